Source: an optimization exercise on an open RTL-to-GDS flow (aim: small area). Production flows keep margins and buffers that such runs may drop. Function was checked by simulation only, so behaviour that the tests miss may differ from the original. The runs stand in the order in which they began. Some may have run side by side, so a run need not build on the results above it, and the first need not be the original design. Not every run is shown, and edits may drop behaviour that the tests do not exercise. Power figures rest on the tool's default switching activity, not on a simulated workload.

`design/flow/run.sh`:
```
#!/bin/bash
# synth_recipe.tcl (not shown) runs the flow's synth.tcl, then flattens the netlist and writes it again
# the make line also repeats each setting of config.mk as NAME=value (left out here)
make -C /OpenROAD-flow-scripts/flow DESIGN_CONFIG=/design/flow/config.mk WORK_HOME=/design/flow/orfs CLKGATE_MAP_FILE= SYNTH_SCRIPT=/design/flow/synth_recipe.tcl finish
```
`design/flow/config.mk`:
```
export PLATFORM = sky130hd
export DESIGN_NAME = irk_core
export DESIGN_NICKNAME = irk_core
export VERILOG_FILES = /design/flow/design.v
export SDC_FILE = /design/flow/constraint.sdc
export NUM_CORES = 4
export LEC_CHECK = 0
export CAP_MARGIN = 20
export CORE_MARGIN = 2
export CORE_UTILIZATION = 40
export SLEW_MARGIN = 20
```
`design/flow/constraint.sdc`:
```
create_clock -name core_clock -period 5.0 [get_ports {clk}]
set_input_delay 1.0000 -clock core_clock [delete_from_list [all_inputs] [get_ports {clk}]]
set_output_delay 1.0000 -clock core_clock [all_outputs]
set_load 0.01 [all_outputs]
```
`design/flow/design.v`:
```
module irk_core #(
    parameter integer TICK_RATE_HZ     = 1000000,
    parameter integer MARGIN_US        = 100,
    parameter integer T_TRAIN_US       = 1000,
    parameter integer T_SILENCE_US     = 600,
    parameter integer T_SHORT_US       = 600,
    parameter integer T_LONG_US        = 1650,
    parameter integer TICK_BITS        = 16,
    parameter integer RESET_COUNT_BITS = 16,
    parameter integer MARK_LOWER_CHECK = 0,
    parameter integer TX_RX_POLICY_RESET = 1
) (
    input  wire        clk,
    input  wire        rst,           
    input  wire        step_valid,
    input  wire [31:0] step_word,
    input  wire [7:0]  dev_addr,      
    output reg         resp_valid,
    output reg  [2:0]  resp_code,
    output reg  [31:0] rdata,
    output reg         timer_reset,   
    output reg         cmd_valid,     
    output reg  [15:0] cmd,
    output reg         iv_valid,      
    output reg         iv_mark,
    output reg  [15:0] iv_dur,        
    output wire        cap_polarity,  
    output wire        cap_enabled
);
    localparam [2:0] RESP_OK          = 3'd0;
    localparam [2:0] RESP_NOT_ENABLED = 3'd1;
    localparam [2:0] RESP_ILLEGAL_OP  = 3'd2;
    localparam [2:0] RESP_RESERVED    = 3'd3;
    localparam [2:0] RESP_TOO_WIDE    = 3'd4;
    localparam [2:0] RESP_BAD_VIEW    = 3'd5;
    localparam [1:0] ST_RESET    = 2'd0;
    localparam [1:0] ST_TRAINING = 2'd1;
    localparam [1:0] ST_BITS     = 2'd2;
    localparam [1:0] ST_COMMAND  = 2'd3;
    localparam [7:0] BROADCAST = 8'hFF;
    function automatic [63:0] to_ticks(input [63:0] us);
        to_ticks = (us * TICK_RATE_HZ) / 64'd1000000;
    endfunction
    localparam [63:0] TRAIN_LO   = to_ticks(T_TRAIN_US   - MARGIN_US);
    localparam [63:0] TRAIN_HI   = to_ticks(T_TRAIN_US   + MARGIN_US);
    localparam [63:0] SILENCE_LO = to_ticks(T_SILENCE_US - MARGIN_US);
    localparam [63:0] SILENCE_HI = to_ticks(T_SILENCE_US + MARGIN_US);
    localparam [63:0] SHORT_LO   = to_ticks(T_SHORT_US   - MARGIN_US);
    localparam [63:0] SHORT_HI   = to_ticks(T_SHORT_US   + MARGIN_US);
    localparam [63:0] LONG_LO    = to_ticks(T_LONG_US    - MARGIN_US);
    localparam [63:0] LONG_HI    = to_ticks(T_LONG_US    + MARGIN_US);
    reg [1:0]                  rx_state;
    reg [7:0]                  frame [0:5];
    reg [7:0]                  cur_byte;
    reg [2:0]                  bit_count;
    reg [2:0]                  byte_count;
    reg [RESET_COUNT_BITS-1:0] reset_count;
    reg                        mb_pending;
    reg [TICK_BITS-1:0]        mb_elapsed;
    reg                        mb_dir;
    reg                        cap_pol;
    reg                        cap_en;
    reg                        tx_active;
    reg [6:0]                  tx_index;
    reg [7:0]                  tx_frame [0:5];
    assign cap_polarity = cap_pol;
    assign cap_enabled  = cap_en;
    wire [3:0]  op       = step_word[31:28];
    wire        w_dir    = step_word[24];
    wire [23:0] w_elapsed = step_word[23:0];
    wire [7:0]  w_addr   = step_word[23:16];
    wire [15:0] w_cmd    = step_word[15:0];
    wire [2:0]  w_view   = step_word[2:0];
    wire is_edge     = (op == 4'h1);
    wire is_poll     = (op == 4'h2);
    wire is_complete = (op == 4'h3);
    wire is_txreq    = (op == 4'h4);
    wire is_txstep   = (op == 4'h5);
    wire is_read     = (op == 4'h6);
    wire is_reset    = (op == 4'hF);
    wire elapsed_too_wide = (w_elapsed >= (24'd1 << TICK_BITS)) && (TICK_BITS < 24);
    reg [2:0] decode_code;
    always @(*) begin
        decode_code = RESP_OK;
        if (is_edge) begin
            if (step_word[27:25] != 3'd0)      decode_code = RESP_RESERVED;
            else if (elapsed_too_wide)         decode_code = RESP_TOO_WIDE;
        end else if (is_poll || is_complete || is_txstep || is_reset) begin
            if (step_word[27:0] != 28'd0)      decode_code = RESP_RESERVED;
        end else if (is_txreq) begin
            if (step_word[27:24] != 4'd0)      decode_code = RESP_RESERVED;
        end else if (is_read) begin
            if (step_word[27:3] != 25'd0)      decode_code = RESP_RESERVED;
            else if (w_view == 3'd7)           decode_code = RESP_BAD_VIEW;
        end else begin
            decode_code = RESP_ILLEGAL_OP;
        end
    end
    wire legal = (decode_code == RESP_OK);
    wire fg_idle      = !tx_active && (rx_state != ST_COMMAND);
    wire poll_en      = fg_idle;
    wire txreq_en     = fg_idle;
    wire complete_en  = !tx_active && (rx_state == ST_COMMAND);
    wire txstep_en    = tx_active;
    wire enabled = is_edge || is_read || is_reset ||
                   (is_poll && poll_en) || (is_txreq && txreq_en) ||
                   (is_complete && complete_en) || (is_txstep && txstep_en);
    wire go = step_valid && legal && enabled;
    wire [63:0] e = {{(64-TICK_BITS){1'b0}}, mb_elapsed};
    wire in_train   = (e >= TRAIN_LO)   && (e <= TRAIN_HI);
    wire in_silence = (e >= SILENCE_LO) && (e <= SILENCE_HI);
    wire in_short   = (e >= SHORT_LO)   && (e <= SHORT_HI);
    wire in_long    = (e >= LONG_LO)    && (e <= LONG_HI);
    wire mark_ok    = (e <= SHORT_HI) && (!MARK_LOWER_CHECK || (e >= SHORT_LO));
    wire frame_valid = ((frame[0] == dev_addr) || (frame[0] == BROADCAST)) &&
                       ((frame[0] ^ frame[1]) == 8'hFF) &&
                       ((frame[2] ^ frame[3]) == 8'hFF) &&
                       ((frame[4] ^ frame[5]) == 8'hFF);
    wire [6:0] tx_bit_k   = (tx_index - 7'd2) >> 1;
    wire [7:0] tx_cur_byte = tx_frame[tx_bit_k[5:3]];
    wire       tx_bit     = tx_cur_byte[3'd7 - tx_bit_k[2:0]];
    reg        pulse_mark;
    reg [15:0] pulse_dur;
    always @(*) begin
        if (tx_index == 7'd0) begin
            pulse_mark = 1'b1; pulse_dur = T_TRAIN_US;
        end else if (tx_index == 7'd1) begin
            pulse_mark = 1'b0; pulse_dur = T_SILENCE_US;
        end else if (tx_index == 7'd98) begin
            pulse_mark = 1'b1; pulse_dur = T_SHORT_US;
        end else if (!tx_index[0]) begin
            pulse_mark = 1'b1; pulse_dur = T_SHORT_US;
        end else begin
            pulse_mark = 1'b0; pulse_dur = tx_bit ? T_LONG_US : T_SHORT_US;
        end
    end
    reg [31:0] view_data;
    always @(*) begin
        case (w_view)
            3'd0: view_data = {12'd0, tx_index, tx_active, cap_en, cap_pol, mb_dir,
                               mb_pending, byte_count, bit_count, rx_state};
            3'd1: view_data = {16'd0, {(16-RESET_COUNT_BITS){1'b0}}, reset_count};
            3'd2: view_data = {8'd0, {(24-TICK_BITS){1'b0}}, mb_elapsed};
            3'd3: view_data = {frame[0], frame[1], frame[2], frame[3]};
            3'd4: view_data = {frame[4], frame[5], cur_byte, 8'd0};
            3'd5: view_data = {tx_frame[0], tx_frame[1], tx_frame[2], tx_frame[3]};
            3'd6: view_data = {tx_frame[4], tx_frame[5], 16'd0};
            default: view_data = 32'd0;
        endcase
    end
    integer i;
    task automatic clear_rx;
        begin
            for (i = 0; i < 6; i = i + 1) frame[i] <= 8'd0;
            cur_byte   <= 8'd0;
            bit_count  <= 3'd0;
            byte_count <= 3'd0;
        end
    endtask
    task automatic anomaly;
        begin
            rx_state <= ST_RESET;
            clear_rx;
            if (reset_count != {RESET_COUNT_BITS{1'b1}})
                reset_count <= reset_count + 1'b1;
        end
    endtask
    task automatic append_bit(input b);
        reg [7:0] nb;
        begin
            nb = {cur_byte[6:0], b};
            if (bit_count == 3'd7) begin
                frame[byte_count] <= nb;
                byte_count <= byte_count + 3'd1;
                bit_count  <= 3'd0;
                cur_byte   <= 8'd0;
                if (byte_count == 3'd5) rx_state <= ST_COMMAND;
            end else begin
                cur_byte  <= nb;
                bit_count <= bit_count + 3'd1;
            end
        end
    endtask
    task automatic reset_all;
        begin
            rx_state    <= ST_RESET;
            clear_rx;
            reset_count <= {RESET_COUNT_BITS{1'b0}};
            mb_pending  <= 1'b0;
            mb_elapsed  <= {TICK_BITS{1'b0}};
            mb_dir      <= 1'b0;
            cap_pol     <= 1'b0;
            cap_en      <= 1'b1;
            tx_active   <= 1'b0;
            tx_index    <= 7'd0;
            for (i = 0; i < 6; i = i + 1) tx_frame[i] <= 8'd0;
        end
    endtask
    always @(posedge clk) begin
        resp_valid  <= 1'b0;
        timer_reset <= 1'b0;
        cmd_valid   <= 1'b0;
        iv_valid    <= 1'b0;
        if (rst) begin
            reset_all;
            resp_code <= RESP_OK;
            rdata     <= 32'd0;
            cmd       <= 16'd0;
            iv_mark   <= 1'b0;
            iv_dur    <= 16'd0;
        end else if (step_valid) begin
            resp_valid <= 1'b1;
            rdata      <= 32'd0;
            if (!legal)
                resp_code <= decode_code;
            else if (!enabled)
                resp_code <= RESP_NOT_ENABLED;
            else
                resp_code <= RESP_OK;
            if (go) begin
                if (is_edge) begin
                    if (cap_en && (w_dir == cap_pol)) begin
                        mb_elapsed  <= w_elapsed[TICK_BITS-1:0];
                        mb_dir      <= w_dir;
                        mb_pending  <= 1'b1;
                        cap_pol     <= ~cap_pol;
                        timer_reset <= 1'b1;
                    end
                end else if (is_poll) begin
                    if (mb_pending) begin
                        mb_pending <= 1'b0;
                        case (rx_state)
                            ST_RESET: begin
                                if (mb_dir && in_train) rx_state <= ST_TRAINING;
                                else anomaly;
                            end
                            ST_TRAINING: begin
                                if (!mb_dir && in_silence) rx_state <= ST_BITS;
                                else anomaly;
                            end
                            ST_BITS: begin
                                if (mb_dir) begin
                                    if (!mark_ok) anomaly;
                                end else begin
                                    if (in_long)       append_bit(1'b1);
                                    else if (in_short) append_bit(1'b0);
                                    else               anomaly;
                                end
                            end
                            default: ;
                        endcase
                    end
                end else if (is_complete) begin
                    if (frame_valid) begin
                        cmd_valid   <= 1'b1;
                        cmd         <= {frame[2], frame[4]};
                        reset_count <= {RESET_COUNT_BITS{1'b0}};
                    end
                    clear_rx;
                    rx_state    <= ST_RESET;
                    mb_pending  <= 1'b0;
                    cap_pol     <= 1'b0;
                    timer_reset <= 1'b1;
                end else if (is_txreq) begin
                    tx_frame[0] <= w_addr;
                    tx_frame[1] <= ~w_addr;
                    tx_frame[2] <= w_cmd[15:8];
                    tx_frame[3] <= ~w_cmd[15:8];
                    tx_frame[4] <= w_cmd[7:0];
                    tx_frame[5] <= ~w_cmd[7:0];
                    tx_active   <= 1'b1;
                    tx_index    <= 7'd0;
                    cap_en      <= 1'b0;
                    if (TX_RX_POLICY_RESET != 0) begin
                        rx_state <= ST_RESET;
                        clear_rx;
                    end
                end else if (is_txstep) begin
                    if (tx_index <= 7'd98) begin
                        iv_valid <= 1'b1;
                        iv_mark  <= pulse_mark;
                        iv_dur   <= pulse_dur;
                        tx_index <= tx_index + 7'd1;
                    end else begin
                        cap_en      <= 1'b1;
                        mb_pending  <= 1'b0;
                        cap_pol     <= 1'b0;
                        timer_reset <= 1'b1;
                        tx_active   <= 1'b0;
                        tx_index    <= 7'd0;
                    end
                end else if (is_read) begin
                    rdata <= view_data;
                end else if (is_reset) begin
                    reset_all;
                    timer_reset <= 1'b1;
                end
            end
        end
    end
endmodule
```
==> results of run 1 <==
## sequential cells by signal, summed over array words and instances, names as in the netlist, 2 cells and up
signal	flops
reset_count	16
cmd	16
bit_count	3
tx_index	7
rdata	32
rx_state	2
byte_count	3
resp_code	3
mb_elapsed	16
iv_dur	6
cur_byte	8
tx_frame	48
frame	48
## power groups by stage
stage	clock network [mW]	registers [mW]	logic, mW
finish	1.85	1.86	0.248
global route	1.95	1.86	0.265
CTS	1.88	1.86	0.245
detailed placement	0	1.90	0.244
global placement	0	1.89	0.243
floorplan	0	1.87	0.151
## worst min-delay path by stage
stage | from | endpoint | cells past startpoint
floorplan | cur_byte[7]$_SDFFE_PP0P_ | cur_byte[7]$_SDFFE_PP0P_ | 2
global placement | rdata[25]$_SDFFE_PP0P_ | rdata[25]$_SDFFE_PP0P_ | 2
detailed placement | rdata[23]$_SDFFE_PP0P_ | rdata[23]$_SDFFE_PP0P_ | 2
CTS | rdata[23]$_SDFFE_PP0P_ | rdata[23]$_SDFFE_PP0P_ | 2
global route | rdata[26]$_SDFFE_PP0P_ | rdata[26]$_SDFFE_PP0P_ | 2
finish | rdata[23]$_SDFFE_PP0P_ | rdata[23]$_SDFFE_PP0P_ | 2
## cells by family (layout without fill, tap and decap cells)
group / count (synthesis) / in the layout / synth area share (%)
compound gates: 357 / 357 / 19.4
xor+xnor: 38 / 38 / 2.82
fa+ha+maj: 15 / 15 / 1.59
buf+inv: 139 / 219 / 4.80
flops: 218 / 218 / 41.0
mux: 76 / 76 / 7.09
other cells: 1 / 7 / 0.0317
simple gates: 525 / 525 / 23.3
## routing by layer
metal	GRT usage (%)	share of wire [%]	wire length, um
met2	39.0	42	17300
met4	8.75	3.5	1460
met1	40.0	46	18900
met5	0	0	0
met3	2.73	9.0	3720
## worst max-delay path: stages
cell and delay [ps]:
clkdlybuf4s50_1 720, or4b_1 570, o21ai_1 140, and2_1 160, o21ai_0 110, or2_1 330, or4_1 780, buf_4 260
or3_1 300, a21oi_1 140
## layout make-up
type	instances	area share, %
timing repair buffer	150	9.91
clock inverter	11	0.674
sequential	218	34.3
tap	384	3.40
multi-input combinational	1018	45.8
inverter	23	0.612
clock buffer	35	5.28
## Yosys cell counts (28+ instances only)
library cell / number / area (um^2)
edfxtp_1: 48 / 1440
nand3_1: 72 / 360
xnor2_1: 28 / 245
and2_1: 52 / 325
a22o_1: 33 / 289
a22oi_1: 35 / 263
nand2_1: 102 / 383
nor3_1: 46 / 230
a21oi_1: 132 / 661
mux2i_1: 50 / 500
clkbuf_1: 94 / 353
dfxtp_1: 170 / 3400
o21ai_0: 51 / 255
nor2_1: 109 / 409
==> out/qor.txt, run 1 <==
run status - no timing/DRC/antenna violations
Max FO, Critical Path - 15
Post-synth EDFFs - 48
die height - 176 um
Final Setup Violations - 0
Antenna Nets Post-Route - 0
Post-Synthesis Cells - 1369
maximum vdd ir drop - 0.000250 V
share of cells above drive strength 1 - 9.28%
drt initial violations - 1527
fin crit share - 81.4%
reg2reg setup slack - 1240 ps
CORE AREA - 0.0289 mm^2
WP data arrival - 4530 ps
P_sw - 0.946 mW
Worst Setup Start Kind - input pin
count of final hold-check violations - 0
leak pwr - 4.73 nW
drt via density - 6.04
combinational share of power - 6.3%
first-pass GRT wire length - 62.5 mm
vias in the first global route - 10200
CTS tree - done
global-route usage over all layers - 26.4%
min cycle time layout - 4070 ps
Clk Latency, worst-skew pair - 540 ps
Layout area overhead - 19.4%
number of distinct library cells after synthesis - 78
post-CTS setup buffer count - 0
Reg power frac - 46.9%
worst min-delay path category - reg2reg
CTS root buffer - clkbuf_16
cell row count - 62
number of buffers created by CTS - 26
Clock Tree Buf Depth - 3
# fillers - 2757
H-tree levels - 1
dpl hpwl - 30.7 mm
Int Pwr - 3.02 mW
asr flop ratio synth - 0%
Worst-path clk slew - 60 ps
DP Cell Count - 1793
via count - 11100
Reg2Reg Depth - 8
WS Path Type - in2reg
Tot Pwr - 3.96 mW
# resized after CTS - 0
Net count, final - 1495
final RePlAce weighted congestion - 0.951
Mean Syn Cell Area - 8.63 um^2
# IOs - 117
sequential-to-total area share from yosys stat - 41.0%
initial antenna violation count - 0
most frequent cells in the layout - 170 x dfxtp_1, 132 x a21oi_1, 107 x nor2_1
crit path launch - step_word[30]
ANT cells - 0
pin count of the biggest net entering global routing - 73
die width - 176 um
drt total wl - 41.4 mm
Seq. cell area - 0.00484 mm^2
Placement Cell Area - 0.0133 mm^2
GR Overflow Total - 0
PwrDens - 281 mW/mm^2
CTS Sinks - 218
crit path capture - reset_count[0]$_SDFFE_PP0P_
Routed WL per cell - 22.5 um
max cap viols - 0
crit end category - flop
initial core utilization - 40.8%
Max Clock Skew - 12.7 ps
Die Area - 0.0309 mm^2
Mapped Area - 0.0118 mm^2
RSZ-0062 raised after global routing - no
dpl ws - 424 ps
IO Port Bufs - 109
design area - 0.0141 mm^2
commonest non-fill, non-tap cell in the layout - dfxtp_1
Hold WS - 455 ps
DRT Pass-1 Iters - 6
final setup TNS - 0 ps
Yosys reg bits - 218
multi-input combinational cell area - 0.00646 mm^2
Slew Viols, Final - 0
fmax - 0.246 GHz
Slew HR - 43.5%
utilization after layout - 48.8%
DRC Markers - 0
non-filler cells, final - 1839
FF-to-FF End - frame[3][0]$_SDFFCE_PN0P_
required time worst endpoint - 5460 ps
commonest register cell after synthesis - dfxtp_1
hold_buf cts - 0
post-route setup slack - 932 ps
Switching Share - 23.9%
FF-to-FF Start - mb_elapsed[12]$_SDFFE_PP0P_
Clk pwr share - 46.8%
YS warnings - 2
Slew @ Worst Pin - 847 ps
==> inputs of run 2 (changes only) <==
==> design/flow/design.v (replaced) <==
module irk_core #(
    parameter integer TICK_RATE_HZ     = 1000000,
    parameter integer MARGIN_US        = 100,
    parameter integer T_TRAIN_US       = 1000,
    parameter integer T_SILENCE_US     = 600,
    parameter integer T_SHORT_US       = 600,
    parameter integer T_LONG_US        = 1650,
    parameter integer TICK_BITS        = 16,
    parameter integer RESET_COUNT_BITS = 16,
    parameter integer MARK_LOWER_CHECK = 0,
    parameter integer TX_RX_POLICY_RESET = 1
) (
    input  wire        clk,
    input  wire        rst,           
    input  wire        step_valid,
    input  wire [31:0] step_word,
    input  wire [7:0]  dev_addr,      
    output reg         resp_valid,
    output reg  [2:0]  resp_code,
    output reg  [31:0] rdata,
    output reg         timer_reset,   
    output reg         cmd_valid,     
    output wire [15:0] cmd,
    output reg         iv_valid,      
    output wire        iv_mark,
    output reg  [15:0] iv_dur,        
    output wire        cap_polarity,  
    output wire        cap_enabled
);
    localparam [2:0] RESP_OK          = 3'd0;
    localparam [2:0] RESP_NOT_ENABLED = 3'd1;
    localparam [2:0] RESP_ILLEGAL_OP  = 3'd2;
    localparam [2:0] RESP_RESERVED    = 3'd3;
    localparam [2:0] RESP_TOO_WIDE    = 3'd4;
    localparam [2:0] RESP_BAD_VIEW    = 3'd5;
    reg [1:0]  rx_state;
    reg [7:0]  frame0, frame1, frame2, frame3, frame4, frame5;  
    reg [6:0]  cur;             
    reg [2:0]  bit_count;
    reg [2:0]  byte_count;
    reg [15:0] reset_count;
    reg        mb_pending;
    reg [15:0] mb_elapsed;
    reg        mb_dir;
    reg        cap_pol;
    reg        cap_en;
    reg        tx_active;
    reg [6:0]  tx_index;
    reg        tx_loaded;       
    reg [7:0]  tx_addr, tx_cmdh, tx_cmdl;
    reg [2:0]  view_r;          
    assign cap_polarity = cap_pol;
    assign cap_enabled  = cap_en;
    wire [3:0] op      = step_word[31:28];
    wire       w_dir   = step_word[24];
    wire [2:0] w_view  = step_word[2:0];
    wire is_edge     = (op == 4'h1);
    wire is_poll     = (op == 4'h2);
    wire is_complete = (op == 4'h3);
    wire is_txreq    = (op == 4'h4);
    wire is_txstep   = (op == 4'h5);
    wire is_read     = (op == 4'h6);
    wire is_reset    = (op == 4'hF);
    wire z_27_25 = (step_word[27:25] == 3'd0);
    wire z_24    = !step_word[24];
    wire z_23_16 = (step_word[23:16] == 8'd0);
    wire z_15_3  = (step_word[15:3] == 13'd0);
    wire z_2_0   = (step_word[2:0] == 3'd0);
    wire z_27_3  = z_27_25 && z_24 && z_23_16 && z_15_3;
    wire z_27_0  = z_27_3 && z_2_0;
    reg [2:0] decode_code;
    always @(*) begin
        decode_code = RESP_OK;
        if (is_edge) begin
            if (!z_27_25)                      decode_code = RESP_RESERVED;
            else if (!z_23_16)                 decode_code = RESP_TOO_WIDE;
        end else if (is_poll || is_complete || is_txstep || is_reset) begin
            if (!z_27_0)                       decode_code = RESP_RESERVED;
        end else if (is_txreq) begin
            if (!(z_27_25 && z_24))            decode_code = RESP_RESERVED;
        end else if (is_read) begin
            if (!z_27_3)                       decode_code = RESP_RESERVED;
            else if (w_view == 3'd7)           decode_code = RESP_BAD_VIEW;
        end else begin
            decode_code = RESP_ILLEGAL_OP;
        end
    end
    wire legal = (decode_code == RESP_OK);
    wire st_cmd   = (rx_state == 2'd3);
    wire fg_idle  = !tx_active && !st_cmd;
    wire enabled  = is_edge || is_read || is_reset ||
                    ((is_poll || is_txreq) && fg_idle) ||
                    (is_complete && !tx_active && st_cmd) ||
                    (is_txstep && tx_active);
    wire go = step_valid && legal && enabled;
    wire tx_last     = (tx_index == 7'd99);
    wire do_edge     = go && is_edge && cap_en && (w_dir == cap_pol);
    wire do_poll     = go && is_poll && mb_pending;
    wire do_complete = go && is_complete;
    wire do_txreq    = go && is_txreq;
    wire do_txemit   = go && is_txstep && !tx_last;
    wire do_txend    = go && is_txstep && tx_last;
    wire do_reset    = rst || (go && is_reset);
    wire [15:0] e = mb_elapsed;
    wire in_train = (e >= 16'd900)  && (e <= 16'd1100);
    wire in_short = (e >= 16'd500)  && (e <= 16'd700);
    wire in_long  = (e >= 16'd1550) && (e <= 16'd1750);
    wire mark_ok  = (e <= 16'd700);
    reg poll_adv;      
    reg poll_app;      
    reg poll_bit;
    reg poll_anom;
    always @(*) begin
        poll_adv  = 1'b0;
        poll_app  = 1'b0;
        poll_bit  = 1'b0;
        poll_anom = 1'b0;
        case (rx_state)
            2'd0: if (mb_dir && in_train)   poll_adv = 1'b1; else poll_anom = 1'b1;
            2'd1: if (!mb_dir && in_short)  poll_adv = 1'b1; else poll_anom = 1'b1;
            default: begin
                if (mb_dir) begin
                    if (!mark_ok) poll_anom = 1'b1;
                end else if (in_long) begin
                    poll_app = 1'b1; poll_bit = 1'b1;
                end else if (in_short) begin
                    poll_app = 1'b1;
                end else begin
                    poll_anom = 1'b1;
                end
            end
        endcase
    end
    wire do_anom   = do_poll && poll_anom;
    wire do_adv    = do_poll && poll_adv;
    wire do_app    = do_poll && poll_app;
    wire byte_done = do_app && (bit_count == 3'd7);
    wire clear_rx  = do_reset || do_anom || do_complete || do_txreq;
    wire frame_valid = ((frame0 == dev_addr) || (frame0 == 8'hFF)) &&
                       ((frame0 ^ frame1) == 8'hFF) &&
                       ((frame2 ^ frame3) == 8'hFF) &&
                       ((frame4 ^ frame5) == 8'hFF);
    assign cmd = {frame2, frame4};
    always @(posedge clk) begin
        if (clear_rx) begin
            rx_state <= 2'd0;
        end else if (do_adv) begin
            rx_state <= rx_state + 2'd1;
        end else if (byte_done && byte_count == 3'd5) begin
            rx_state <= 2'd3;
        end
    end
    always @(posedge clk) begin
        if (clear_rx) begin
            bit_count  <= 3'd0;
            byte_count <= 3'd0;
        end else if (do_app) begin
            bit_count <= bit_count + 3'd1;
            if (bit_count == 3'd7) byte_count <= byte_count + 3'd1;
        end
    end
    always @(posedge clk) begin
        if (do_app) cur <= {cur[5:0], poll_bit};
    end
    wire [7:0] nb = {cur, poll_bit};
    always @(posedge clk) begin
        if (byte_done && byte_count == 3'd0) frame0 <= nb;
        if (byte_done && byte_count == 3'd1) frame1 <= nb;
        if (byte_done && byte_count == 3'd2) frame2 <= nb;
        if (byte_done && byte_count == 3'd3) frame3 <= nb;
        if (byte_done && byte_count == 3'd4) frame4 <= nb;
        if (byte_done && byte_count == 3'd5) frame5 <= nb;
    end
    always @(posedge clk) begin
        if (do_reset || (do_complete && frame_valid))
            reset_count <= 16'd0;
        else if (do_anom && reset_count != 16'hFFFF)
            reset_count <= reset_count + 16'd1;
    end
    always @(posedge clk) begin
        if (do_reset) begin
            mb_pending <= 1'b0;
            mb_elapsed <= 16'd0;
            mb_dir     <= 1'b0;
        end else if (do_edge) begin
            mb_pending <= 1'b1;
            mb_elapsed <= step_word[15:0];
            mb_dir     <= w_dir;
        end else if (do_poll || do_complete || do_txend) begin
            mb_pending <= 1'b0;
        end
    end
    always @(posedge clk) begin
        if (do_reset || do_complete || do_txend)
            cap_pol <= 1'b0;
        else if (do_edge)
            cap_pol <= ~cap_pol;
    end
    always @(posedge clk) begin
        if (do_reset || do_txend) begin
            cap_en    <= 1'b1;
            tx_active <= 1'b0;
            tx_index  <= 7'd0;
        end else if (do_txreq) begin
            cap_en    <= 1'b0;
            tx_active <= 1'b1;
            tx_index  <= 7'd0;
        end else if (do_txemit) begin
            tx_index  <= tx_index + 7'd1;
        end
    end
    always @(posedge clk) begin
        if (do_reset)
            tx_loaded <= 1'b0;
        else if (do_txreq)
            tx_loaded <= 1'b1;
    end
    always @(posedge clk) begin
        if (do_txreq) begin
            tx_addr <= step_word[23:16];
            tx_cmdh <= step_word[15:8];
            tx_cmdl <= step_word[7:0];
        end
    end
    always @(posedge clk) begin
        resp_valid  <= !rst && step_valid;
        timer_reset <= !rst && (do_edge || do_complete || do_txend || (go && is_reset));
        cmd_valid   <= !rst && do_complete && frame_valid;
        iv_valid    <= !rst && do_txemit;
        resp_code   <= !legal ? decode_code : (!enabled ? RESP_NOT_ENABLED : RESP_OK);
        view_r      <= (is_read && z_27_3) ? w_view : 3'd7;
    end
    wire [5:0] tk = tx_index[6:1] - 6'd2;   
    reg [7:0] tbyte;
    always @(*) begin
        case (tk[5:3])
            3'd0:    tbyte = tx_addr;
            3'd1:    tbyte = ~tx_addr;
            3'd2:    tbyte = tx_cmdh;
            3'd3:    tbyte = ~tx_cmdh;
            3'd4:    tbyte = tx_cmdl;
            default: tbyte = ~tx_cmdl;
        endcase
    end
    wire tbit  = tbyte[~tk[2:0]];
    wire iv_tr = (tx_index == 7'd1);
    wire iv_lg = !tx_index[0] && (tx_index[6:2] != 5'd0) && tbit;
    assign iv_mark = tx_index[0];
    always @(*) begin
        if (iv_tr)      iv_dur = 16'd1000;
        else if (iv_lg) iv_dur = 16'd1650;
        else            iv_dur = 16'd600;
    end
    wire [7:0] f0 = (byte_count > 3'd0) ? frame0 : 8'd0;
    wire [7:0] f1 = (byte_count > 3'd1) ? frame1 : 8'd0;
    wire [7:0] f2 = (byte_count > 3'd2) ? frame2 : 8'd0;
    wire [7:0] f3 = (byte_count > 3'd3) ? frame3 : 8'd0;
    wire [7:0] f4 = (byte_count > 3'd4) ? frame4 : 8'd0;
    wire [7:0] f5 = (byte_count > 3'd5) ? frame5 : 8'd0;
    wire [6:0] cmask = ~(7'h7F << bit_count);
    wire [7:0] cb = {1'b0, cur & cmask};
    wire [7:0] t0 = tx_loaded ? tx_addr  : 8'd0;
    wire [7:0] t1 = tx_loaded ? ~tx_addr : 8'd0;
    wire [7:0] t2 = tx_loaded ? tx_cmdh  : 8'd0;
    wire [7:0] t3 = tx_loaded ? ~tx_cmdh : 8'd0;
    wire [7:0] t4 = tx_loaded ? tx_cmdl  : 8'd0;
    wire [7:0] t5 = tx_loaded ? ~tx_cmdl : 8'd0;
    always @(*) begin
        case (view_r)
            3'd0: rdata = {12'd0, tx_index, tx_active, cap_en, cap_pol, mb_dir,
                           mb_pending, byte_count, bit_count, rx_state};
            3'd1: rdata = {16'd0, reset_count};
            3'd2: rdata = {16'd0, mb_elapsed};
            3'd3: rdata = {f0, f1, f2, f3};
            3'd4: rdata = {f4, f5, cb, 8'd0};
            3'd5: rdata = {t0, t1, t2, t3};
            3'd6: rdata = {t4, t5, 16'd0};
            default: rdata = 32'd0;
        endcase
    end
endmodule
==> run 2 against run 1 <==
Still clean on timing, DRC and antenna. Core utilization grew 1.6 points. Cell area fell by 28%. Clock skew fell by 2.7 ps. Hold slack gained 39 ps. Largest power group is now the clock network.
==> out/qor.txt, run 2 <==
hold_buf cts - 0
Yosys reg bits - 142
number of buffers created by CTS - 17
number of distinct library cells after synthesis - 82
CTS Sinks - 142
Slew @ Worst Pin - 947 ps
Layout area overhead - 24.0%
leak pwr - 3.64 nW
Hold WS - 494 ps
post-route setup slack - 272 ps
synth top area cells - edfxtp_1 29%, dfxtp_1 15%, nand2_1 4.6%
drt initial violations - 890
max cap viols - 0
crit end category - output pin
RSZ-0062 raised after global routing - no
dpl ws - 527 ps
combinational share of power - 3.9%
min cycle time layout - 4730 ps
# IOs - 117
commonest non-fill, non-tap cell in the layout - clkdlybuf4s50_1
die width - 147 um
CTS tree - done
vias in the first global route - 7172
CORE AREA - 0.0202 mm^2
Die Area - 0.0216 mm^2
first-pass GRT wire length - 41.7 mm
Clock Tree Buf Depth - 2
via count - 7542
Largest regs - mb_elapsed x16, reset_count x16
post-synth top area cell - edfxtp_1
sequential-to-total area share from yosys stat - 44.3%
die height - 147 um
synth cell count leaders - 101 x nand2_1, 79 x edfxtp_1, 64 x nor2_1
ANT cells - 0
fin crit share - 94.6%
dpl hpwl - 20.7 mm
post-synth top area share - 28.9%
Routed WL per cell - 21.6 um
Slew HR - 36.5%
WS Path Type - reg2out
cell row count - 52
GR Overflow Total - 0
initial antenna violation count - 0
H-tree levels - 4
worst min-delay path category - reg2reg
most instantiated library cell after synthesis - nand2_1
Worst-path clk slew - 60 ps
post-CTS setup buffer count - 0
WP data arrival - 3730 ps
Mean Syn Cell Area - 9.34 um^2
drt via density - 5.97
Post-synth EDFFs - 79
Int Pwr - 2.01 mW
maximum vdd ir drop - 0.000217 V
Switching Share - 22.3%
IO Port Bufs - 107
asr flop ratio synth - 0%
count of final hold-check violations - 0
Mapped Area - 0.00820 mm^2
drt total wl - 27.3 mm
Net count, final - 1042
initial core utilization - 40.6%
Antenna Nets Post-Route - 0
P_sw - 0.577 mW
Slew Viols, Final - 0
share of cells above drive strength 1 - 8.76%
most frequent cells in the layout - 107 x clkdlybuf4s50_1, 101 x nand2_1, 79 x edfxtp_1
Clk Latency, worst-skew pair - 430 ps
final RePlAce weighted congestion - 0.935
run status - no timing/DRC/antenna violations
fmax - 0.212 GHz
final setup TNS - 0 ps
reg2reg setup slack - 1540 ps
Post-Synthesis Cells - 877
pin count of the biggest net entering global routing - 25
Max Clock Skew - 10.0 ps
commonest register cell after synthesis - edfxtp_1
Clk pwr share - 48.8%
Final Setup Violations - 0
Reg power frac - 47.3%
DRT Pass-1 Iters - 6
required time worst endpoint - 4000 ps
DRC Markers - 0
YS warnings - 1
PwrDens - 254 mW/mm^2
Worst Setup Start Kind - flop
CTS root buffer - clkbuf_16
global-route usage over all layers - 25.2%
Max FO, Critical Path - 10
## run 2: cell count changes after synthesis, moves of 29 or more
cell | before | now
a21oi_1 | 132 | 61
a22o_1 | 33 | 4
and2_1 | 52 | 6
clkbuf_1 | 94 | 34
dfxtp_1 | 170 | 63
edfxtp_1 | 48 | 79
mux2i_1 | 50 | 11
nand3_1 | 72 | 41
nor2_1 | 109 | 64
o21ai_0 | 51 | 18
## run 2: metal layers
metal | GRT usage [%] | vias to the layer above | part of all wire, %
met5 | 0 | - | 0
met4 | 9.09 | 0 | 3.4
met3 | 6.37 | 65 | 8.7
met2 | 39.3 | 396 | 46
met1 | 34.0 | 3587 | 42
li1 | - | 3494 | -
## run 2: what timing repair did
item,CTS,global route
endpoints found under the setup margin,0,4
endpoints found under the hold margin,0,0
resized for setup,0,1
## run 2: power groups by stage
| stage | clock network, mW | registers, mW | logic, mW |
|---|---|---|---|
| floorplan | 0 | 1.25 | 0.0418 |
| global placement | 0 | 1.25 | 0.100 |
| detailed placement | 0 | 1.25 | 0.0982 |
| CTS | 1.28 | 1.22 | 0.0991 |
| global route | 1.33 | 1.22 | 0.107 |
| finish | 1.26 | 1.22 | 0.100 |
## run 2: kinds of logic after synthesis
kind of cell               share of synthesized area, %
AOI/OAI and AO/OA                                  18.1
xor gates and xnor gates                           5.24
adders and majority gates                          2.90
buffers and inverters                              4.50
DFF                                                44.3
muxes                                              1.62
other                                            0.0916
and+or+nand+nor                                    23.2
## run 2: final cells by class
type | instances | area [um^2]
Multi-Input combinational cell | 659 | 4230
Clock inverter | 15 | 158
Clock buffer | 17 | 425
Timing Repair Buffer | 133 | 1280
Tap cell | 270 | 338
Sequential cell | 142 | 3630
Inverter | 27 | 101
Fill cell | 1917 | 10000
## run 2: critical path, cell delays in order (launching register included)
cell and delay [ps]:
dfxtp_2 430, inv_1 110, ha_1 200, or4b_1 460, a21o_1 190, a22o_1 210, a221o_1 260, o41ai_1 390
nand3_1 110, o2bb2a_1 350, clkdlybuf4s50_1 580
## run 2: path summary, 6_finish.rpt
kind | startpoint | to | depth (start not counted)
max | tx_index[3]$_SDFFE_PP0N_ | iv_dur[3] | 10
min | mb_elapsed[11]$_SDFFE_PP0P_ | mb_elapsed[11]$_SDFFE_PP0P_ | 2
max reg2reg | mb_elapsed[12]$_SDFFE_PP0P_ | frame2[4]$_DFFE_PP_ | 9
min reg2reg | mb_elapsed[11]$_SDFFE_PP0P_ | mb_elapsed[11]$_SDFFE_PP0P_ | 2
## run 2: stage by stage
step                      total power, mW  utilization (%)  area, um^2  cells
final                                2.59             50.4       10200   1263
after detailed placement             1.35             47.5        9580   1231
after global placement               1.35             47.5        9580   1231
after floorplan                      1.29                -        8220    884
after global routing                 2.66             50.4       10200   1263
after CTS                            2.60             50.4       10200   1263
==> inputs of run 3 (changes only) <==
==> design/flow/flow/run.sh (new file) <==
#!/bin/bash
# Own layout flow: the standard flow (standard.sh) with two changes:
#  * synthesis maps logic with an area-oriented ABC script (flow/area.abc)
#    instead of ORFS's speed script; everything else in synth_recipe.tcl,
#    including the flip-flop mapping, is unchanged;
#  * port buffers use sky130_fd_sc_hd__buf_1.
# Each tool's output goes to a log file in the work folder.
set -euo pipefail
W=$(pwd)
{
  echo "set ::area_abc_script $W/flow/area.abc"
  cat "$W/flow/abc_override.tcl"
  cat "$W/synth_recipe.tcl"
} > "$W/area_synth.tcl"
sed -e "s#SYNTH_SCRIPT=[^ ]*#SYNTH_SCRIPT=$W/area_synth.tcl#" \
    -e "s#CLKGATE_MAP_FILE= #CLKGATE_MAP_FILE= 'BUFFER_PORTS_ARGS=-buffer_cell sky130_fd_sc_hd__buf_1' #" \
    "$W/standard.sh" > "$W/area_standard.sh"
grep -q "area_synth.tcl" "$W/area_standard.sh"
grep -q "BUFFER_PORTS_ARGS" "$W/area_standard.sh"
bash "$W/area_standard.sh" > "$W/orfs_make.log" 2>&1
test -f "$W/out/final.def"
==> design/flow/flow/abc_override.tcl (new file) <==
# Map with an area-oriented ABC script instead of ORFS's speed script.
proc abc {args} {
  set i [lsearch -exact $args -script]
  if {$i >= 0} {
    set args [lreplace $args $i [expr {$i + 1}] -script $::area_abc_script]
  }
  yosys abc {*}$args
}
==> design/flow/flow/area.abc (new file) <==
strash
&get -n
&fraig -x
&put
scorr
dc2
dretime
strash
&get -n
&dch -f
&nf
&put
topo
==> design/flow/standard.sh (new file) <==
#!/bin/bash
# synth_recipe.tcl (not shown) runs the flow's synth.tcl, then flattens the netlist and writes it again
# the make line also repeats each setting of config.mk as NAME=value (left out here)
make -C /OpenROAD-flow-scripts/flow DESIGN_CONFIG=/design/flow/config.mk WORK_HOME=/design/flow/orfs CLKGATE_MAP_FILE= SYNTH_SCRIPT=/design/flow/synth_recipe.tcl "${@:-finish}"
--- a/design/flow/config.mk
+++ b/design/flow/config.mk
@@ -8,4 +8,6 @@
 export CAP_MARGIN = 20
 export CORE_MARGIN = 2
 export CORE_UTILIZATION = 40
+export CTS_BUF_LIST = sky130_fd_sc_hd__clkbuf_2 sky130_fd_sc_hd__clkbuf_4 sky130_fd_sc_hd__clkbuf_8
+export CTS_CLUSTER_SIZE = 20
 export SLEW_MARGIN = 20
removed: design/flow/run.sh
==> run 3 against run 2 <==
Clock skew up 1.4 ps. Register-to-register slack worse by 70 ps. Cell count down 10%. Die area down 10%. Critical endpoint is now iv_dur[10]. Largest cell class is now flip-flops and latches.
==> out/qor.txt, run 3 <==
CORE AREA - 0.0180 mm^2
reg2reg setup slack - 1470 ps
worst-case hold path end point - tx_loaded$_SDFFE_PP0P_
worst min-delay path startpoint - tx_loaded$_SDFFE_PP0P_
Clk Latency, worst-skew pair - 470 ps
DP Cell Count - 1104
worst min-delay path category - reg2reg
critical path's slowest cell - or4_1
required time worst endpoint - 4000 ps
Antenna Nets Post-Route - 0
cell row count - 49
synth cell count leaders - 89 x nor2_1, 85 x nand2_1, 79 x edfxtp_1
Post-synth EDFFs - 79
Slew HR - 22.4%
ANT cells - 0
CTS Sinks - 142
Slew @ Worst Pin - 1160 ps
Max FO, Critical Path - 11
fmax - 0.213 GHz
RSZ-0062 raised after global routing - no
GR Overflow Total - 0
fin crit share - 93.8%
Clock Tree Buf Depth - 2
most frequent cells in the layout - 107 x buf_1, 88 x nor2_1, 85 x nand2_1
CP max stage delay - 530 ps
drt via density - 5.99
Yosys reg bits - 142
final RePlAce weighted congestion - 0.956
FF-to-FF Start - mb_elapsed[7]$_SDFFE_PP0P_
initial antenna violation count - 0
max cap viols - 0
vias in the first global route - 6277
sequential-to-total area share from yosys stat - 49.6%
asr flop ratio synth - 0%
worst path cell trace - clkinv_1 > ha_1 > nor3b_2 > xor2_1 > buf_4 > or3_4 > o221ai_1 > o21ai_0 > a31oi_1 > a211o_1 > a21oi_1 > or4_1 > clkinv_1 > buf_1
hold path depth - 2
WS Path Type - reg2out
WP buf/inv - 4
count of final hold-check violations - 0
Mapped Area - 0.00732 mm^2
Hold WS - 511 ps
Worst-path clk slew - 90 ps
design area - 0.00854 mm^2
GRT busiest layer - met2
first-pass GRT wire length - 37.2 mm
final setup TNS - 0 ps
drt initial violations - 815
post-route setup slack - 310 ps
Largest regs - mb_elapsed x16, reset_count x16
H-tree levels - 4
run status - no timing/DRC/antenna violations
met1 usage - 34.2%
via count - 6800
die height - 139 um
Routed WL per cell - 21.7 um
number of distinct library cells after synthesis - 59
YS warnings - 1
CP dominant cell by count - clkinv_1
post-synth top area share - 32.4%
Reg2Reg Depth - 10
DRC Markers - 0
CTS root buffer - clkbuf_8
Final Setup Violations - 0
Layout area overhead - 16.7%
met3 GRT Util - 5.54%
share of cells above drive strength 1 - 6.28%
# fillers - 1757
number of buffers created by CTS - 17
pin count of the biggest net entering global routing - 27
crit end category - output pin
CTS tree - done
global-route usage over all layers - 25.0%
met2 usage in global routing - 39.6%
initial core utilization - 40.7%
min cycle time layout - 4690 ps
synth top area cells - edfxtp_1 32%, dfxtp_1 17%, nor2_1 4.6%
Mean Syn Cell Area - 9.71 um^2
leak pwr - 2.98 nW
Post-Synthesis Cells - 754
FF-to-FF End - reset_count[15]$_SDFFE_PP0P_
Placement Cell Area - 0.00809 mm^2
Top delay family on crit path - simple AND/OR/NAND/NOR gates
WP data arrival - 3690 ps
maximum vdd ir drop - 0.000159 V
dpl hpwl - 18.4 mm
post-synth top area cell - edfxtp_1
IO Port Bufs - 107
most instantiated library cell after synthesis - nor2_1
Die Area - 0.0194 mm^2
drt total wl - 24.7 mm
commonest non-fill, non-tap cell in the layout - buf_1
die width - 139 um
non-filler cells, final - 1136
Max Clock Skew - 11.4 ps
Net count, final - 956
commonest register cell after synthesis - edfxtp_1
Slew Viols, Final - 0
# IOs - 117
PwrDens - 271 mW/mm^2
Worst Setup Start Kind - flop
dpl ws - 446 ps
DRT Pass-1 Iters - 7
==> run 3: changes by cell type after synthesis, moves of 9 or more <==
cell and change:
xor2_1 -11, nand3_1 -14, a21oi_1 -15, clkbuf_1 -34
a222oi_1 +10, nand2_1 -16, or3_1 -10, o21ai_0 +19
inv_1 -25, nor2_1 +25, xnor2_1 -9, clkinv_1 +27
==> run 3: worst max-delay path by stage <==
stage / startpoint / end / slack [ps] / cells past startpoint
6_report: tx_index[2]$_SDFFE_PP0N_ / iv_dur[10] / 310 / 14
5_1_grt: tx_index[2]$_SDFFE_PP0N_ / iv_dur[10] / 70 / 14
4_1_cts: tx_index[3]$_SDFFE_PP0N_ / iv_dur[10] / 80 / 14
3_5_place_dp: tx_index[2]$_SDFFE_PP0N_ / iv_dur[10] / 450 / 14
3_3_place_gp: tx_index[2]$_SDFFE_PP0N_ / iv_dur[10] / 460 / 14
2_1_floorplan: step_word[31] / frame4[0]$_DFFE_PP_ / 210 / 8
==> run 3: per-stage QoR <==
step | utilization, % | power, mW
3_3_place_gp | 45.0 | 1.32
5_1_grt | 47.5 | 2.38
3_5_place_dp | 45.0 | 1.32
4_1_cts | 47.5 | 2.33
2_1_floorplan | - | 1.29
6_report | 47.5 | 2.32
==> run 3: metal layers <==
metal | part of all wire [%] | vias up | wire length [um]
met5 | 0 | - | 0
met4 | 1.7 | 0 | 417
met3 | 8.1 | 32 | 2000
met2 | 47 | 338 | 11500
met1 | 44 | 3254 | 10800
li1 | - | 3176 | -
==> run 3: cells by family after synthesis <==
group | count (synthesis) | synth area share [%]
multiplexers | 6 | 0.855
flip-flops | 142 | 49.6
adder cells (fa/ha/maj) | 19 | 3.25
buffers and inverters | 40 | 2.67
AND/OR/NAND/NOR | 321 | 21.5
XOR/XNOR | 29 | 3.47
other | 2 | 0.103
AO/OA/AOI/OAI | 195 | 18.5
==> run 3: worst reg2reg max path, cell delays in order (launching register included) <==
cell,delay (ps)
dfxtp_1,600
and4b_1,260
nand3_1,80
o311ai_0,550
nor2_1,180
nor4b_1,340
a221o_1,280
nand4_1,250
nor4_1,520
a21oi_1,140
a311oi_1,240
==> run 3: what timing repair did <==
action / CTS / global route
endpoints found under the setup margin: 3 / 4
hold buffers: 0 / 0
setup buffers: 0 / 0
gates resized for setup: 1 / 4
pin swaps: 0 / 0
==> run 3: final cells by class <==
class | count | area [um^2] | share of cell area (%)
Sequential cell | 142 | 3640 | 42.6
Tap cell | 229 | 287 | 3.35
Timing Repair Buffer | 126 | 544 | 6.37
Clock buffer | 17 | 234 | 2.74
Inverter | 28 | 105 | 1.23
Multi-Input combinational cell | 579 | 3530 | 41.4
Clock inverter | 15 | 198 | 2.31
==> run 3: power by group <==
| group | switching [mW] | internal (mW) | leakage [nW] |
|---|---|---|---|
| logic | 0.0430 | 0.0220 | 1.43 |
| registers | 0.00150 | 1.22 | 1.33 |
| clock network | 0.514 | 0.512 | 0.218 |
| total | 0.558 | 1.76 | 2.98 |
==> inputs of run 4 (changes only) <==
==> design/flow/design.v (replaced) <==
module irk_core #(
    parameter integer TICK_RATE_HZ     = 1000000,
    parameter integer MARGIN_US        = 100,
    parameter integer T_TRAIN_US       = 1000,
    parameter integer T_SILENCE_US     = 600,
    parameter integer T_SHORT_US       = 600,
    parameter integer T_LONG_US        = 1650,
    parameter integer TICK_BITS        = 16,
    parameter integer RESET_COUNT_BITS = 16,
    parameter integer MARK_LOWER_CHECK = 0,
    parameter integer TX_RX_POLICY_RESET = 1
) (
    input  wire        clk,
    input  wire        rst,           
    input  wire        step_valid,
    input  wire [31:0] step_word,
    input  wire [7:0]  dev_addr,      
    output reg         resp_valid,
    output wire [2:0]  resp_code,
    output reg  [31:0] rdata,
    output reg         timer_reset,   
    output reg         cmd_valid,     
    output wire [15:0] cmd,
    output reg         iv_valid,      
    output wire        iv_mark,
    output reg  [15:0] iv_dur,        
    output wire        cap_polarity,  
    output wire        cap_enabled
);
    localparam [2:0] RESP_OK          = 3'd0;
    localparam [2:0] RESP_NOT_ENABLED = 3'd1;
    localparam [2:0] RESP_ILLEGAL_OP  = 3'd2;
    localparam [2:0] RESP_RESERVED    = 3'd3;
    localparam [2:0] RESP_TOO_WIDE    = 3'd4;
    localparam [2:0] RESP_BAD_VIEW    = 3'd5;
    localparam [5:0] RX_RESET = 6'd62;
    localparam [6:0] TX_IDLE  = 7'd100;
    localparam [6:0] TX_EMPTY = 7'd101;
    reg [5:0]  rx_c;
    reg [7:0]  frame0, frame1, frame2, frame3, frame4, frame5;  
    reg [7:0]  cur;             
    reg        pairs_ok;        
    reg [15:0] reset_count;
    reg        mb_pending;
    reg [15:0] mb_elapsed;
    reg        mb_dir;
    reg        cap_pol;
    reg [6:0]  tx_t;
    reg [7:0]  tx_addr, tx_cmdh, tx_cmdl;
    reg        rd_ok;           
    reg [2:0]  rsp;             
    wire rx_pre   = rx_c[5] & rx_c[4] & rx_c[3];    
    wire rx_st0   = rx_pre & ~rx_c[0];
    wire rx_st1   = rx_pre &  rx_c[0];
    wire rx_st3   = rx_c[5] & rx_c[4] & ~rx_c[3];   
    wire [2:0] byte_count = rx_pre ? 3'd0 : rx_c[5:3];
    wire [2:0] bit_count  = rx_pre ? 3'd0 : rx_c[2:0];
    wire [1:0] rx_state   = {~rx_pre, rx_st1 | rx_st3};
    wire tx_idle   = tx_t[6] & tx_t[5] & tx_t[2];
    wire tx_active = ~tx_idle;
    wire tx_loaded = ~(tx_idle & tx_t[0]);
    wire tx_last   = tx_t[6] & tx_t[5] & tx_t[1] & tx_t[0];   
    wire [6:0] tx_index = tx_idle ? 7'd0 : tx_t;
    assign cap_polarity = cap_pol;
    assign cap_enabled  = tx_idle;
    wire [3:0] op      = step_word[31:28];
    wire       w_dir   = step_word[24];
    wire [2:0] w_view  = step_word[2:0];
    wire is_edge     = (op == 4'h1);
    wire is_poll     = (op == 4'h2);
    wire is_complete = (op == 4'h3);
    wire is_txreq    = (op == 4'h4);
    wire is_txstep   = (op == 4'h5);
    wire is_read     = (op == 4'h6);
    wire is_reset    = (op == 4'hF);
    wire z_27_25 = (step_word[27:25] == 3'd0);
    wire z_24    = !step_word[24];
    wire z_23_16 = (step_word[23:16] == 8'd0);
    wire z_15_3  = (step_word[15:3] == 13'd0);
    wire z_2_0   = (step_word[2:0] == 3'd0);
    wire z_27_3  = z_27_25 && z_24 && z_23_16 && z_15_3;
    wire z_27_0  = z_27_3 && z_2_0;
    reg [2:0] decode_code;
    always @(*) begin
        decode_code = RESP_OK;
        if (is_edge) begin
            if (!z_27_25)                      decode_code = RESP_RESERVED;
            else if (!z_23_16)                 decode_code = RESP_TOO_WIDE;
        end else if (is_poll || is_complete || is_txstep || is_reset) begin
            if (!z_27_0)                       decode_code = RESP_RESERVED;
        end else if (is_txreq) begin
            if (!(z_27_25 && z_24))            decode_code = RESP_RESERVED;
        end else if (is_read) begin
            if (!z_27_3)                       decode_code = RESP_RESERVED;
            else if (w_view == 3'd7)           decode_code = RESP_BAD_VIEW;
        end else begin
            decode_code = RESP_ILLEGAL_OP;
        end
    end
    wire legal = (decode_code == RESP_OK);
    wire fg_idle  = tx_idle && !rx_st3;
    wire enabled  = is_edge || is_read || is_reset ||
                    ((is_poll || is_txreq) && fg_idle) ||
                    (is_complete && tx_idle && rx_st3) ||
                    (is_txstep && tx_active);
    wire go = step_valid && legal && enabled;
    wire do_edge     = go && is_edge && tx_idle && (w_dir == cap_pol);
    wire do_poll     = go && is_poll && mb_pending;
    wire do_complete = go && is_complete;
    wire do_txreq    = go && is_txreq;
    wire do_txstep   = go && is_txstep;
    wire do_reset    = rst || (go && is_reset);
    wire [15:0] e = mb_elapsed;
    wire in_train = (e >= 16'd900)  && (e <= 16'd1100);
    wire in_short = (e >= 16'd500)  && (e <= 16'd700);
    wire in_long  = (e >= 16'd1550) && (e <= 16'd1750);
    wire mark_ok  = (e <= 16'd700);
    reg poll_inc;
    reg poll_bit;
    always @(*) begin
        poll_bit = 1'b0;
        if (rx_st0)
            poll_inc = mb_dir && in_train;
        else if (rx_st1)
            poll_inc = !mb_dir && in_short;
        else if (mb_dir)
            poll_inc = 1'b0;
        else begin
            poll_inc = in_long || in_short;
            poll_bit = in_long;
        end
    end
    wire poll_anom = rx_pre ? !poll_inc : (mb_dir ? !mark_ok : !poll_inc);
    wire do_anom   = do_poll && poll_anom;
    wire do_inc    = do_poll && poll_inc;
    wire do_app    = do_inc && !rx_pre;
    wire byte_done = do_app && (rx_c[2:0] == 3'd7);
    wire clear_rx  = do_reset || do_anom || do_complete || do_txreq;
    wire frame_valid = ((frame0 == dev_addr) || (frame0 == 8'hFF)) && pairs_ok;
    assign cmd = {frame2, frame4};
    always @(posedge clk) begin
        if (clear_rx)
            rx_c <= RX_RESET;
        else if (do_inc)
            rx_c <= rx_c + 6'd1;
    end
    always @(posedge clk) begin
        if (do_app) cur <= {cur[6:0], poll_bit};
    end
    always @(posedge clk) begin
        if (clear_rx)
            pairs_ok <= 1'b1;
        else if (do_app && rx_c[3] && (poll_bit == cur[7]))
            pairs_ok <= 1'b0;
    end
    wire [7:0] nb = {cur[6:0], poll_bit};
    always @(posedge clk) begin
        if (byte_done && rx_c[5:3] == 3'd0) frame0 <= nb;
        if (byte_done && rx_c[5:3] == 3'd1) frame1 <= nb;
        if (byte_done && rx_c[5:3] == 3'd2) frame2 <= nb;
        if (byte_done && rx_c[5:3] == 3'd3) frame3 <= nb;
        if (byte_done && rx_c[5:3] == 3'd4) frame4 <= nb;
        if (byte_done && rx_c[5:3] == 3'd5) frame5 <= nb;
    end
    always @(posedge clk) begin
        if (do_reset || (do_complete && frame_valid))
            reset_count <= 16'd0;
        else if (do_anom && reset_count != 16'hFFFF)
            reset_count <= reset_count + 16'd1;
    end
    always @(posedge clk) begin
        if (do_reset) begin
            mb_pending <= 1'b0;
            mb_elapsed <= 16'd0;
            mb_dir     <= 1'b0;
        end else if (do_edge) begin
            mb_pending <= 1'b1;
            mb_elapsed <= step_word[15:0];
            mb_dir     <= w_dir;
        end else if (do_poll || do_complete || (do_txstep && tx_last)) begin
            mb_pending <= 1'b0;
        end
    end
    always @(posedge clk) begin
        if (do_reset || do_complete || (do_txstep && tx_last))
            cap_pol <= 1'b0;
        else if (do_edge)
            cap_pol <= ~cap_pol;
    end
    always @(posedge clk) begin
        if (do_reset)
            tx_t <= TX_EMPTY;
        else if (do_txreq)
            tx_t <= 7'd0;
        else if (do_txstep)
            tx_t <= tx_t + 7'd1;    
    end
    always @(posedge clk) begin
        if (do_txreq) begin
            tx_addr <= step_word[23:16];
            tx_cmdh <= step_word[15:8];
            tx_cmdl <= step_word[7:0];
        end
    end
    wire read_ok = is_read && z_27_3 && (w_view != 3'd7);
    always @(posedge clk) begin
        resp_valid  <= !rst && step_valid;
        timer_reset <= !rst && (do_edge || do_complete || (do_txstep && tx_last) || (go && is_reset));
        cmd_valid   <= !rst && do_complete && frame_valid;
        iv_valid    <= !rst && do_txstep && !tx_last;
        rd_ok       <= read_ok;
        rsp         <= read_ok ? w_view :
                       (!legal ? decode_code : (!enabled ? RESP_NOT_ENABLED : RESP_OK));
    end
    assign resp_code = rd_ok ? RESP_OK : rsp;
    wire [5:0] tk = tx_t[6:1] - 6'd2;
    reg  [7:0] tpair;
    always @(*) begin
        case (tk[5:4])
            2'd0:    tpair = tx_addr;
            2'd1:    tpair = tx_cmdh;
            default: tpair = tx_cmdl;
        endcase
    end
    wire tbit  = tpair[~tk[2:0]] ^ tk[3];
    wire iv_tr = (tx_t == 7'd1);
    wire iv_lg = !tx_t[0] && (tx_t[6:2] != 5'd0) && tbit;
    assign iv_mark = tx_t[0];
    always @(*) begin
        if (iv_tr)      iv_dur = 16'd1000;
        else if (iv_lg) iv_dur = 16'd1650;
        else            iv_dur = 16'd600;
    end
    wire [7:0] f0 = (byte_count > 3'd0) ? frame0 : 8'd0;
    wire [7:0] f1 = (byte_count > 3'd1) ? frame1 : 8'd0;
    wire [7:0] f2 = (byte_count > 3'd2) ? frame2 : 8'd0;
    wire [7:0] f3 = (byte_count > 3'd3) ? frame3 : 8'd0;
    wire [7:0] f4 = (byte_count > 3'd4) ? frame4 : 8'd0;
    wire [7:0] f5 = (byte_count > 3'd5) ? frame5 : 8'd0;
    wire [6:0] cmask = ~(7'h7F << bit_count);
    wire [7:0] cb = {1'b0, cur[6:0] & cmask};
    wire [7:0] t0 = tx_loaded ? tx_addr  : 8'd0;
    wire [7:0] t1 = tx_loaded ? ~tx_addr : 8'd0;
    wire [7:0] t2 = tx_loaded ? tx_cmdh  : 8'd0;
    wire [7:0] t3 = tx_loaded ? ~tx_cmdh : 8'd0;
    wire [7:0] t4 = tx_loaded ? tx_cmdl  : 8'd0;
    wire [7:0] t5 = tx_loaded ? ~tx_cmdl : 8'd0;
    always @(*) begin
        if (!rd_ok)
            rdata = 32'd0;
        else case (rsp)
            3'd0: rdata = {12'd0, tx_index, tx_active, tx_idle, cap_pol, mb_dir,
                           mb_pending, byte_count, bit_count, rx_state};
            3'd1: rdata = {16'd0, reset_count};
            3'd2: rdata = {16'd0, mb_elapsed};
            3'd3: rdata = {f0, f1, f2, f3};
            3'd4: rdata = {f4, f5, cb, 8'd0};
            3'd5: rdata = {t0, t1, t2, t3};
            3'd6: rdata = {t4, t5, 16'd0};
            default: rdata = 32'd0;
        endcase
    end
endmodule
==> design/flow/flow/run.sh (replaced) <==
#!/bin/bash
# Own layout flow: the standard flow (standard.sh) with these changes:
#  * synthesis maps logic with an area-oriented ABC script (flow/area.abc)
#    instead of ORFS's speed script; everything else in synth_recipe.tcl,
#    including the flip-flop mapping, is unchanged;
#  * port buffers use sky130_fd_sc_hd__buf_1;
#  * clock tree synthesis uses clkbuf_4 and no dummy loads.
# Each tool's output goes to a log file in the work folder.
set -euo pipefail
W=$(pwd)
{
  echo "set ::area_abc_script $W/flow/area.abc"
  cat "$W/flow/abc_override.tcl"
  cat "$W/synth_recipe.tcl"
} > "$W/area_synth.tcl"
EXTRA="'BUFFER_PORTS_ARGS=-buffer_cell sky130_fd_sc_hd__buf_1'"
EXTRA="$EXTRA 'CTS_ARGS=-sink_clustering_enable -repair_clock_nets -dont_use_dummy_load -sink_clustering_size 30 -sink_clustering_max_diameter 100 -buf_list sky130_fd_sc_hd__clkbuf_4'"
sed -e "s#SYNTH_SCRIPT=[^ ]*#SYNTH_SCRIPT=$W/area_synth.tcl#" \
    -e "s#CLKGATE_MAP_FILE= #CLKGATE_MAP_FILE= $EXTRA #" \
    "$W/standard.sh" > "$W/area_standard.sh"
grep -q "area_synth.tcl" "$W/area_standard.sh"
grep -q "BUFFER_PORTS_ARGS" "$W/area_standard.sh"
grep -q "CTS_ARGS" "$W/area_standard.sh"
bash "$W/area_standard.sh" > "$W/orfs_make.log" 2>&1
test -f "$W/out/final.def"
==> design/flow/config.mk (replaced) <==
export PLATFORM = sky130hd
export DESIGN_NAME = irk_core
export DESIGN_NICKNAME = irk_core
export VERILOG_FILES = /design/flow/design.v
export SDC_FILE = /design/flow/constraint.sdc
export NUM_CORES = 4
export LEC_CHECK = 0
export CAP_MARGIN = 20
export CORE_MARGIN = 2
export CORE_UTILIZATION = 55
export SLEW_MARGIN = 20
==> run 4 against run 3 <==
Still clean. Global-route usage rose by 8.7 points. Cell count down 15%. Clock power fell by 53%. Via count is 5.9% lower. Clock skew increased by 26 ps. Worst setup slack better by 12 ps. Synthesized cell count fell by 12%. Largest power group unchanged.
==> out/qor.txt, run 4 <==
synth cell count leaders - 80 x edfxtp_1, 67 x nor2_1, 57 x dfxtp_1
DRC Markers - 0
cell row count - 40
final RePlAce weighted congestion - 0.977
final setup TNS - 0 ps
drt total wl - 22.3 mm
global-route usage over all layers - 33.7%
CTS root buffer - clkbuf_4
Max FO, Critical Path - 9
leak pwr - 2.53 nW
number of distinct library cells after synthesis - 54
# fillers - 1030
maximum vdd ir drop - 0.000215 V
Net count, final - 848
GR Overflow Total - 0
number of buffers created by CTS - 17
H-tree levels - 4
initial core utilization - 56.5%
CORE AREA - 0.0121 mm^2
vias in the first global route - 5726
Hold WS - 486 ps
Max Clock Skew - 37.8 ps
Post-Synthesis Cells - 660
crit end category - output pin
dpl hpwl - 16.7 mm
Worst Setup Start Kind - flop
fin crit share - 93.6%
post-synth top area share - 35.2%
Seq. cell area - 0.00355 mm^2
required time worst endpoint - 4000 ps
Yosys reg bits - 137
first-pass GRT wire length - 32.8 mm
Routed WL per cell - 23.2 um
Worst-path clk slew - 90 ps
# IOs - 117
Slew @ Worst Pin - 1000 ps
WS Path Type - reg2out
run status - no timing/DRC/antenna violations
asr flop ratio synth - 0%
YS warnings - 1
most frequent cells in the layout - 107 x buf_1, 80 x edfxtp_1, 66 x nor2_1
via count - 6400
Clock Tree Buf Depth - 2
synth top area cells - edfxtp_1 35%, dfxtp_1 17%, nor2_1 3.7%
min cycle time layout - 4680 ps
Antenna Nets Post-Route - 0
Slew HR - 32.7%
IO Port Bufs - 107
share of cells above drive strength 1 - 4.65%
Post-synth EDFFs - 80
count of final hold-check violations - 0
drt initial violations - 874
fmax - 0.214 GHz
Int Pwr - 1.37 mW
Slew Viols, Final - 0
Clk Latency, worst-skew pair - 550 ps
commonest non-fill, non-tap cell in the layout - buf_1
sequential-to-total area share from yosys stat - 52.0%
combinational share of power - 5.2%
PwrDens - 232 mW/mm^2
max cap viols - 0
pin count of the biggest net entering global routing - 32
worst min-delay path category - reg2reg
Largest regs - mb_elapsed x16, reset_count x16
DRT Pass-1 Iters - 9
most instantiated library cell after synthesis - edfxtp_1
commonest register cell after synthesis - edfxtp_1
CTS tree - done
Reg power frac - 67.4%
initial antenna violation count - 0
Switching Share - 22.5%
Layout area overhead - 11.8%
Clk pwr share - 27.4%
Die Area - 0.0133 mm^2
Final Setup Violations - 0
die height - 115 um
die width - 115 um
multi-input combinational cell area - 0.00316 mm^2
CTS Sinks - 137
drt via density - 6.65
ANT cells - 0
post-synth top area cell - edfxtp_1
WP data arrival - 3680 ps
P_sw - 0.397 mW
Mean Syn Cell Area - 10.3 um^2
Mapped Area - 0.00682 mm^2
RSZ-0062 raised after global routing - no
[run 4: changes by cell type after synthesis, sizes merged, moves of 7 or more]
cell    delta
nor4       -9
clkinv    -13
nor2      -22
nand2     -30
a221o      -9
a31oi      +7
ha        -11
o21ai     -22
mux2i     +18
[run 4: critical path, cell delays in order, from the launching register on]
cell and delay, ps:
dfxtp_2 430, clkinv_1 140, ha_1 240, nor3b_1 150, xor2_1 340, nor2_1 220, a222oi_1 440, a221oi_1 150
a211oi_1 260, a21oi_1 80, xnor2_1 120, or3_1 340, nand2_1 80, buf_1 150
[run 4: what timing repair did]
| item | in CTS | in global routing |
|---|---|---|
| gates resized for setup | 0 | 3 |
| hold buffers | 0 | 0 |
| setup buffers | 0 | 1 |
| setup endpoints to repair | 0 | 4 |
[run 4: metal layers]
layer | routed length, um | global-route usage [%] | up-vias
li1 | - | - | 2873
met2 | 10500 | 55.0 | 459
met4 | 743 | 12.5 | 0
met5 | 0 | 0 | -
met1 | 8510 | 43.4 | 3012
met3 | 2560 | 8.43 | 56
[run 4: cell families (layout without fill, tap and decap cells)]
family / after synthesis / after routing / share of synthesized area (%)
AOI/OAI and AO/OA: 167 / 167 / 17.7
muxes: 22 / 22 / 3.23
other: 2 / 9 / 0.110
buffers and inverters: 27 / 155 / 2.15
adders and majority gates: 8 / 8 / 1.47
and+or+nand+nor: 275 / 275 / 20.6
DFF: 137 / 137 / 52.0
xor gates and xnor gates: 22 / 22 / 2.83
[run 4: metrics by stage]
step                      total power, mW  instances  utilization [%]  setup slack (ps)  area (um^2)
after detailed placement             1.31        945             62.0               454         7480
after global routing                 1.83        963             63.2              3.11         7620
after global placement               1.30        945             62.0               539         7480
final                                1.77        963             63.2               322         7620
after floorplan                      1.27        667                -               293         6850
after CTS                            1.77        962             63.1               141         7610
[run 4: path summary, 6_finish.rpt]
check | startpoint | end | slack [ps] | cells past startpoint
hold / removal | pairs_ok$_SDFFE_PP1P_ | pairs_ok$_SDFFE_PP1P_ | 490 | 2
hold reg to reg | pairs_ok$_SDFFE_PP1P_ | pairs_ok$_SDFFE_PP1P_ | 490 | 2
setup / recovery | tx_t[2]$_SDFFE_PP1P_ | iv_dur[5] | 320 | 13
setup reg to reg | rx_c[4]$_SDFFE_PP1P_ | reset_count[11]$_SDFFE_PP0P_ | 1260 | 9
[run 4: power groups by stage]
stage / clock, mW / sequential, mW / combinational, mW
CTS: 0.492 / 1.19 / 0.0901
global placement: 0 / 1.22 / 0.0877
floorplan: 0 / 1.21 / 0.0503
finish: 0.483 / 1.19 / 0.0921
global route: 0.534 / 1.19 / 0.100
detailed placement: 0 / 1.22 / 0.0894
[run 4: final cells by class]
type                    count  share of cell area, %
multi-input cells         503                   41.5
flip-flops and latches    137                   46.5
clock buffers              17                   1.67
well taps                 168                   2.76
repair buffers            123                   6.85
inverters                  15                  0.739
==> inputs of run 5 (changes only) <==
--- a/design/flow/flow/run.sh
+++ b/design/flow/flow/run.sh
@@ -1,7 +1,7 @@
 #!/bin/bash
 # Own layout flow: the standard flow (standard.sh) with these changes:
 #  * synthesis maps logic with an area-oriented ABC script (flow/area.abc)
-#    instead of ORFS's speed script; everything else in synth_recipe.tcl,
+#    (with &deepsyn) instead of ORFS's speed script; everything else in synth_recipe.tcl,
 #    including the flip-flop mapping, is unchanged;
 #  * port buffers use sky130_fd_sc_hd__buf_1;
 #  * clock tree synthesis uses clkbuf_4 and no dummy loads.
==> design/flow/flow/area.abc (replaced) <==
strash
&get -n
&fraig -x
&put
scorr
dc2
strash
&get -n
&deepsyn -I 20 -J 10 -S 1
&dch -f
&nf -R 1000
&put
topo
==> run 5 against run 4 <==
Die area is 5.6% lower. Critical path depth up 7. Clock skew is 0.73 ps higher. Via count is 11% lower. Worst setup slack better by 63 ps. Critical path type is now in2reg. Synthesized area fell by 5.8%. Register-to-register slack worse by 210 ps. Fmax increased by 1.4%. Cell count fell by 9.8%. Clock power is 0.8% lower. Synthesized cell count fell by 11%.
==> out/qor.txt, run 5 <==
die width - 112 um
number of distinct library cells after synthesis - 57
PwrDens - 240 mW/mm^2
Max FO, Critical Path - 4
final setup TNS - 0 ps
post-synth top area share - 37.4%
vias in the first global route - 5280
initial core utilization - 56.2%
Clock Tree Buf Depth - 2
run status - no timing/DRC/antenna violations
H-tree levels - 4
Mean Syn Cell Area - 11.0 um^2
sequential-to-total area share from yosys stat - 55.2%
utilization after layout - 63.4%
maximum vdd ir drop - 0.000245 V
cell row count - 39
Mapped Area - 0.00642 mm^2
fmax - 0.217 GHz
Reg2Reg Depth - 16
wl on met1 - 8.24 mm
CTS Sinks - 137
Clk Latency, worst-skew pair - 540 ps
Slew Viols, Final - 0
WS Path Type - in2reg
hold path depth - 2
min cycle time layout - 4610 ps
DRC Markers - 0
most instantiated library cell after synthesis - edfxtp_1
crit end category - flop
YS warnings - 1
# resized after CTS - 0
via count - 5678
top sig layer - met4
DRT Pass-1 Iters - 7
pin count of the biggest net entering global routing - 19
Yosys reg bits - 137
max cap viols - 0
number of buffers created by CTS - 17
asr flop ratio synth - 0%
commonest register cell after synthesis - edfxtp_1
Net count, final - 779
synth cell count leaders - 80 x edfxtp_1, 57 x dfxtp_1, 46 x nor2_1
Antenna Nets Post-Route - 0
required time worst endpoint - 5420 ps
CTS root buffer - clkbuf_4
Slew @ Worst Pin - 1160 ps
Worst-path clk slew - 90 ps
RSZ-0062 raised after global routing - no
met3 wire length - 1.52 mm
worst min-delay path category - reg2reg
Max Clock Skew - 38.5 ps
Post-Synthesis Cells - 585
# IOs - 117
GR Overflow Total - 0
post-synth top area cell - edfxtp_1
WP data arrival - 5040 ps
post-CTS setup buffer count - 0
fin crit share - 92.3%
Layout area overhead - 12.8%
drt initial violations - 606
commonest non-fill, non-tap cell in the layout - buf_1
Die Area - 0.0126 mm^2
drt via density - 6.53
share of cells above drive strength 1 - 6.20%
CORE AREA - 0.0114 mm^2
initial antenna violation count - 0
dpl hpwl - 14.6 mm
final RePlAce weighted congestion - 0.971
die height - 112 um
WL met2 - 8.98 mm
Post-synth EDFFs - 80
leak pwr - 2.38 nW
Routed WL per cell - 22.3 um
global-route usage over all layers - 31.0%
IO Port Bufs - 107
first-pass GRT wire length - 29.5 mm
drt total wl - 19.3 mm
CTS tree - done
synth top area cells - edfxtp_1 37%, dfxtp_1 18%, nor2_1 2.7%
most frequent cells in the layout - 107 x buf_1, 80 x edfxtp_1, 57 x dfxtp_1
hold_buf cts - 0
Final Setup Violations - 0
ANT cells - 0
Worst Setup Start Kind - input pin
Slew HR - 22.4%
count of final hold-check violations - 0
Largest regs - mb_elapsed x16, reset_count x16
run 5: cell types whose count changed in the layout (fill, tap and decap cells not counted), moves of 8 or more:
cell	before	now
nor3b_1	11	2
xor2_1	12	4
mux2i_1	22	8
a22o_1	0	19
nand3_1	33	20
nand2_1	55	41
a21oi_1	43	20
nor2_1	66	46
o21ai_0	15	27
a222oi_1	24	16
o22ai_1	1	13
run 5: critical path, stage by stage:
cell      delay (ps)
buf_1             60
or3_1            370
or2_0            280
nor4_1           340
a21oi_1          150
nor3_1           190
nor2_1            90
nor2_1           150
and3_1           190
nor2b_1          190
nand3b_1         140
or3_1            450
a21oi_2          170
and3_1           210
and3_1           210
and3_1           180
nor2b_1          180
and3_1           220
nor2_1            50
a211oi_1         220
run 5: power by group:
group,internal [mW],switching [mW]
Sequential,1.18,0.00301
Combinational,0.0228,0.0503
Clock,0.155,0.324
run 5: layout make-up:
class / count / area (um^2)
Multi-Input combinational cell: 421 / 2740
Inverter: 22 / 82.6
Tap cell: 143 / 179
Sequential cell: 137 / 3540
Clock buffer: 17 / 128
Timing Repair Buffer: 129 / 567
Fill cell: 991 / 4180
run 5: logic make-up after synthesis:
logic type / after synthesis / synth area share [%]
XOR/XNOR: 13 / 1.77
buffers and inverters: 34 / 2.69
adder cells (fa/ha/maj): 8 / 1.56
other: 2 / 0.117
multiplexers: 14 / 3.00
AND/OR/NAND/NOR: 209 / 16.7
AO/OA/AOI/OAI: 168 / 19.0
flip-flops: 137 / 55.2
run 5: per-stage QoR:
stage / instances / setup WS [ps] / instance area, um^2 / hold slack [ps] / power, mW
2_1_floorplan: 592 / -33.4 / 6460 / 415 / 1.25
3_5_place_dp: 852 / -127 / 7110 / 446 / 1.28
4_1_cts: 869 / 443 / 7240 / 458 / 1.75
6_report: 869 / 385 / 7240 / 459 / 1.74
3_3_place_gp: 852 / 151 / 7110 / 445 / 1.28
5_1_grt: 869 / 89.7 / 7240 / 465 / 1.80
run 5: final timing paths:
kind                              start                      endpoint  slack [ps]
setup reg to reg   rx_c[5]$_SDFFE_PP1P_  reset_count[12]$_SDFFE_PP0P_        1050
hold / removal    pairs_ok$_SDFFE_PP1P_         pairs_ok$_SDFFE_PP1P_         460
hold reg to reg   pairs_ok$_SDFFE_PP1P_         pairs_ok$_SDFFE_PP1P_         460
setup / recovery          step_word[26]  reset_count[12]$_SDFFE_PP0P_         390
run 5: per-layer routing:
metal  vias to the layer above  global-route usage, %
met2                       308                   48.3
li1                       2570                      -
met1                      2754                   42.6
met3                        46                   7.61
met5                         -                      0
met4                         0                   11.8
==> inputs of run 6 (changes only) <==
--- a/design/flow/design.v
+++ b/design/flow/design.v
@@ -37,7 +37,7 @@
     localparam [6:0] TX_IDLE  = 7'd100;
     localparam [6:0] TX_EMPTY = 7'd101;
     reg [5:0]  rx_c;
-    reg [7:0]  frame0, frame1, frame2, frame3, frame4, frame5;  
+    reg [7:0]  frame0, frame1, frame2, frame3, frame4;  
     reg [7:0]  cur;             
     reg        pairs_ok;        
     reg [15:0] reset_count;
@@ -160,7 +160,6 @@
         if (byte_done && rx_c[5:3] == 3'd2) frame2 <= nb;
         if (byte_done && rx_c[5:3] == 3'd3) frame3 <= nb;
         if (byte_done && rx_c[5:3] == 3'd4) frame4 <= nb;
-        if (byte_done && rx_c[5:3] == 3'd5) frame5 <= nb;
     end
     always @(posedge clk) begin
         if (do_reset || (do_complete && frame_valid))
@@ -236,7 +235,7 @@
     wire [7:0] f2 = (byte_count > 3'd2) ? frame2 : 8'd0;
     wire [7:0] f3 = (byte_count > 3'd3) ? frame3 : 8'd0;
     wire [7:0] f4 = (byte_count > 3'd4) ? frame4 : 8'd0;
-    wire [7:0] f5 = (byte_count > 3'd5) ? frame5 : 8'd0;
+    wire [7:0] f5 = rx_st3 ? cur : 8'd0;    
     wire [6:0] cmask = ~(7'h7F << bit_count);
     wire [7:0] cb = {1'b0, cur[6:0] & cmask};
     wire [7:0] t0 = tx_loaded ? tx_addr  : 8'd0;
==> run 6 against run 5 <==
Sequential power shrank 7%. Synthesized area down 3.3%. Via count is 4.3% higher. Clock-buffer cell count is the same. Critical endpoint is now reset_count[13]$_SDFFE_PP0P_. Largest power group unchanged.
==> out/qor.txt, run 6 <==
post-synth top area share - 34.8%
vias in the first global route - 5483
met1 usage - 44.3%
asr flop ratio synth - 0%
PwrDens - 235 mW/mm^2
CP dominant cell by count - and3_1
CTS root buffer - clkbuf_4
via count - 5921
Max Clock Skew - 33.5 ps
final setup TNS - 0 ps
most frequent cells in the layout - 107 x buf_1, 72 x edfxtp_1, 61 x nor2_1
mux contribution to synthesized area - 0.322%
# IOs - 117
Top delay family on crit path - simple AND/OR/NAND/NOR gates
leak pwr - 2.25 nW
cell row count - 38
die height - 110 um
WP buf/inv - 1
synthesized-area fraction occupied by and/or/nand/nor cells - 19.2%
drt via density - 6.71
sequential-to-total area share from yosys stat - 53.2%
ANT cells - 0
initial core utilization - 56.8%
critical path's slowest cell - nor3_1
area fraction in compound gates after synthesis - 20.8%
fmax - 0.216 GHz
crit end category - flop
first-pass GRT wire length - 30.2 mm
Tot Pwr - 1.66 mW
post-route setup slack - 363 ps
required time worst endpoint - 5400 ps
global-route usage over all layers - 34.0%
max cap viols - 0
synth top area cells - edfxtp_1 35%, dfxtp_1 18%, nor2_1 3.7%
final RePlAce weighted congestion - 0.917
Worst Setup Start Kind - input pin
WP data arrival - 5040 ps
post-CTS setup buffer count - 0
Antenna Nets Post-Route - 0
WS Path Type - in2reg
GRT busiest layer - met2
Placement Cell Area - 0.00690 mm^2
post-synth top area cell - edfxtp_1
dpl hpwl - 14.9 mm
CTS Sinks - 129
CTS tree - done
Post-synth EDFFs - 72
DRT Pass-1 Iters - 7
YS warnings - 1
Mean Syn Cell Area - 10.3 um^2
Die Area - 0.0122 mm^2
Post-Synthesis Cells - 601
number of distinct library cells after synthesis - 51
adder-cell share of the synthesized area - 1.61%
synth cell count leaders - 72 x edfxtp_1, 62 x nor2_1, 57 x dfxtp_1
DP Cell Count - 866
GR Overflow Total - 0
min cycle time layout - 4640 ps
most instantiated library cell after synthesis - edfxtp_1
CORE AREA - 0.0109 mm^2
Slew @ Worst Pin - 958 ps
met3 GRT Util - 8.82%
drt total wl - 20.0 mm
Slew HR - 35.7%
xor and xnor fraction of the mapped netlist area - 2.54%
share of cells above drive strength 1 - 5.79%
largest family of logic cells by synthesized area - compound AO/OA/AOI/OAI gates
Worst-path clk slew - 80 ps
DRC Markers - 0
Largest regs - mb_elapsed x16, reset_count x16
worst min-delay path category - reg2reg
fin crit share - 92.7%
IO Port Bufs - 107
worst path cell trace - buf_1 > nor3_1 > nand4_1 > nor4_1 > a311oi_1 > nor2_1 > and3_1 > and2_0 > nand3_1 > a311o_1 > a31oi_1 > and3_1 > and3_1 > and4_1 > and3_1 > nor2b_1 > a31oi_1 > a211oi_1
Slew Viols, Final - 0
hold_buf cts - 0
Routed WL per cell - 22.6 um
Hold WS - 508 ps
Yosys reg bits - 129
Mapped Area - 0.00621 mm^2
design area - 0.00704 mm^2
run status - no timing/DRC/antenna violations
initial antenna violation count - 0
Net count, final - 796
commonest register cell after synthesis - edfxtp_1
dpl ws - -36.2 ps
Layout area overhead - 13.3%
number of buffers created by CTS - 17
met2 usage in global routing - 53.1%
pin count of the biggest net entering global routing - 33
Clock Tree Buf Depth - 2
Final Setup Violations - 0
Max FO, Critical Path - 4
utilization after layout - 64.3%
H-tree levels - 4
commonest non-fill, non-tap cell in the layout - buf_1
non-filler cells, final - 883
count of final hold-check violations - 0
maximum vdd ir drop - 0.000183 V
Clk Latency, worst-skew pair - 530 ps
die width - 110 um
CP max stage delay - 430 ps
RSZ-0062 raised after global routing - no
drt initial violations - 841
## run 6: cell count changes after synthesis, sizes merged, moves of 5 or more
cell    before  now
a21oi       21   34
a221o        5    0
a222oi      16   23
clkinv      22   14
edfxtp      80   72
mux2i        8    2
nand2       41   49
nand2b       7    2
nor2        46   62
o22a         2    7
## run 6: worst paths after layout
check / startpoint / endpoint / slack (ps) / cells after the start
setup / recovery: step_word[26] / reset_count[13]$_SDFFE_PP0P_ / 360 / 18
hold / removal: mb_dir$_SDFFE_PP0P_ / mb_dir$_SDFFE_PP0P_ / 510 / 2
setup reg to reg: tx_t[2]$_SDFFE_PP1P_ / reset_count[13]$_SDFFE_PP0P_ / 870 / 16
hold reg to reg: mb_dir$_SDFFE_PP0P_ / mb_dir$_SDFFE_PP0P_ / 510 / 2
## run 6: layout make-up
type                    count  area (um^2)
well taps                 140          175
fillers                   977         3900
clock buffers              17          128
multi-input cells         453         2800
inverters                  14         52.6
repair buffers            130          574
flip-flops and latches    129         3300
## run 6: tightest hold or removal path, delay by kind of cell, from the launching register on
family        cells  cell delay, ps
flops             1             360
simple gates      2             110
## run 6: layer usage
metal | vias up | share of wire [%]
li1 | 2634 | -
met1 | 2798 | 39
met2 | 418 | 46
met3 | 71 | 11
met4 | 0 | 4.2
met5 | - | 0
## run 6: what timing repair did
action	CTS	global route
gates resized for setup	0	1
hold endpoints to repair	0	0
endpoints found under the setup margin	0	2
## run 6: kinds of logic after synthesis
group,count (synthesis)
and+or+nand+nor,238
buffers and inverters,26
xor gates and xnor gates,18
muxes,2
DFF,129
other,2
AOI/OAI and AO/OA,178
adders and majority gates,8
## run 6: report_power, final
group	leakage, nW	total (mW)	internal, mW	switching [mW]
Clock	0.0782	0.472	0.155	0.317
Sequential	1.13	1.11	1.11	0.00273
Combinational	1.04	0.0695	0.0224	0.0470
==> inputs of run 7 (changes only) <==
--- a/design/flow/flow/run.sh
+++ b/design/flow/flow/run.sh
@@ -4,7 +4,9 @@
 #    (with &deepsyn) instead of ORFS's speed script; everything else in synth_recipe.tcl,
 #    including the flip-flop mapping, is unchanged;
 #  * port buffers use sky130_fd_sc_hd__buf_1;
-#  * clock tree synthesis uses clkbuf_4 and no dummy loads.
+#  * clock tree synthesis uses clkbuf_4 and no dummy loads;
+#  * synthesis buffers are removed at floorplan (REMOVE_ABC_BUFFERS) and tie
+#    cells are not duplicated per load (SKIP_REPAIR_TIE_FANOUT).
 # Each tool's output goes to a log file in the work folder.
 set -euo pipefail
 W=$(pwd)
@@ -14,6 +16,7 @@
   cat "$W/synth_recipe.tcl"
 } > "$W/area_synth.tcl"
 EXTRA="'BUFFER_PORTS_ARGS=-buffer_cell sky130_fd_sc_hd__buf_1'"
+EXTRA="$EXTRA REMOVE_ABC_BUFFERS=1 SKIP_REPAIR_TIE_FANOUT=1"
 EXTRA="$EXTRA 'CTS_ARGS=-sink_clustering_enable -repair_clock_nets -dont_use_dummy_load -sink_clustering_size 30 -sink_clustering_max_diameter 100 -buf_list sky130_fd_sc_hd__clkbuf_4'"
 sed -e "s#SYNTH_SCRIPT=[^ ]*#SYNTH_SCRIPT=$W/area_synth.tcl#" \
     -e "s#CLKGATE_MAP_FILE= #CLKGATE_MAP_FILE= $EXTRA #" \
--- a/design/flow/config.mk
+++ b/design/flow/config.mk
@@ -8,4 +8,5 @@
 export CAP_MARGIN = 20
 export CORE_MARGIN = 2
 export CORE_UTILIZATION = 55
+export GPL_TIMING_DRIVEN = 0
 export SLEW_MARGIN = 20
==> run 7 against run 6 <==
Still clean. Die area is the same. Via count shrank 3.1%. Sequential power is essentially flat. Hold slack lost 5.3 ps. Synthesized area is the same. Sequential share of layout area grew 0.60 points. Cell area shrank 1.2%. Critical path type unchanged.
==> out/qor.txt, run 7 <==
commonest register cell after synthesis - edfxtp_1
IO Port Bufs - 107
synth cell count leaders - 72 x edfxtp_1, 62 x nor2_1, 57 x dfxtp_1
worst min-delay path startpoint - pairs_ok$_SDFFE_PP1P_
post-synth top area cell - edfxtp_1
share of cells above drive strength 1 - 5.02%
most instantiated library cell after synthesis - edfxtp_1
worst min-delay path category - reg2reg
Slew @ Worst Pin - 954 ps
Slew Viols, Final - 0
critical path's slowest cell - or4_1
ANT cells - 0
hold_buf cts - 0
fmax - 0.213 GHz
max cap viols - 0
Antenna Nets Post-Route - 0
GR Overflow Total - 0
Tot Pwr - 1.65 mW
worst path cell trace - buf_1 > or4_1 > nor4_2 > a311oi_1 > nor2_1 > and3_1 > and2_0 > nand3_1 > a311o_1 > a31oi_4 > and3_1 > and3_1 > and4_1 > and3_1 > nor2b_4 > a31oi_1 > a211oi_1
CP max stage delay - 630 ps
Mean Syn Cell Area - 10.3 um^2
Post-synth EDFFs - 72
Yosys reg bits - 129
min cycle time layout - 4700 ps
Reg2Reg Depth - 10
Clk Latency, worst-skew pair - 530 ps
Slew HR - 36.0%
RSZ-0062 raised after global routing - no
post-synth top area share - 34.8%
WS Path Type - in2reg
Routed WL per cell - 22.3 um
sequential-to-total area share from yosys stat - 53.2%
Post-Synthesis Cells - 601
DRT Pass-1 Iters - 7
fin crit share - 94.1%
Worst Setup Start Kind - input pin
dpl hpwl - 14.2 mm
dpl ws - -643 ps
number of buffers created by CTS - 17
CP dominant cell by count - and3_1
post-route setup slack - 295 ps
most frequent cells in the layout - 107 x buf_1, 72 x edfxtp_1, 60 x nor2_1
top sig layer - met4
met3 wire length - 2.16 mm
pin count of the biggest net entering global routing - 33
drt via density - 6.70
# IOs - 117
Max Clock Skew - 41.5 ps
Net count, final - 770
PwrDens - 237 mW/mm^2
required time worst endpoint - 5400 ps
DRC Markers - 0
YS warnings - 1
Final Setup Violations - 0
CTS root buffer - clkbuf_4
hold path depth - 1
multi-input combinational cell area - 0.00285 mm^2
die height - 110 um
CTS Sinks - 129
first-pass GRT wire length - 28.3 mm
Largest regs - mb_elapsed x16, reset_count x16
Mapped Area - 0.00621 mm^2
CTS tree - done
crit end category - flop
Layout area overhead - 11.9%
Max FO, Critical Path - 6
vias in the first global route - 5120
FF-to-FF End - frame2[1]$_DFFE_PP_
initial core utilization - 56.8%
WP data arrival - 5110 ps
leak pwr - 2.15 nW
# fillers - 943
wl on met1 - 7.71 mm
asr flop ratio synth - 0%
die width - 110 um
synth top area cells - edfxtp_1 35%, dfxtp_1 18%, nor2_1 3.7%
FF-to-FF Start - rx_c[3]$_SDFFE_PP1P_
maximum vdd ir drop - 0.000204 V
WL met2 - 8.63 mm
global-route usage over all layers - 32.1%
via count - 5740
Worst-path clk slew - 80 ps
CORE AREA - 0.0109 mm^2
initial antenna violation count - 0
final RePlAce weighted congestion - 0.992
drt total wl - 19.1 mm
Die Area - 0.0122 mm^2
commonest non-fill, non-tap cell in the layout - buf_1
number of distinct library cells after synthesis - 51
cell row count - 38
run status - no timing/DRC/antenna violations
Seq. cell area - 0.00330 mm^2
H-tree levels - 4
count of final hold-check violations - 0
reg2reg setup slack - 730 ps
Clock Tree Buf Depth - 2
drt initial violations - 789
worst-case hold path end point - pairs_ok$_SDFFE_PP1P_
run 7: layout make-up:
| class | count | share of cell area [%] |
|---|---|---|
| clock buffers | 17 | 1.84 |
| repair buffers | 111 | 6.27 |
| inverters | 14 | 0.756 |
| flip-flops and latches | 129 | 47.6 |
| well taps | 140 | 2.52 |
| multi-input cells | 446 | 41.1 |
run 7: power breakdown:
group          internal [mW]  total, mW  switching (mW)
clock                  0.155      0.468           0.312
sequential              1.11       1.11         0.00275
combinational         0.0196     0.0667          0.0471
total                   1.29       1.65           0.362
run 7: how the worst max path moves through the flow:
stage                             start                            to  slack (ps)  cells after the start
final                     step_word[13]  reset_count[13]$_SDFFE_PP0P_         300                     17
after global routing      step_word[13]           frame2[7]$_DFFE_PP_         0.5                     12
after CTS                 step_word[17]           frame2[1]$_DFFE_PP_          60                     13
after detailed placement  step_word[17]           frame4[0]$_DFFE_PP_        -640                     13
after global placement    step_word[17]          tx_cmdh[0]$_DFFE_PP_       -1090                     10
after floorplan           step_word[13]          tx_addr[0]$_DFFE_PP_         150                      8
run 7: metrics by stage:
stage / hold slack (ps) / utilization (%) / cell area (um^2) / setup TNS [ps] / cells
after floorplan: 426 / - / 6120 / 0 / 589
after global placement: 484 / 61.2 / 6700 / -41940 / 836
after detailed placement: 486 / 61.5 / 6730 / -14080 / 838
after CTS: 512 / 62.8 / 6870 / 0 / 855
after global routing: 526 / 63.5 / 6950 / 0 / 857
final: 503 / 63.5 / 6950 / 0 / 857
run 7: critical path, delay by kind of cell:
family          cells  cell delay, ps
compound gates      5            1140
simple gates       11            2840
buf+inv             1             120
run 7: what timing repair did:
action,4_1_cts,5_1_grt
pin swaps,0,1
endpoints found under the hold margin,0,0
setup buffers,0,2
resized for setup,4,10
setup endpoints to repair,11,23
run 7: metal layers:
| layer | global-route usage [%] | vias to the layer above |
|---|---|---|
| met5 | 0 | - |
| met4 | 13.0 | 0 |
| met3 | 8.94 | 48 |
| met2 | 49.7 | 349 |
| met1 | 42.8 | 2737 |
| li1 | - | 2606 |
run 7: cell families (layout without fill, tap and decap cells):
group,Yosys count,after routing,share of synthesized area [%]
buf+inv,26,142,2.30
fa+ha+maj,8,8,1.61
compound gates,178,178,20.8
mux,2,2,0.322
simple gates,238,238,19.2
xor+xnor,18,18,2.54
other cells,2,2,0.121
flops,129,129,53.2
==> inputs of run 8 (changes only) <==
--- a/design/flow/design.v
+++ b/design/flow/design.v
@@ -18,10 +18,10 @@
     output reg         resp_valid,
     output wire [2:0]  resp_code,
     output reg  [31:0] rdata,
-    output reg         timer_reset,   
-    output reg         cmd_valid,     
+    output wire        timer_reset,   
+    output wire        cmd_valid,     
     output wire [15:0] cmd,
-    output reg         iv_valid,      
+    output wire        iv_valid,      
     output wire        iv_mark,
     output reg  [15:0] iv_dur,        
     output wire        cap_polarity,  
@@ -202,16 +202,26 @@
         end
     end
     wire read_ok = is_read && z_27_3 && (w_view != 3'd7);
-    always @(posedge clk) begin
-        resp_valid  <= !rst && step_valid;
-        timer_reset <= !rst && (do_edge || do_complete || (do_txstep && tx_last) || (go && is_reset));
-        cmd_valid   <= !rst && do_complete && frame_valid;
-        iv_valid    <= !rst && do_txstep && !tx_last;
-        rd_ok       <= read_ok;
-        rsp         <= read_ok ? w_view :
-                       (!legal ? decode_code : (!enabled ? RESP_NOT_ENABLED : RESP_OK));
-    end
-    assign resp_code = rd_ok ? RESP_OK : rsp;
+    wire ev_cmd  = do_complete && frame_valid;
+    wire ev_tr   = do_edge || do_complete || (do_txstep && tx_last) || (go && is_reset);
+    wire ev_iv   = do_txstep && !tx_last;
+    always @(posedge clk) begin
+        resp_valid <= !rst && step_valid;
+        rd_ok      <= read_ok || ev_cmd;
+        if (ev_tr)
+            rsp <= 3'd7;
+        else if (ev_iv)
+            rsp <= 3'd6;
+        else if (read_ok)
+            rsp <= w_view;
+        else
+            rsp <= !legal ? decode_code : (!enabled ? RESP_NOT_ENABLED : RESP_OK);
+    end
+    wire rsp_ev = rsp[2] && rsp[1];
+    assign resp_code   = (rd_ok || rsp_ev) ? RESP_OK : rsp;
+    assign timer_reset = resp_valid && rsp_ev && rsp[0];
+    assign cmd_valid   = resp_valid && rd_ok && rsp_ev && rsp[0];
+    assign iv_valid    = resp_valid && !rd_ok && rsp_ev && !rsp[0];
     wire [5:0] tk = tx_t[6:1] - 6'd2;
     reg  [7:0] tpair;
     always @(*) begin
==> run 8 against run 7 <==
Still clean on timing, DRC and antenna. Register-to-register slack better by 270 ps. Sequential power is essentially flat. Sequential cell count shrank 3. Die area fell by 1.4%. Cell area shrank 1.1%. Non-clock buffer count increased by 3. Clock skew shrank 4.8 ps. Power is 1.9% lower. First-iteration DRC count decreased by 5.7%. Via count grew 1.9%. Critical path type unchanged. Critical endpoint is now frame1[3]$_DFFE_PP_.
==> out/qor.txt, run 8 <==
run status - no timing/DRC/antenna violations
number of buffers created by CTS - 17
count of final hold-check violations - 0
initial core utilization - 56.5%
Worst Setup Start Kind - input pin
Post-Synthesis Cells - 600
xor and xnor fraction of the mapped netlist area - 3.00%
drt total wl - 19.8 mm
final RePlAce weighted congestion - 0.945
die width - 110 um
Die Area - 0.0120 mm^2
most frequent cells in the layout - 105 x buf_1, 72 x edfxtp_1, 66 x nand2_1
PwrDens - 235 mW/mm^2
min cycle time layout - 4620 ps
worst min-delay path category - reg2reg
Yosys reg bits - 126
utilization after layout - 63.4%
Max Clock Skew - 36.7 ps
Clk Latency, worst-skew pair - 540 ps
Mean Syn Cell Area - 10.2 um^2
CORE AREA - 0.0108 mm^2
GR Overflow Total - 0
pin count of the biggest net entering global routing - 31
Max FO, Critical Path - 8
largest family of logic cells by synthesized area - simple AND/OR/NAND/NOR gates
required time worst endpoint - 5180 ps
Hold WS - 446 ps
vias in the first global route - 5236
top sig layer - met4
cell row count - 38
Slew Viols, Final - 0
worst path cell trace - buf_1 > nor4_1 > nand4_1 > nor3_1 > and4b_1 > nor2_1 > o211ai_1 > and2_0 > o211ai_1 > clkinv_1 > nand2_1 > nor2_1 > nand3b_1 > nor4_4 > buf_2 > nand2_1 > clkinv_1 > and3_1
CTS root buffer - clkbuf_4
design area - 0.00687 mm^2
area fraction in compound gates after synthesis - 19.7%
maximum vdd ir drop - 0.000158 V
initial antenna violation count - 1
Routed WL per cell - 23.0 um
mux contribution to synthesized area - 0.327%
drt via density - 6.81
number of distinct library cells after synthesis - 53
global-route usage over all layers - 33.8%
YS warnings - 1
die height - 110 um
Antenna Nets Post-Route - 0
met3 wire length - 2.11 mm
dpl hpwl - 14.8 mm
DRC Markers - 0
Largest regs - mb_elapsed x16, reset_count x16
synth top area cells - edfxtp_1 35%, dfxtp_1 18%, nand2_1 4.0%
CTS Sinks - 126
first-pass GRT wire length - 29.6 mm
crit end category - flop
WP buf/inv - 4
WS Path Type - in2reg
via count - 5847
commonest register cell after synthesis - edfxtp_1
Slew @ Worst Pin - 1010 ps
commonest non-fill, non-tap cell in the layout - buf_1
non-filler cells, final - 859
H-tree levels - 4
max cap viols - 0
Final Setup Violations - 0
DRT Pass-1 Iters - 6
critical path's slowest cell - and3_1
fin crit share - 92.4%
asr flop ratio synth - 0%
hold_buf cts - 0
synth cell count leaders - 72 x edfxtp_1, 66 x nand2_1, 54 x dfxtp_1
RSZ-0062 raised after global routing - no
Slew HR - 32.1%
drt initial violations - 744
WL met2 - 9.17 mm
CTS tree - done
most instantiated library cell after synthesis - edfxtp_1
post-synth top area cell - edfxtp_1
Layout area overhead - 12.3%
leak pwr - 2.17 nW
sequential-to-total area share from yosys stat - 53.0%
Placement Cell Area - 0.00667 mm^2
IO Port Bufs - 107
fmax - 0.216 GHz
WP data arrival - 4800 ps
ANT cells - 0
wl on met1 - 7.89 mm
adder-cell share of the synthesized area - 1.63%
# IOs - 117
Worst-path clk slew - 80 ps
Clock Tree Buf Depth - 2
synthesized-area fraction occupied by and/or/nand/nor cells - 19.8%
Post-synth EDFFs - 72
Net count, final - 772
post-synth top area share - 35.3%
share of cells above drive strength 1 - 5.84%
Top delay family on crit path - simple AND/OR/NAND/NOR gates
DP Cell Count - 840
Mapped Area - 0.00612 mm^2
CP max stage delay - 390 ps
run 8: routing by layer:
| metal | vias to the layer above | GRT usage [%] |
|---|---|---|
| met5 | - | 0 |
| met4 | 0 | 11.4 |
| met3 | 55 | 7.94 |
| met2 | 390 | 54.0 |
| met1 | 2790 | 45.3 |
| li1 | 2612 | - |
run 8: cell type report:
cell class | instances | area (um^2)
fillers | 912 | 3970
repair buffers | 114 | 447
flip-flops and latches | 126 | 3240
clock buffers | 17 | 128
multi-input cells | 447 | 2820
well taps | 140 | 175
inverters | 15 | 56.3
run 8: per-stage QoR:
step           setup slack, ps  power [mW]  setup TNS (ps)
4_1_cts                   31.4        1.62               0
3_3_place_gp             -2370        1.17         -103010
3_5_place_dp              -455        1.18          -14540
5_1_grt                   1.46        1.66               0
6_report                   379        1.62               0
2_1_floorplan             -438        1.14           -3900
run 8: timing repair:
item | CTS | global route
gates resized for setup | 0 | 16
endpoints found under the setup margin | 0 | 49
setup buffers | 0 | 2
run 8: logic make-up (layout without fill, tap and decap cells):
kind of cell	count (synthesis)	in the layout
flops	126	126
xor+xnor	21	21
compound gates	166	166
mux	2	2
fa+ha+maj	8	8
simple gates	248	248
other cells	2	2
buf+inv	27	146
run 8: final timing paths:
path | start | to | slack [ps] | cells after the start
max | step_word[5] | frame1[3]$_DFFE_PP_ | 380 | 18
min reg2reg | pairs_ok$_SDFFE_PP1P_ | pairs_ok$_SDFFE_PP1P_ | 450 | 2
max reg2reg | rx_c[3]$_SDFFE_PP1P_ | rx_c[2]$_SDFFE_PP1P_ | 1000 | 9
min | pairs_ok$_SDFFE_PP1P_ | pairs_ok$_SDFFE_PP1P_ | 450 | 2
run 8: power breakdown:
group | switching, mW | internal [mW] | leakage, nW | total [mW]
registers | 0.00484 | 1.09 | 1.07 | 1.09
logic | 0.0447 | 0.0185 | 1.02 | 0.0632
clock network | 0.307 | 0.155 | 0.0782 | 0.462
run 8: worst reg2reg max path: stages (launching register included):
cell,delay (ps)
dfxtp_1,510
and3_1,370
or4_1,530
a2111oi_2,610
a21oi_1,210
o31ai_1,380
nor2_4,120
nor3_1,720
nand2b_1,210
o22a_1,240
==> inputs of run 9 (changes only) <==
--- a/design/flow/config.mk
+++ b/design/flow/config.mk
@@ -9,4 +9,5 @@
 export CORE_MARGIN = 2
 export CORE_UTILIZATION = 55
 export GPL_TIMING_DRIVEN = 0
+export SETUP_SLACK_MARGIN = -0.15
 export SLEW_MARGIN = 20
==> run 9 against run 8 <==
Routed wire length is 0.27% lower. Critical path depth shrank 4. Synthesized cell count is the same. Register-to-register slack hardly changed. Cell count is 0.23% lower. Fmax decreased by 3.6%. Combinational power down 0.8%. Clock power is essentially flat. Critical path type is now reg2out. Critical endpoint is now iv_dur[5]. Largest cell class unchanged. Largest power group unchanged.
==> out/qor.txt, run 9 <==
# fillers - 917
Layout area overhead - 11.8%
Final Setup Violations - 0
number of buffers created by CTS - 17
cell row count - 38
min cycle time layout - 4790 ps
Slew @ Worst Pin - 1020 ps
synth cell count leaders - 72 x edfxtp_1, 66 x nand2_1, 54 x dfxtp_1
post-synth top area cell - edfxtp_1
Die Area - 0.0120 mm^2
first-pass GRT wire length - 29.6 mm
CORE AREA - 0.0108 mm^2
Post-Synthesis Cells - 600
required time worst endpoint - 4000 ps
sequential-to-total area share from yosys stat - 53.0%
Worst-path clk slew - 90 ps
Worst Setup Start Kind - flop
Clk Latency, worst-skew pair - 540 ps
dpl hpwl - 14.8 mm
via count - 5791
multi-input combinational cell area - 0.00281 mm^2
count of final hold-check violations - 0
Net count, final - 770
Max FO, Critical Path - 12
WL met2 - 9.13 mm
initial antenna violation count - 1
YS warnings - 1
drt initial violations - 704
leak pwr - 2.15 nW
asr flop ratio synth - 0%
Yosys reg bits - 126
Antenna Nets Post-Route - 0
Largest regs - mb_elapsed x16, reset_count x16
Max Clock Skew - 38.7 ps
synth top area cells - edfxtp_1 35%, dfxtp_1 18%, nand2_1 4.0%
CTS root buffer - clkbuf_4
CTS Sinks - 126
Reg2Reg Depth - 9
met3 wire length - 1.96 mm
drt total wl - 19.7 mm
commonest non-fill, non-tap cell in the layout - buf_1
number of distinct library cells after synthesis - 53
Mapped Area - 0.00612 mm^2
Clock Tree Buf Depth - 2
DRT Pass-1 Iters - 6
fin crit share - 95.9%
most frequent cells in the layout - 107 x buf_1, 72 x edfxtp_1, 66 x nand2_1
ANT cells - 0
H-tree levels - 4
Slew Viols, Final - 0
drt via density - 6.76
DRC Markers - 0
Seq. cell area - 0.00324 mm^2
die width - 110 um
fmax - 0.209 GHz
max cap viols - 0
Post-synth EDFFs - 72
vias in the first global route - 5236
die height - 110 um
post-synth top area share - 35.3%
wl on met1 - 8.05 mm
Mean Syn Cell Area - 10.2 um^2
IO Port Bufs - 107
crit end category - output pin
FF-to-FF End - rx_c[2]$_SDFFE_PP1P_
global-route usage over all layers - 33.8%
share of cells above drive strength 1 - 4.60%
post-route setup slack - 207 ps
top sig layer - met4
GR Overflow Total - 0
Routed WL per cell - 23.0 um
FF-to-FF Start - rx_c[3]$_SDFFE_PP1P_
most instantiated library cell after synthesis - edfxtp_1
worst-case hold path end point - pairs_ok$_SDFFE_PP1P_
dpl ws - -455 ps
Tot Pwr - 1.61 mW
PwrDens - 236 mW/mm^2
worst min-delay path startpoint - pairs_ok$_SDFFE_PP1P_
initial core utilization - 56.5%
Slew HR - 31.7%
CTS tree - done
maximum vdd ir drop - 0.000159 V
worst min-delay path category - reg2reg
WS Path Type - reg2out
WP data arrival - 3790 ps
run status - no timing/DRC/antenna violations
final RePlAce weighted congestion - 0.945
commonest register cell after synthesis - edfxtp_1
reg2reg setup slack - 1000 ps
# IOs - 117
pin count of the biggest net entering global routing - 31
hold path depth - 2
[run 9: worst max-delay path by stage]
stage / from / end / cells past startpoint
after floorplan: step_word[24] / frame0[0]$_DFFE_PP_ / 14
after CTS: step_word[28] / frame2[0]$_DFFE_PP_ / 19
after global placement: rx_c[3]$_SDFFE_PP1P_ / frame0[2]$_DFFE_PP_ / 7
after global routing: step_word[9] / frame4[2]$_DFFE_PP_ / 18
final: tx_t[2]$_SDFFE_PP1P_ / iv_dur[5] / 14
after detailed placement: step_word[29] / frame2[0]$_DFFE_PP_ / 19
[run 9: final cells by class]
cell class	count	area share, %
flip-flops and latches	126	47.4
multi-input cells	447	41.1
repair buffers	112	6.27
well taps	140	2.56
clock buffers	17	1.87
inverters	15	0.823
[run 9: kinds of logic after synthesis]
| family | count (synthesis) | share of synthesized area, % |
|---|---|---|
| AND/OR/NAND/NOR | 248 | 19.8 |
| multiplexers | 2 | 0.327 |
| flip-flops | 126 | 53.0 |
| adder cells (fa/ha/maj) | 8 | 1.64 |
| AO/OA/AOI/OAI | 166 | 19.7 |
| XOR/XNOR | 21 | 3.00 |
| other | 2 | 0.123 |
| buffers and inverters | 27 | 2.39 |
[run 9: through the flow]
stage	area [um^2]	setup TNS (ps)	util (%)	hold WS, ps	instances
after floorplan	6030	-3900	-	415	588
after CTS	6790	0	62.7	441	857
after global placement	6610	-103010	61.0	432	835
after detailed placement	6670	-14540	61.5	430	840
after global routing	6840	-2300	63.1	465	857
final	6840	0	63.1	443	857
[run 9: layer usage]
| metal | vias up | GRT usage (%) |
|---|---|---|
| met5 | - | 0 |
| met4 | 0 | 11.4 |
| met3 | 50 | 7.94 |
| met2 | 354 | 54.0 |
| met1 | 2793 | 45.3 |
| li1 | 2594 | - |
[run 9: repair_timing]
| action | in CTS | in global routing |
|---|---|---|
| setup buffers | 0 | 0 |
| gates resized for setup | 0 | 8 |
| setup endpoints to repair | 0 | 44 |
| hold buffers | 0 | 0 |
[run 9: critical path, stage by stage (launching register included)]
cell and delay, ps:
dfxtp_1 620, clkinv_1 270, ha_1 290, nor3b_1 170
xor2_1 190, nor2_1 160, nand2_1 140, o22ai_1 210
nor3_1 80, or3b_1 370, o31ai_1 100, xnor2_1 90
or3_1 350, nand2_1 80, buf_1 140
[run 9: power by group]
group / leakage, nW / switching, mW / internal [mW]
sequential: 1.07 / 0.00461 / 1.09
combinational: 0.998 / 0.0446 / 0.0181
clock: 0.0782 / 0.305 / 0.155

-- separate check: timing with driven ports --
In the flow no input, the clock included, has a driving cell. The finished layouts below were timed again as built, in two steps. Step 1 (the two cells are an assumption about what drives the block):
set clk [get_ports {clk}]
set_driving_cell -lib_cell sky130_fd_sc_hd__clkbuf_16 $clk
set_driving_cell -lib_cell sky130_fd_sc_hd__buf_2 [delete_from_list [all_inputs] $clk]
Step 2, shift: input delay + t, output delay - t, t = (earliest + latest rising clock arrival at the registers) / 2. This alone moves slack from input paths to output paths. Slacks: ideal ports / drivers / drivers and shift; pairs: ideal ports / drivers.
run	shift t [ns]	setup WS [ns]	worst register clock-pin slew, ns	worst slew at a driven data input, ns	pins driven straight from the clock port
run 1	0.580	0.932 / 0.955 / 0.375	0.06 / 0.06	0.04	1
run 2	0.470	0.272 / 0.230 / 0.452	0.07 / 0.07	0.05	1
run 3	0.505	0.310 / 0.266 / 0.543	0.09 / 0.09	0.04	1
run 4	0.570	0.322 / 0.286 / 0.333	0.12 / 0.12	0.05	1
run 5	0.556	0.385 / 0.400 / -0.156	0.12 / 0.12	0.03	1
run 6	0.550	0.363 / 0.352 / -0.174	0.11 / 0.11	0.04	1
run 7	0.546	0.295 / 0.307 / -0.240	0.12 / 0.12	0.03	1
run 8	0.557	0.379 / 0.392 / -0.165	0.12 / 0.12	0.04	1
run 9	0.554	0.207 / 0.172 / -0.295	0.12 / 0.12	0.04	1
With both steps, setup timing fails in 5 of these runs, where it was met with ideal ports. For run 1, which loses most, drivers alone change the setup slack by +0.023 ns; drivers and shift together by -0.557 ns.
